What follows belongs to an exercise in optimizing a design on an open flow for small area; a production flow would make more cautious choices.
The RTL was checked by simulation tests, not by an equivalence proof against the original design.
Runs are listed by start time; runs that overlapped did not see each other's results, and the first one shown may already differ from the original design.
The series may have gaps, and a smaller design here may also do less where the tests do not look.
No activity file was given, so power comes from the tool's default toggle rates.

### run.sh
#!/bin/bash
# synth_recipe.tcl (not shown) runs the flow's synth.tcl, then flattens the netlist and writes it again
# the make line also repeats each setting of config.mk as NAME=value (left out here)
make -C /OpenROAD-flow-scripts/flow DESIGN_CONFIG=/design/flow/config.mk WORK_HOME=/design/flow/orfs CLKGATE_MAP_FILE= SYNTH_SCRIPT=/design/flow/synth_recipe.tcl finish
### config.mk
export PLATFORM = sky130hd
export DESIGN_NAME = b1c_interleaver
export DESIGN_NICKNAME = b1c_interleaver
export VERILOG_FILES = /design/flow/design.v
export SDC_FILE = /design/flow/constraint.sdc
export NUM_CORES = 4
export LEC_CHECK = 0
export CAP_MARGIN = 20
export CORE_MARGIN = 2
export CORE_UTILIZATION = 40
export SLEW_MARGIN = 20
### constraint.sdc
create_clock -name core_clock -period 10.0 [get_ports {clk}]
set_input_delay 2.0000 -clock core_clock [delete_from_list [all_inputs] [get_ports {clk}]]
set_output_delay 2.0000 -clock core_clock [all_outputs]
set_load 0.01 [all_outputs]
### design.v
module b1c_interleaver (
    input  wire clk,
    input  wire rst,
    input  wire in_valid,
    output wire in_ready,
    input  wire in_bit,
    output wire out_valid,
    input  wire out_ready,
    output wire out_bit
);
    localparam N = 1728;
    reg [N-1:0] ring;
    reg [10:0]  wait_cnt;   
    reg [5:0]   row;
    reg [5:0]   col;
    reg         draining;   
    reg         ibuf, ifull;
    reg         obuf, ofull;
    assign in_ready  = !draining && !ifull;
    assign out_valid = ofull;
    assign out_bit   = obuf;
    wire take  = in_valid && in_ready;
    wire give  = ofull && out_ready;
    wire here  = (wait_cnt == 11'd0);
    wire write = !draining && here && ifull;
    wire read  = draining && here && (!ofull || out_ready);
    reg [5:0]  next_row;
    reg [10:0] row_gap;
    always @(*) begin
        if (row == 6'd35) begin
            next_row = 6'd2;                   
            row_gap  = 11'd132;
        end else if (row < 6'd33 && (row % 6'd3 == 6'd2)) begin
            next_row = row + 6'd3;             
            row_gap  = 11'd132;
        end else if (row < 6'd32 && (row % 6'd3 == 6'd1)) begin
            next_row = row + 6'd2;             
            row_gap  = 11'd84;
        end else begin
            next_row = row + 6'd1;
            row_gap  = 11'd36;
        end
    end
    always @(posedge clk)
        ring <= {ring[N-2:0], write ? ibuf : ring[N-1]};
    always @(posedge clk) begin
        if (rst) begin
            wait_cnt <= 11'd0;
            row      <= 6'd0;
            col      <= 6'd0;
            draining <= 1'b0;
            ifull    <= 1'b0;
            ofull    <= 1'b0;
        end else begin
            if (take) begin
                ibuf  <= in_bit;
                ifull <= 1'b1;
            end
            if (give)
                ofull <= 1'b0;
            if (write) begin
                ifull <= 1'b0;
                if (col == 6'd47) begin
                    col <= 6'd0;
                    if (row == 6'd32) begin
                        row      <= 6'd0;
                        draining <= 1'b1;
                        wait_cnt <= 11'd180;
                    end else begin
                        row      <= next_row;
                        wait_cnt <= row_gap;
                    end
                end else begin
                    col      <= col + 6'd1;
                    wait_cnt <= 11'd36;
                end
            end else if (read) begin
                obuf  <= ring[N-1];
                ofull <= 1'b1;
                if (row == 6'd35) begin
                    row <= 6'd0;
                    if (col == 6'd47) begin
                        col      <= 6'd0;
                        draining <= 1'b0;
                        wait_cnt <= 11'd36;
                    end else begin
                        col      <= col + 6'd1;
                        wait_cnt <= 11'd84;
                    end
                end else begin
                    row      <= row + 6'd1;
                    wait_cnt <= 11'd47;
                end
            end else begin
                wait_cnt <= here ? N - 1 : wait_cnt - 11'd1;
            end
        end
    end
endmodule
==> results of run 1 <==
-- placed cells by master, fill, tap and decap left out, types with 3 or more instances in the layout --
cell / count
sky130_fd_sc_hd__or3_1: 9
sky130_fd_sc_hd__clkinv_2: 21
sky130_fd_sc_hd__and3_1: 7
sky130_fd_sc_hd__dfxtp_1: 1754
sky130_fd_sc_hd__clkinvlp_4: 5
sky130_fd_sc_hd__nor2_1: 31
sky130_fd_sc_hd__xnor2_1: 10
sky130_fd_sc_hd__clkbuf_8: 35
sky130_fd_sc_hd__clkbuf_1: 35
sky130_fd_sc_hd__a211o_1: 4
sky130_fd_sc_hd__ha_1: 11
sky130_fd_sc_hd__clkbuf_16: 160
sky130_fd_sc_hd__inv_16: 7
sky130_fd_sc_hd__a21oi_1: 21
sky130_fd_sc_hd__nor3_1: 13
sky130_fd_sc_hd__nand2_1: 29
sky130_fd_sc_hd__inv_1: 8
sky130_fd_sc_hd__o21a_1: 3
sky130_fd_sc_hd__nand2b_1: 4
sky130_fd_sc_hd__nor3b_1: 4
sky130_fd_sc_hd__nand3_1: 17
sky130_fd_sc_hd__a31oi_1: 6
sky130_fd_sc_hd__clkdlybuf4s50_1: 7
sky130_fd_sc_hd__clkinv_16: 3
sky130_fd_sc_hd__xor2_1: 3
sky130_fd_sc_hd__o21ai_0: 19
sky130_fd_sc_hd__bufinv_16: 8
-- cells by family (layout without fill, tap and decap cells) --
logic type | after synthesis | in the layout | share of synthesized area [%]
XOR/XNOR | 13 | 13 | 0.309
adder cells (fa/ha/maj) | 11 | 11 | 0.373
flip-flops | 1756 | 1756 | 95.4
AND/OR/NAND/NOR | 130 | 130 | 1.84
AO/OA/AOI/OAI | 87 | 87 | 1.64
multiplexers | 2 | 2 | 0.0984
buffers and inverters | 24 | 293 | 0.326
-- cells in the mapped netlist, types with 3 or more instances --
cell / count
sky130_fd_sc_hd__a211o_1: 4
sky130_fd_sc_hd__a21oi_1: 21
sky130_fd_sc_hd__a31oi_1: 6
sky130_fd_sc_hd__and3_1: 7
sky130_fd_sc_hd__buf_2: 3
sky130_fd_sc_hd__buf_4: 3
sky130_fd_sc_hd__clkbuf_1: 8
sky130_fd_sc_hd__dfxtp_1: 1754
sky130_fd_sc_hd__ha_1: 11
sky130_fd_sc_hd__inv_1: 8
sky130_fd_sc_hd__nand2_1: 29
sky130_fd_sc_hd__nand2b_1: 4
sky130_fd_sc_hd__nand3_1: 17
sky130_fd_sc_hd__nor2_1: 31
sky130_fd_sc_hd__nor3_1: 13
sky130_fd_sc_hd__nor3b_1: 4
sky130_fd_sc_hd__o21a_1: 3
sky130_fd_sc_hd__o21ai_0: 19
sky130_fd_sc_hd__or3_1: 9
sky130_fd_sc_hd__xnor2_1: 10
sky130_fd_sc_hd__xor2_1: 3
-- layout make-up --
cell class | instances | area [µm²]
clock buffer | 230 | 4620
fill | 7422 | 47900
sequential | 1756 | 35200
inverter | 8 | 30.0
tap | 1186 | 1480
timing repair buffer | 7 | 70.1
multi-input combinational | 243 | 1570
clock inverter | 48 | 648
-- through the flow --
| stage | setup slack, ns | power, mW | hold slack, ns | std cells |
|---|---|---|---|---|
| floorplan | 6.21 | 7.29 | 0.310 | 2023 |
| global placement | 5.81 | 7.31 | 0.311 | 3200 |
| detailed placement | 5.36 | 7.32 | 0.312 | 3200 |
| CTS | 5.35 | 13.3 | 0.305 | 3478 |
| global route | 4.92 | 13.6 | 0.316 | 3478 |
| finish | 5.05 | 13.1 | 0.305 | 3478 |
-- path summary, 6_finish.rpt --
check / to / slack (ns) / startpoint
setup / recovery: row[5]$_SDFFE_PP0P_ / 5.05 / row[5]$_SDFFE_PP0P_
hold / removal: ring[67]$_DFF_P_ / 0.31 / ring[66]$_DFF_P_
setup reg to reg: row[5]$_SDFFE_PP0P_ / 5.05 / row[5]$_SDFFE_PP0P_
hold reg to reg: ring[67]$_DFF_P_ / 0.31 / ring[66]$_DFF_P_
-- worst max-delay path, stage by stage (launching register included) --
cell and delay, ns:
sky130_fd_sc_hd__dfxtp_1 0.83, sky130_fd_sc_hd__o211ai_1 0.37, sky130_fd_sc_hd__nand2_1 0.19, sky130_fd_sc_hd__inv_1 0.08
sky130_fd_sc_hd__ha_1 0.27, sky130_fd_sc_hd__a31o_1 0.24, sky130_fd_sc_hd__o21a_1 0.22, sky130_fd_sc_hd__nor2_1 0.12
sky130_fd_sc_hd__ha_1 0.29, sky130_fd_sc_hd__nand2_1 0.08, sky130_fd_sc_hd__a31oi_1 0.14, sky130_fd_sc_hd__o21ai_0 0.11
sky130_fd_sc_hd__a2111oi_0 0.45, sky130_fd_sc_hd__a31oi_1 0.11, sky130_fd_sc_hd__nand4_1 0.33, sky130_fd_sc_hd__o21ai_0 0.21
sky130_fd_sc_hd__a221o_1 0.40, sky130_fd_sc_hd__a221oi_1 0.37
-- power groups by stage --
stage | combinational [mW] | clock (mW) | sequential, mW
3_3_place_gp | 0.112 | 0 | 7.20
5_1_grt | 0.132 | 6.37 | 7.05
4_1_cts | 0.117 | 6.09 | 7.05
6_report | 0.117 | 5.90 | 7.05
2_1_floorplan | 0.0956 | 0 | 7.20
3_5_place_dp | 0.116 | 0 | 7.20
-- metal layers --
layer | part of all wire (%) | global-route usage (%) | wire [µm] | vias to the layer above
li1 | - | - | - | 6751
met1 | 53 | 12.9 | 21200 | 6239
met2 | 37 | 11.7 | 15000 | 348
met3 | 5.8 | 2.95 | 2340 | 180
met4 | 4.3 | 5.75 | 1740 | 0
met5 | 0 | 0 | 0 | -
-- sequential cells by signal (all words and copies together) (netlist names), 6 cells and up --
| register | count |
|---|---|
| row | 6 |
| ring | 1728 |
| col | 6 |
| wait_cnt | 11 |
==> qor.txt, run 1 <==
Status -> no timing/DRC/antenna violations
Final worst path period need -> 4.95 ns
Remaining DRCs -> 0
CTS tree -> done
Launching element type of the critical path -> flip-flop
Cell Area, Synth -> 36,900 µm²
Clock tree root buffer cell -> sky130_fd_sc_hd__clkbuf_16
Post-synth top flop -> sky130_fd_sc_hd__dfxtp_1
Reported net switching power -> 2.54 mW
Number of distinct library cells after synthesis -> 62
Final setup skew -> 0.0274 ns
HPWL after DPL -> 18,200 µm
Hold-fix buffers, CTS -> 0
Post-CTS clock slew at the launch and capture registers of the worst setup and hold paths -> 0.06 ns
Avg Synthesized Cell Area -> 18.2 µm²
Proportion of power drawn by the clock network -> 45.2%
Final wirelength -> 40,300 µm
Period utilization -> 49.5%
Die outline height -> 308 µm
Kind of end point of the critical path -> flip-flop
Wire length of the first global-routing pass -> 70,900 µm
EDFF count, synth -> 2
Die ar. -> 94,600 µm²
Setup Crit Path Kind -> reg2reg
Cell area after layout -> 43,600 µm²
Switching share of power -> 19.5%
Largest area contributor in the synthesized netlist -> sky130_fd_sc_hd__dfxtp_1
Share of Yosys cell area claimed by the top area cell type -> 95.3%
Mean number of vias per cell -> 3.89
Resize count post-CTS -> 0
Internal power consumption -> 10.5 mW
Sequential-to-total area share from yosys stat -> 95.4%
Total leakage power -> 17.3 nW
Maximum clock frequency -> 0.202 GHz
Tightest slew margin relative to the limit -> 30.7%
Total setup buffers inserted after CTS -> 0
Synth async-reset ratio -> 0%
Maximum number of pins on one net before global-route repair -> 27
Final GP Congestion -> 0.819
# H-tree levels -> 4
Warnings from Yosys -> 1
Required time at the endpoint of the critical path -> 10.57 ns
Number of detailed-routing iterations run before antenna repair -> 6
Routed Antenna Nets -> 0
Critical Path AT -> 5.52 ns
IO Port Bufs -> 7
Number of hold-slack violations in the final timing report -> 0
Mapped Nets -> 2,039
Horizontal die dimension -> 308 µm
RSZ-0062 raised after global routing -> no
Initial Utilization -> 40.3%
Slew at the pin with the worst max-slew slack -> 1.04 ns
Via count -> 13.5k
Post-Route Setup TNS -> 0 ns
Post-layout net count -> 2,189
Clk buf depth -> 3
Post-Syn Instances -> 2,023
Remaining global-route overflow -> 0
Cts bufs inserted -> 157
Part of the total power dissipated in sequential elements -> 53.9%
Count of cells along the worst hold path -> 0
Clock insertion delay at the later pin of the skew report -> 0.72 ns
Initial antenna violation count -> 0
Global Route Usage Sum -> 9.06%
Number of setup violations in the final report -> 0
Area after DPL -> 38,300 µm²
Wirelength per Cell -> 11.6 µm
Post-synthesis register bit count -> 1,756
Comb pwr share -> 0.9%
Maximum fanout count along the critical path -> 21
Layout cell share with drive strength beyond 1 -> 11.1%
Floorplan Core Area -> 91,500 µm²
Max-cap check violation count -> 0
Worst r2r path cells -> 17
Vias in the first global route -> 14.3k
Row Count -> 111
Sink count of the clock tree -> 1,756
Min-delay worst type -> reg2reg
Area delta synth->final -> 18.3%
I/O pin count -> 8
Number of diodes added for antenna fixing -> 0
Pwr dens -> 300 nW/µm²
Post-layout utilization of the core -> 47.6%
Detailed router's first-iteration violation count -> 738
Final slew viol count -> 0
IR drop worst, VDD -> 0.000146 V
Main area contributors after synthesis -> sky130_fd_sc_hd__dfxtp_1 95%, sky130_fd_sc_hd__ha_1 0.37%, sky130_fd_sc_hd__nor2_1 0.32%
==> run 2: changes to the inputs <==
--- a/config.mk
+++ b/config.mk
@@ -10,2 +10,4 @@
 export CORE_UTILIZATION = 40
+export CTS_CLUSTER_DIAMETER = 100
+export CTS_CLUSTER_SIZE = 30
 export SLEW_MARGIN = 20
==> run 2 against run 1 <==
Against the previous run: still clean; first-iteration DRC count is 14% higher; sequential power is essentially flat; cell area down 7.8%; cell count is 5.6% lower; critical endpoint unchanged; largest cell class unchanged; highest routed layer unchanged.
==> qor.txt, run 2 <==
Max reg flops -> 1,728 (unchanged)
Horizontal die dimension -> 308 µm (unchanged)
Kind of end point of the critical path -> flip-flop (unchanged)
Wire length of the first global-routing pass -> 66,700 µm (was 70,900 µm)
Number of detailed-routing iterations run before antenna repair -> 7 (was 6)
Floorplan Core Area -> 91,500 µm² (unchanged)
Slew at the pin with the worst max-slew slack -> 1.03 ns (was 1.04 ns)
Setup Crit Path Kind -> reg2reg (unchanged)
Post-Syn Instances -> 2,023 (unchanged)
Most flops, register -> ring (unchanged)
Switching share of power -> 19.4% (was 19.5%)
Initial Utilization -> 40.3% (unchanged)
Total setup buffers inserted after CTS -> 0 (unchanged)
Detailed router's first-iteration violation count -> 839 (was 738)
Global Route Usage Sum -> 8.36% (was 9.06%)
Internal power consumption -> 8.36 mW (was 10.5 mW)
Synth async-reset ratio -> 0% (unchanged)
Minimum setup slack among reg-to-reg paths -> 5.04 ns (was 5.05 ns)
Remaining DRCs -> 0 (unchanged)
IO Port Bufs -> 7 (unchanged)
Layout cell share with drive strength beyond 1 -> 4.39% (was 11.1%)
Cts bufs inserted -> 69 (was 157)
Post-layout net count -> 2,101 (was 2,189)
Share of Yosys cell area claimed by the top area cell type -> 95.3% (unchanged)
Post-CTS clock slew at the launch and capture registers of the worst setup and hold paths -> 0.11 ns (was 0.06 ns)
CTS tree -> done (unchanged)
Buffers and inverters on the worst path -> 1 (unchanged)
Die outline height -> 308 µm (unchanged)
HPWL after DPL -> 18,200 µm (unchanged)
Maximum fanout count along the critical path -> 16 (was 21)
Critical-path cell list -> xnor2_1, a211o_1, nand2_1, inv_1, ha_1, a31o_1, o21a_1, nor2_1, ha_1, nand2_1, a31oi_1, o21ai_0, a2111oi_0, a31oi_1, nand4_1, o21ai_0, a221o_1, a221oi_1 (was o211ai_1, nand2_1, inv_1, ha_1, a31o_1, o21a_1, nor2_1, ha_1, nand2_1, a31oi_1, o21ai_0, a2111oi_0, a31oi_1, nand4_1, o21ai_0, a221o_1, a221oi_1)
Highest cell delay on the worst timing path -> 0.69 ns (was 0.83 ns)
Post-synthesis register bit count -> 1,756 (unchanged)
Cell Area, Synth -> 36,900 µm² (unchanged)
Hold Startpoint -> ring[513]$_DFF_P_ (was ring[66]$_DFF_P_)
Period utilization -> 49.6% (was 49.5%)
Wirelength per Cell -> 11.6 µm (about the same)
Final setup skew -> 0.0273 ns (was 0.0274 ns)
Area delta synth->final -> 9.08% (was 18.3%)
Maximum number of pins on one net before global-route repair -> 32 (was 27)
Via count -> 12.8k (was 13.5k)
Status -> no timing/DRC/antenna violations (unchanged)
Hold-fix buffers, CTS -> 0 (unchanged)
Required time at the endpoint of the critical path -> 10.51 ns (was 10.57 ns)
Number of distinct library cells after synthesis -> 62 (unchanged)
Worst path top cell family by delay -> compound AO/OA/AOI/OAI gates (unchanged)
Reported net switching power -> 2.02 mW (was 2.54 mW)
Part of the total power dissipated in sequential elements -> 67.9% (was 53.9%)
Cell area after layout -> 40,200 µm² (was 43,600 µm²)
Largest registers -> ring x1728, wait_cnt x11 (unchanged)
Number of diodes added for antenna fixing -> 0 (unchanged)
Final slew viol count -> 0 (unchanged)
RSZ-0062 raised after global routing -> no (unchanged)
RR Startpoint -> row[3]$_SDFFE_PP0P_ (was row[5]$_SDFFE_PP0P_)
Clock insertion delay at the later pin of the skew report -> 0.64 ns (was 0.72 ns)
Final wirelength -> 38,000 µm (was 40,300 µm)
Commonest cells in the netlist -> 1,754 x sky130_fd_sc_hd__dfxtp_1, 31 x sky130_fd_sc_hd__nor2_1, 29 x sky130_fd_sc_hd__nand2_1 (unchanged)
Area after DPL -> 38,300 µm² (unchanged)
Clk buf depth -> 3 (unchanged)
Avg Synthesized Cell Area -> 18.2 µm² (unchanged)
Pwr dens -> 258 nW/µm² (was 300 nW/µm²)
Initial antenna violation count -> 0 (unchanged)
Die ar. -> 94,600 µm² (unchanged)
Warnings from Yosys -> 1 (unchanged)
Max-cap check violation count -> 0 (unchanged)
# H-tree levels -> 3 (was 4)
Launching element type of the critical path -> flip-flop (unchanged)
Main area contributors after synthesis -> sky130_fd_sc_hd__dfxtp_1 95%, sky130_fd_sc_hd__ha_1 0.37%, sky130_fd_sc_hd__nor2_1 0.32% (unchanged)
Critical Path Source -> row[3]$_SDFFE_PP0P_ (was row[5]$_SDFFE_PP0P_)
Final GP Congestion -> 0.819 (unchanged)
Post-synth top flop -> sky130_fd_sc_hd__dfxtp_1 (unchanged)
Tightest slew margin relative to the limit -> 30.9% (was 30.7%)
Sequential-to-total area share from yosys stat -> 95.4% (unchanged)
Leading cell type in the layout, fill and taps excluded -> sky130_fd_sc_hd__dfxtp_1 (unchanged)
IR drop worst, VDD -> 0.000118 V (was 0.000146 V)
Mapped Nets -> 2,039 (unchanged)
I/O pin count -> 8 (unchanged)
Comb pwr share -> 1.1% (was 0.9%)
Number of hold-slack violations in the final timing report -> 0 (unchanged)
Vias in the first global route -> 13.3k (was 14.3k)
Number of setup violations in the final report -> 0 (unchanged)
Proportion of power drawn by the clock network -> 31.0% (was 45.2%)
EDFF count, synth -> 2 (unchanged)
Critical Path AT -> 5.47 ns (was 5.52 ns)
Min-delay worst type -> reg2reg (unchanged)
Routed Antenna Nets -> 0 (unchanged)
Post-Route Setup TNS -> 0 ns (unchanged)
Total leakage power -> 15.6 nW (was 17.3 nW)
Commonest cells after routing, fill and taps aside -> 1,754 x sky130_fd_sc_hd__dfxtp_1, 69 x sky130_fd_sc_hd__clkbuf_16, 31 x sky130_fd_sc_hd__nor2_1, 29 x sky130_fd_sc_hd__nand2_1, 21 x sky130_fd_sc_hd__a21oi_1 (was 1,754 x sky130_fd_sc_hd__dfxtp_1, 160 x sky130_fd_sc_hd__clkbuf_16, 35 x sky130_fd_sc_hd__clkbuf_1, 35 x sky130_fd_sc_hd__clkbuf_8, 31 x sky130_fd_sc_hd__nor2_1)
Row Count -> 111 (unchanged)
Maximum clock frequency -> 0.201 GHz (was 0.202 GHz)
Most frequently used cell type in the post-synthesis netlist -> sky130_fd_sc_hd__dfxtp_1 (unchanged)
Sink count of the clock tree -> 1,756 (unchanged)
Slowest CP cell -> sky130_fd_sc_hd__dfxtp_1 (unchanged)
Remaining global-route overflow -> 0 (unchanged)
Resize count post-CTS -> 0 (unchanged)
Largest area contributor in the synthesized netlist -> sky130_fd_sc_hd__dfxtp_1 (unchanged)
Final worst path period need -> 4.96 ns (was 4.95 ns)
Mean number of vias per cell -> 3.91 (was 3.89)
Clock tree root buffer cell -> sky130_fd_sc_hd__clkbuf_16 (unchanged)
-- run 2: cell counts after synthesis --
Identical to the previous run, type by type.
-- run 2: path summary, 6_finish.rpt --
kind / to / cells after the start
setup / recovery: row[5]$_SDFFE_PP0P_ / 18
hold / removal: ring[514]$_DFF_P_ / 0
setup reg to reg: row[5]$_SDFFE_PP0P_ / 18
hold reg to reg: ring[514]$_DFF_P_ / 0
-- run 2: logic make-up after synthesis --
logic type | Yosys count | synth area share (%)
muxes | 2 | 0.0984
DFF | 1756 | 95.4
xor gates and xnor gates | 13 | 0.309
and+or+nand+nor | 130 | 1.84
AOI/OAI and AO/OA | 87 | 1.64
buffers and inverters | 24 | 0.326
adders and majority gates | 11 | 0.373
-- run 2: power by group through the flow --
stage | clock network [mW] | logic (mW) | registers, mW
detailed placement | 0 | 0.116 | 7.20
finish | 3.22 | 0.117 | 7.04
floorplan | 0 | 0.0956 | 7.20
global route | 3.59 | 0.132 | 7.05
CTS | 3.35 | 0.117 | 7.04
global placement | 0 | 0.112 | 7.20
-- run 2: final cells by class --
type / instances / area [µm²]
Fill cell: 7698 / 51300
Sequential cell: 1756 / 35200
Clock buffer: 70 / 1730
Multi-Input combinational cell: 243 / 1570
Tap cell: 1186 / 1480
Clock inverter: 12 / 151
Timing Repair Buffer: 7 / 70.1
Inverter: 8 / 30.0
-- run 2: routing by layer --
| metal | GRT usage, % | vias to the layer above | part of all wire (%) |
|---|---|---|---|
| li1 | - | 6441 | - |
| met1 | 12.5 | 5969 | 55 |
| met2 | 11.3 | 279 | 37 |
| met3 | 2.23 | 144 | 4.7 |
| met4 | 3.54 | 0 | 3.7 |
| met5 | 0 | - | 0 |
-- run 2: per-stage QoR --
stage | hold WS, ns | worst slack (ns) | instances | power, mW | util [%]
6_report | 0.313 | 5.04 | 3282 | 10.4 | 43.9
5_1_grt | 0.318 | 4.92 | 3282 | 10.8 | 43.9
4_1_cts | 0.306 | 5.34 | 3282 | 10.5 | 43.9
3_5_place_dp | 0.312 | 5.36 | 3200 | 7.32 | 41.9
3_3_place_gp | 0.311 | 5.81 | 3200 | 7.31 | 41.9
2_1_floorplan | 0.310 | 6.21 | 2023 | 7.29 | -
-- run 2: worst reg2reg max path, cell delays in order, from the launching register on --
cell                        delay, ns
sky130_fd_sc_hd__dfxtp_1         0.69
sky130_fd_sc_hd__xnor2_1         0.19
sky130_fd_sc_hd__a211o_1         0.39
sky130_fd_sc_hd__nand2_1         0.13
sky130_fd_sc_hd__inv_1           0.07
sky130_fd_sc_hd__ha_1            0.27
sky130_fd_sc_hd__a31o_1          0.24
sky130_fd_sc_hd__o21a_1          0.22
sky130_fd_sc_hd__nor2_1          0.12
sky130_fd_sc_hd__ha_1            0.28
sky130_fd_sc_hd__nand2_1         0.08
sky130_fd_sc_hd__a31oi_1         0.14
sky130_fd_sc_hd__o21ai_0         0.12
sky130_fd_sc_hd__a2111oi_0       0.45
sky130_fd_sc_hd__a31oi_1         0.13
sky130_fd_sc_hd__nand4_1         0.35
sky130_fd_sc_hd__o21ai_0         0.23
sky130_fd_sc_hd__a221o_1         0.38
sky130_fd_sc_hd__a221oi_1        0.37
==> run 3: changes to the inputs <==
==> design.v (replaced) <==
module b1c_interleaver (
    input  wire clk,
    input  wire rst,
    input  wire in_valid,
    output wire in_ready,
    input  wire in_bit,
    output wire out_valid,
    input  wire out_ready,
    output wire out_bit
);
    localparam N = 1728;
    reg [N-1:0] ring;
    reg [10:0]  wait_cnt;   
    reg [3:0]   grp;        
    reg [1:0]   pos;        
    reg [5:0]   col;
    reg         draining;   
    reg         buf_bit;    
    reg         full;
    assign in_ready  = !draining && !full;
    assign out_valid = draining && full;
    assign out_bit   = buf_bit;
    wire take  = in_valid && in_ready;
    wire give  = out_valid && out_ready;
    wire here  = (wait_cnt == 11'd0);
    wire last  = (grp == 4'd0) && (pos == 2'd0) && (col == 6'd0);
    wire write = !draining && full && here;
    wire read  = draining && here && !(full && (last || !out_ready));
    always @(posedge clk)
        ring <= {ring[N-2:0], write ? buf_bit : ring[N-1]};
    always @(posedge clk) begin
        if (rst) begin
            wait_cnt <= 11'd0;
            grp      <= 4'd0;
            pos      <= 2'd0;
            col      <= 6'd0;
            draining <= 1'b0;
            full     <= 1'b0;
        end else begin
            if (take) begin
                buf_bit <= in_bit;
                full    <= 1'b1;
            end
            if (give) begin
                full <= 1'b0;
                if (last)
                    draining <= 1'b0;
            end
            if (write) begin
                full <= 1'b0;
                if (col == 6'd47) begin
                    col <= 6'd0;
                    if (pos == 2'd0) begin
                        pos      <= 2'd1;
                        wait_cnt <= 11'd36;
                    end else if (pos == 2'd1) begin
                        if (grp == 4'd11) begin
                            pos      <= 2'd2;
                            wait_cnt <= 11'd36;
                        end else begin
                            pos      <= 2'd0;
                            grp      <= grp + 4'd1;
                            wait_cnt <= 11'd84;
                        end
                    end else if (grp == 4'd11) begin
                        grp      <= 4'd0;
                        wait_cnt <= 11'd132;
                    end else if (grp == 4'd10) begin
                        grp      <= 4'd0;
                        pos      <= 2'd0;
                        draining <= 1'b1;
                        wait_cnt <= 11'd180;
                    end else begin
                        grp      <= grp + 4'd1;
                        wait_cnt <= 11'd132;
                    end
                end else begin
                    col      <= col + 6'd1;
                    wait_cnt <= 11'd36;
                end
            end else if (read) begin
                buf_bit <= ring[N-1];
                full    <= 1'b1;
                if (pos == 2'd2) begin
                    pos <= 2'd0;
                    if (grp == 4'd11) begin
                        grp <= 4'd0;
                        if (col == 6'd47) begin
                            col      <= 6'd0;
                            wait_cnt <= 11'd36;
                        end else begin
                            col      <= col + 6'd1;
                            wait_cnt <= 11'd84;
                        end
                    end else begin
                        grp      <= grp + 4'd1;
                        wait_cnt <= 11'd47;
                    end
                end else begin
                    pos      <= pos + 2'd1;
                    wait_cnt <= 11'd47;
                end
            end else begin
                wait_cnt <= here ? N - 1 : wait_cnt - 11'd1;
            end
        end
    end
endmodule
==> run 3 against run 2 <==
Against the previous run: worst hold slack worse by 0.0025 ns; combinational power is 78% higher; die area is 1.5% lower; sequential share of layout area rose by 0.96 points; synthesized cell count fell by 4.4%; global-route usage decreased by 0.39 points; via count decreased by 5.7%; cell count shrank 2.8%; clock power about the same; highest routed layer unchanged.
==> qor.txt, run 3 <==
Mean number of vias per cell -> 3.79 (was 3.91)
Detailed router's first-iteration violation count -> 686 (was 839)
Minimum setup slack among reg-to-reg paths -> 6.79 ns (was 5.04 ns)
I/O pin count -> 8 (unchanged)
Maximum clock frequency -> 0.234 GHz (was 0.201 GHz)
Number of diodes added for antenna fixing -> 0 (unchanged)
Remaining global-route overflow -> 0 (unchanged)
Final wirelength -> 36,100 µm (was 38,000 µm)
Critical Path AT -> 2.27 ns (was 5.47 ns)
Warnings from Yosys -> 1 (unchanged)
Number of hold-slack violations in the final timing report -> 0 (unchanged)
# H-tree levels -> 3 (unchanged)
Global Route Usage Sum -> 7.98% (was 8.36%)
Area after DPL -> 37,800 µm² (was 38,300 µm²)
Row Count -> 110 (was 111)
Wire length of the first global-routing pass -> 62,700 µm (was 66,700 µm)
Main area contributors after synthesis -> sky130_fd_sc_hd__dfxtp_1 97%, sky130_fd_sc_hd__ha_1 0.24%, sky130_fd_sc_hd__a21oi_1 0.21% (was sky130_fd_sc_hd__dfxtp_1 95%, sky130_fd_sc_hd__ha_1 0.37%, sky130_fd_sc_hd__nor2_1 0.32%)
Overall power consumption -> 10.5 mW (was 10.4 mW)
Horizontal die dimension -> 305 µm (was 308 µm)
Cell Area, Synth -> 36,300 µm² (was 36,900 µm²)
Number of detailed-routing iterations run before antenna repair -> 5 (was 7)
Setup Crit Path Kind -> reg2out (was reg2reg)
Cell area after layout -> 39,700 µm² (was 40,200 µm²)
Initial antenna violation count -> 0 (unchanged)
Routed Antenna Nets -> 0 (unchanged)
Filler-free cell count of the finished design -> 3,189 (was 3,282)
Min-delay worst type -> reg2reg (unchanged)
Wirelength per Cell -> 11.3 µm (was 11.6 µm)
Largest area contributor in the synthesized netlist -> sky130_fd_sc_hd__dfxtp_1 (unchanged)
Hold Startpoint -> ring[1045]$_DFF_P_ (was ring[513]$_DFF_P_)
Maximum number of pins on one net before global-route repair -> 31 (was 32)
Floorplan Core Area -> 90,000 µm² (was 91,500 µm²)
Worst R2R End -> wait_cnt[4]$_SDFF_PP0_ (was row[5]$_SDFFE_PP0P_)
Die ar. -> 93,200 µm² (was 94,600 µm²)
Post-Syn Instances -> 1,934 (was 2,023)
Tightest slew margin relative to the limit -> 36.6% (was 30.9%)
Avg Synthesized Cell Area -> 18.8 µm² (was 18.2 µm²)
Total setup buffers inserted after CTS -> 0 (unchanged)
Number of setup violations in the final report -> 0 (unchanged)
Hold-fix buffers, CTS -> 0 (unchanged)
Status -> no timing/DRC/antenna violations (unchanged)
Maximum fanout count along the critical path -> 10 (was 16)
Number of distinct library cells after synthesis -> 60 (was 62)
Commonest cells in the netlist -> 1,753 x sky130_fd_sc_hd__dfxtp_1, 18 x sky130_fd_sc_hd__nand2_1, 15 x sky130_fd_sc_hd__a21oi_1 (was 1,754 x sky130_fd_sc_hd__dfxtp_1, 31 x sky130_fd_sc_hd__nor2_1, 29 x sky130_fd_sc_hd__nand2_1)
Leading cell type in the layout, fill and taps excluded -> sky130_fd_sc_hd__dfxtp_1 (unchanged)
EDFF count, synth -> 1 (was 2)
CTS tree -> done (unchanged)
Remaining DRCs -> 0 (unchanged)
RSZ-0062 raised after global routing -> no (unchanged)
Sequential-to-total area share from yosys stat -> 96.7% (was 95.4%)
Die outline height -> 305 µm (was 308 µm)
Worst-case setup margin in the final layout -> 5.73 ns (was 5.04 ns)
Max reg flops -> 1,728 (unchanged)
Final worst path period need -> 4.27 ns (was 4.96 ns)
Max-cap check violation count -> 0 (unchanged)
Post-layout net count -> 2,016 (was 2,101)
Final GP Congestion -> 0.781 (was 0.819)
Share of Yosys cell area claimed by the top area cell type -> 96.7% (was 95.3%)
Count of cells along the worst hold path -> 0 (unchanged)
Terminating pin of the worst hold path -> ring[1046]$_DFF_P_ (was ring[514]$_DFF_P_)
Required time at the endpoint of the critical path -> 8.00 ns (was 10.51 ns)
Post-CTS clock slew at the launch and capture registers of the worst setup and hold paths -> 0.11 ns (about the same)
Final setup skew -> 0.0202 ns (was 0.0273 ns)
Largest registers -> ring x1728, wait_cnt x11, col x6 (was ring x1728, wait_cnt x11)
Worst slack, placed -> 6.05 ns (was 5.36 ns)
Sink count of the clock tree -> 1,754 (was 1,756)
Post-synthesis register bit count -> 1,754 (was 1,756)
Commonest cells after routing, fill and taps aside -> 1,753 x sky130_fd_sc_hd__dfxtp_1, 72 x sky130_fd_sc_hd__clkbuf_16, 18 x sky130_fd_sc_hd__nand2_1, 15 x sky130_fd_sc_hd__a21oi_1, 12 x sky130_fd_sc_hd__nor2_1 (was 1,754 x sky130_fd_sc_hd__dfxtp_1, 69 x sky130_fd_sc_hd__clkbuf_16, 31 x sky130_fd_sc_hd__nor2_1, 29 x sky130_fd_sc_hd__nand2_1, 21 x sky130_fd_sc_hd__a21oi_1)
Most frequently used cell type in the post-synthesis netlist -> sky130_fd_sc_hd__dfxtp_1 (unchanged)
IO Port Bufs -> 7 (unchanged)
Mapped Nets -> 1,946 (was 2,039)
Clock tree root buffer cell -> sky130_fd_sc_hd__clkbuf_16 (unchanged)
Synth async-reset ratio -> 0% (unchanged)
Slew at the pin with the worst max-slew slack -> 0.947 ns (was 1.03 ns)
Kind of end point of the critical path -> output port (was flip-flop)
HPWL after DPL -> 17,200 µm (was 18,200 µm)
Cts bufs inserted -> 69 (unchanged)
Via count -> 12.1k (was 12.8k)
Worst r2r path cells -> 7 (was 18)
Post-synth top flop -> sky130_fd_sc_hd__dfxtp_1 (unchanged)
Post-Route Setup TNS -> 0 ns (unchanged)
Launching element type of the critical path -> flip-flop (unchanged)
Area delta synth->final -> 9.40% (was 9.08%)
Initial Utilization -> 40.3% (about the same)
IR drop worst, VDD -> 0.000158 V (was 0.000118 V)
Final slew viol count -> 0 (unchanged)
Total leakage power -> 15.4 nW (was 15.6 nW)
Layout cell share with drive strength beyond 1 -> 4.62% (was 4.39%)
RR Startpoint -> wait_cnt[0]$_SDFF_PP0_ (was row[3]$_SDFFE_PP0P_)
Clk buf depth -> 3 (unchanged)
Period utilization -> 42.7% (was 49.6%)
Pwr dens -> 264 nW/µm² (was 258 nW/µm²)
Resize count post-CTS -> 0 (unchanged)
Clock insertion delay at the later pin of the skew report -> 0.62 ns (was 0.64 ns)
Most flops, register -> ring (unchanged)
Vias in the first global route -> 12.6k (was 13.3k)
Placed insts -> 3,109 (was 3,200)
run 3: cell count changes after synthesis, sizes merged, moves of 6 or more:
cell	previous run	this run
a211oi	1	7
o21ai	21	11
buf	8	2
or3	10	2
nor2	31	12
xnor2	10	1
a21oi	22	15
nand3	17	8
nand2	29	18
run 3: worst max-delay path by stage:
stage                              from                  end  slack [ns]
finish              draining$_SDFF_PP0_            out_valid        5.73
floorplan                     out_ready  col[5]$_SDFFE_PP0P_        6.78
global route        draining$_SDFF_PP0_            out_valid        5.67
detailed placement            out_ready  col[5]$_SDFFE_PP0P_        6.05
global placement              out_ready  col[5]$_SDFFE_PP0P_        6.13
CTS                 draining$_SDFF_PP0_            out_valid        5.77
run 3: area by class of cell:
type / instances / area, µm²
Clock buffer: 72 / 1800
Clock inverter: 8 / 100
Fill cell: 7635 / 50300
Inverter: 11 / 41.3
Multi-Input combinational cell: 161 / 1110
Sequential cell: 1754 / 35100
Tap cell: 1176 / 1470
Timing Repair Buffer: 7 / 70.1
run 3: cells by family after synthesis:
logic type               Yosys count  synth area share (%)
flip-flops                      1754                  96.7
AND/OR/NAND/NOR                   87                  1.48
AO/OA/AOI/OAI                     60                  1.15
buffers and inverters             19                 0.203
adder cells (fa/ha/maj)            7                 0.241
XOR/XNOR                           4                0.0965
multiplexers                       3                0.0862
run 3: where the power goes:
group | switching (mW) | internal, mW
registers | 0.0353 | 7.02
clock network | 1.89 | 1.32
logic | 0.129 | 0.0785
run 3: stage by stage:
step / hold WS (ns) / util [%]
2_1_floorplan: 0.310 / -
3_3_place_gp: 0.311 / 42.0
3_5_place_dp: 0.312 / 42.0
4_1_cts: 0.315 / 44.1
5_1_grt: 0.319 / 44.1
6_report: 0.310 / 44.1
run 3: critical path, cell delays in order, from the launching register on:
cell and delay [ns]:
sky130_fd_sc_hd__dfxtp_1 0.54, sky130_fd_sc_hd__inv_1 0.14, sky130_fd_sc_hd__nor2_1 0.35, sky130_fd_sc_hd__clkdlybuf4s50_1 0.63
run 3: metal layers:
layer  routed length, µm  global-route usage [%]  up-vias  share of wire (%)
met4                1160                    3.86        0                3.2
met1               19800                    12.0     5626                 55
met3                1660                    1.90      100                4.6
met5                   0                       0        -                  0
met2               13500                    10.6      222                 37
li1                    -                       -     6151                  -
==> run 4: changes to the inputs <==
==> design.v (replaced) <==
module b1c_interleaver (
    input  wire clk,
    input  wire rst,
    input  wire in_valid,
    output wire in_ready,
    input  wire in_bit,
    output wire out_valid,
    input  wire out_ready,
    output wire out_bit
);
    localparam N = 1680;
    localparam [10:0] W47 = 11'd935, W70 = 11'd1879, W118 = 11'd188,
                      W166 = 11'd1036, W310 = 11'd1546, W1679 = 11'd1784;
    localparam [5:0]  COL47 = 6'd34;
    localparam [3:0]  GRP9 = 4'd9, GRP10 = 4'd2, GRP11 = 4'd5;
    reg [N-1:0] ring;
    reg [10:0]  wait_cnt;   
    reg [3:0]   grp;        
    reg [1:0]   pos;        
    reg [5:0]   col;
    reg         draining;   
    reg         buf_bit;    
    reg         full;
    wire [10:0] wait_step = {wait_cnt[9:0], ~(wait_cnt[10] ^ wait_cnt[8])};
    wire [5:0]  col_step  = {col[4:0], ~(col[5] ^ col[4])};
    wire [3:0]  grp_step  = {grp[2:0], ~(grp[3] ^ grp[2])};
    wire bypass = (grp == GRP10) && (pos == 2'd2);
    wire last   = (grp == 4'd0) && (pos == 2'd0) && (col == 6'd0);
    assign in_ready  = !full && (!draining || bypass);
    assign out_valid = draining && full;
    assign out_bit   = buf_bit;
    wire take  = in_valid && in_ready;
    wire give  = out_valid && out_ready;
    wire here  = (wait_cnt == 11'd0);
    wire write = !draining && full && here;
    wire read  = draining && here && !bypass && !(full && (last || !out_ready));
    always @(posedge clk)
        ring <= {ring[N-2:0], write ? buf_bit : ring[N-1]};
    always @(posedge clk) begin
        if (rst) begin
            wait_cnt <= 11'd0;
            grp      <= 4'd0;
            pos      <= 2'd0;
            col      <= 6'd0;
            draining <= 1'b0;
            full     <= 1'b0;
        end else begin
            if (take) begin
                buf_bit <= in_bit;
                full    <= 1'b1;
                if (draining) begin            
                    grp <= GRP11;
                    pos <= 2'd0;
                end
            end
            if (give) begin
                full <= 1'b0;
                if (last)
                    draining <= 1'b0;
            end
            if (write) begin
                full <= 1'b0;
                if (col == COL47) begin
                    col <= 6'd0;
                    if (pos == 2'd0) begin
                        pos      <= 2'd1;
                        wait_cnt <= W70;
                    end else if (pos == 2'd1) begin
                        if (grp == GRP11) begin
                            pos      <= 2'd2;
                            wait_cnt <= W70;
                        end else begin
                            pos      <= 2'd0;
                            grp      <= grp_step;
                            wait_cnt <= (grp == GRP10) ? W70 : W118;
                        end
                    end else if (grp == GRP11) begin
                        grp      <= 4'd0;
                        wait_cnt <= W166;
                    end else if (grp == GRP9) begin
                        grp      <= 4'd0;
                        pos      <= 2'd0;
                        draining <= 1'b1;
                        wait_cnt <= W310;
                    end else begin
                        grp      <= grp_step;
                        wait_cnt <= W166;
                    end
                end else begin
                    col      <= col_step;
                    wait_cnt <= W70;
                end
            end else if (read) begin
                buf_bit <= ring[N-1];
                full    <= 1'b1;
                if (pos == 2'd2) begin
                    pos <= 2'd0;
                    if (grp == GRP11) begin
                        grp <= 4'd0;
                        if (col == COL47) begin
                            col      <= 6'd0;
                            wait_cnt <= W70;
                        end else begin
                            col      <= col_step;
                            wait_cnt <= W118;
                        end
                    end else begin
                        grp      <= grp_step;
                        wait_cnt <= W47;
                    end
                end else begin
                    pos      <= pos + 2'd1;
                    wait_cnt <= W47;
                end
            end else begin
                wait_cnt <= here ? W1679 : wait_step;
            end
        end
    end
endmodule
==> run 4 against run 3 <==
Against the previous run: register-to-register slack better by 0.57 ns; sequential share of layout area rose by 0.24 points; critical path depth grew 1; cell count down 2.9%; clock skew increased by 0.0069 ns; critical endpoint is now in_ready; largest cell class unchanged; largest power group unchanged; highest routed layer unchanged.
==> qor.txt, run 4 <==
Wirelength per Cell -> 11.3 µm (about the same)
Required time at the endpoint of the critical path -> 8.00 ns (about the same)
Total setup buffers inserted after CTS -> 0 (unchanged)
Pwr dens -> 262 nW/µm² (was 264 nW/µm²)
Most frequently used cell type in the post-synthesis netlist -> sky130_fd_sc_hd__dfxtp_1 (unchanged)
Number of hold-slack violations in the final timing report -> 0 (unchanged)
Kind of end point of the critical path -> output port (unchanged)
IO Port Bufs -> 7 (unchanged)
Detailed router's first-iteration violation count -> 680 (was 686)
Via count -> 11.7k (was 12.1k)
Post-Route Setup TNS -> 0 ns (unchanged)
Slowest CP cell -> sky130_fd_sc_hd__dfxtp_1 (was sky130_fd_sc_hd__clkdlybuf4s50_1)
Min-delay worst type -> reg2reg (unchanged)
Remaining global-route overflow -> 0 (unchanged)
Highest cell delay on the worst timing path -> 0.64 ns (was 0.63 ns)
Cts bufs inserted -> 67 (was 69)
Post-layout net count -> 1,944 (was 2,016)
Met1 Track Usage GR -> 12.3% (was 12.0%)
Post-synthesis register bit count -> 1,706 (was 1,754)
Clk buf depth -> 3 (unchanged)
Routed Antenna Nets -> 0 (unchanged)
Maximum fanout count along the critical path -> 12 (was 10)
Filler cells -> 7,441 (was 7,635)
Resize count post-CTS -> 0 (unchanged)
Share of Yosys cell area claimed by the top area cell type -> 96.8% (was 96.7%)
Number of setup violations in the final report -> 0 (unchanged)
Critical Path AT -> 2.65 ns (was 2.27 ns)
Initial Utilization -> 40.5% (was 40.3%)
Commonest cells in the netlist -> 1,705 x sky130_fd_sc_hd__dfxtp_1, 17 x sky130_fd_sc_hd__nand2_1, 13 x sky130_fd_sc_hd__nor2_1 (was 1,753 x sky130_fd_sc_hd__dfxtp_1, 18 x sky130_fd_sc_hd__nand2_1, 15 x sky130_fd_sc_hd__a21oi_1)
Sequential-to-total area share from yosys stat -> 96.9% (was 96.7%)
Number of detailed-routing iterations run before antenna repair -> 8 (was 5)
Max reg flops -> 1,680 (was 1,728)
Maximum number of pins on one net before global-route repair -> 31 (unchanged)
Final GP Congestion -> 0.803 (was 0.781)
IR drop worst, VDD -> 0.000119 V (was 0.000158 V)
Slew at the pin with the worst max-slew slack -> 0.984 ns (was 0.947 ns)
Layout cell share with drive strength beyond 1 -> 4.69% (was 4.62%)
Largest registers -> ring x1680, wait_cnt x11, col x6 (was ring x1728, wait_cnt x11, col x6)
Initial antenna violation count -> 0 (unchanged)
Tightest slew margin relative to the limit -> 33.8% (was 36.6%)
Floorplan Core Area -> 87,000 µm² (was 90,000 µm²)
Commonest cells after routing, fill and taps aside -> 1,705 x sky130_fd_sc_hd__dfxtp_1, 68 x sky130_fd_sc_hd__clkbuf_16, 17 x sky130_fd_sc_hd__nand2_1, 13 x sky130_fd_sc_hd__nor2_1, 12 x sky130_fd_sc_hd__a21oi_1 (was 1,753 x sky130_fd_sc_hd__dfxtp_1, 72 x sky130_fd_sc_hd__clkbuf_16, 18 x sky130_fd_sc_hd__nand2_1, 15 x sky130_fd_sc_hd__a21oi_1, 12 x sky130_fd_sc_hd__nor2_1)
Total leakage power -> 15.0 nW (was 15.4 nW)
Warnings from Yosys -> 1 (unchanged)
Global Route Usage Sum -> 8.07% (was 7.98%)
Remaining DRCs -> 0 (unchanged)
Main area contributors after synthesis -> sky130_fd_sc_hd__dfxtp_1 97%, sky130_fd_sc_hd__nand2_1 0.18%, sky130_fd_sc_hd__ha_1 0.18% (was sky130_fd_sc_hd__dfxtp_1 97%, sky130_fd_sc_hd__ha_1 0.24%, sky130_fd_sc_hd__a21oi_1 0.21%)
Wire length of the first global-routing pass -> 61,300 µm (was 62,700 µm)
GR Util met2 -> 10.4% (was 10.6%)
CTS tree -> done (unchanged)
Horizontal die dimension -> 301 µm (was 305 µm)
EDFF count, synth -> 1 (unchanged)
Grt peak-use layer -> met1 (unchanged)
Die outline height -> 301 µm (was 305 µm)
Post-CTS clock slew at the launch and capture registers of the worst setup and hold paths -> 0.11 ns (about the same)
Synth async-reset ratio -> 0% (unchanged)
Vias in the first global route -> 12.1k (was 12.6k)
Leading cell type in the layout, fill and taps excluded -> sky130_fd_sc_hd__dfxtp_1 (unchanged)
Status -> no timing/DRC/antenna violations (unchanged)
Avg Synthesized Cell Area -> 18.9 µm² (was 18.8 µm²)
Launching element type of the critical path -> flip-flop (unchanged)
Maximum clock frequency -> 0.215 GHz (was 0.234 GHz)
Cell Area, Synth -> 35,200 µm² (was 36,300 µm²)
Number of distinct library cells after synthesis -> 58 (was 60)
Die ar. -> 90,500 µm² (was 93,200 µm²)
RSZ-0062 raised after global routing -> no (unchanged)
I/O pin count -> 8 (unchanged)
Final worst path period need -> 4.65 ns (was 4.27 ns)
Critical-path cell list -> nand2b_2, o31ai_4, nor2b_1, clkdlybuf4s50_1 (was inv_1, nor2_1, clkdlybuf4s50_1)
Hold-fix buffers, CTS -> 0 (unchanged)
Area delta synth->final -> 9.30% (was 9.40%)
Post-Syn Instances -> 1,868 (was 1,934)
HPWL after DPL -> 16,500 µm (was 17,200 µm)
Max-cap check violation count -> 0 (unchanged)
Mapped Nets -> 1,878 (was 1,946)
Sink count of the clock tree -> 1,706 (was 1,754)
Cell area after layout -> 38,500 µm² (was 39,700 µm²)
Setup Crit Path Kind -> reg2out (unchanged)
Clock tree root buffer cell -> sky130_fd_sc_hd__clkbuf_16 (unchanged)
Final slew viol count -> 0 (unchanged)
Largest area contributor in the synthesized netlist -> sky130_fd_sc_hd__dfxtp_1 (unchanged)
Period utilization -> 46.5% (was 42.7%)
Mean number of vias per cell -> 3.77 (was 3.79)
Row Count -> 108 (was 110)
Final wirelength -> 35,000 µm (was 36,100 µm)
Number of diodes added for antenna fixing -> 0 (unchanged)
Final setup skew -> 0.0270 ns (was 0.0202 ns)
Area after DPL -> 36,700 µm² (was 37,800 µm²)
Post-synth top flop -> sky130_fd_sc_hd__dfxtp_1 (unchanged)
# H-tree levels -> 3 (unchanged)
Most flops, register -> ring (unchanged)
Clock insertion delay at the later pin of the skew report -> 0.63 ns (was 0.62 ns)
Global routing usage on met3 -> 2.34% (was 1.90%)
## run 4: cell types whose count changed after synthesis, moves of 4 or more
| cell | previous run | this run |
|---|---|---|
| sky130_fd_sc_hd__dfxtp_1 | 1753 | 1705 |
| sky130_fd_sc_hd__a211oi_1 | 7 | 2 |
| sky130_fd_sc_hd__o211ai_1 | 0 | 5 |
| sky130_fd_sc_hd__inv_1 | 11 | 7 |
| sky130_fd_sc_hd__nor3_1 | 8 | 4 |
## run 4: report_power, final
part           internal (mW)  switching [mW]
sequential              6.83          0.0274
combinational         0.0497          0.0743
clock                   1.25            1.85
total                   8.14            1.95
## run 4: final timing paths
kind / start / end / slack [ns] / cells after the start
min reg2reg: ring[1640]$_DFF_P_ / ring[1641]$_DFF_P_ / 0.32 / 0
min: ring[1640]$_DFF_P_ / ring[1641]$_DFF_P_ / 0.32 / 0
max reg2reg: pos[1]$_SDFF_PP0_ / grp[0]$_SDFF_PP0_ / 7.36 / 5
max: pos[1]$_SDFF_PP0_ / in_ready / 5.35 / 4
## run 4: cell families (layout without fill, tap and decap cells)
kind of cell / after synthesis / after routing / share of synthesized area (%)
flops: 1706 / 1706 / 96.9
simple gates: 75 / 75 / 1.33
compound gates: 58 / 58 / 1.15
buf+inv: 17 / 91 / 0.202
mux: 6 / 6 / 0.185
fa+ha+maj: 5 / 5 / 0.177
xor+xnor: 1 / 1 / 0.0249
## run 4: per-layer routing
layer	share of wire, %	wire, µm	vias up
met5	0	0	-
met4	3.5	1220	0
met3	5.2	1820	124
met2	36	12700	235
met1	55	19200	5397
li1	-	-	5921
## run 4: area by class of cell
| cell class | instances | area [µm²] | area share [%] |
|---|---|---|---|
| sequential | 1706 | 34200 | 88.7 |
| clock buffer | 68 | 1700 | 4.42 |
| multi-input combinational | 145 | 1010 | 2.63 |
| tap | 1155 | 1450 | 3.75 |
| clock inverter | 9 | 105 | 0.273 |
| inverter | 7 | 26.3 | 0.0682 |
| timing repair buffer | 7 | 70.1 | 0.182 |
## run 4: worst max-delay path, delay by kind of cell, from the launching register on
kind | cells | cell delay, ns
AO/OA/AOI/OAI | 1 | 0.42
buffers and inverters | 1 | 0.54
flip-flops | 1 | 0.64
AND/OR/NAND/NOR | 2 | 0.44
## run 4: through the flow
stage               hold slack, ns  power (mW)  instances  setup WS [ns]  utilization, %
CTS                          0.318        10.2       3097           5.38            44.3
finish                       0.316        10.1       3097           5.35            44.3
global placement             0.312        7.12       3020           6.09            42.2
global route                 0.323        10.5       3097           5.27            44.3
detailed placement           0.312        7.14       3020           5.95            42.2
floorplan                    0.310        7.10       1868           6.75               -
==> run 5: changes to the inputs <==
--- a/config.mk
+++ b/config.mk
@@ -9,5 +9,7 @@
 export CORE_MARGIN = 2
-export CORE_UTILIZATION = 40
-export CTS_CLUSTER_DIAMETER = 100
-export CTS_CLUSTER_SIZE = 30
+export CORE_UTILIZATION = 60
+export CTS_BUF_LIST = sky130_fd_sc_hd__clkbuf_8
+export CTS_CLUSTER_DIAMETER = 80
+export CTS_CLUSTER_SIZE = 18
+export PLACE_DENSITY = 0.7
 export SLEW_MARGIN = 20
==> run 5 against run 4 <==
Against the previous run: combinational power fell by 3%; largest power group unchanged; highest routed layer unchanged; non-clock buffer count unchanged; via count increased by 0.73%; clock power is 11% lower; die area decreased by 33%; flip-flop and latch count is the same; area after synthesis unchanged; routed wire length decreased by 1.2%; power shrank 3.3%; synthesized cell count unchanged; clock skew down 0.014 ns.
==> qor.txt, run 5 <==
Cell Area, Synth -> 35,200 µm² (unchanged)
Commonest cells in the netlist -> 1,705 x sky130_fd_sc_hd__dfxtp_1, 17 x sky130_fd_sc_hd__nand2_1, 13 x sky130_fd_sc_hd__nor2_1 (unchanged)
Post-Route Setup TNS -> 0 ns (unchanged)
Sink count of the clock tree -> 1,706 (unchanged)
Post-Syn Instances -> 1,868 (unchanged)
Main area contributors after synthesis -> sky130_fd_sc_hd__dfxtp_1 97%, sky130_fd_sc_hd__nand2_1 0.18%, sky130_fd_sc_hd__ha_1 0.18% (unchanged)
Worst-case setup margin in the final layout -> 5.40 ns (was 5.35 ns)
Area after DPL -> 36,200 µm² (was 36,700 µm²)
Maximum fanout count along the critical path -> 12 (unchanged)
Resize count post-CTS -> 0 (unchanged)
Tightest slew margin relative to the limit -> 26.4% (was 33.8%)
IO Port Bufs -> 7 (unchanged)
Required time at the endpoint of the critical path -> 8.00 ns (about the same)
Launching element type of the critical path -> flip-flop (unchanged)
# H-tree levels -> 3 (unchanged)
Number of distinct library cells after synthesis -> 58 (unchanged)
Highest cell delay on the worst timing path -> 0.61 ns (was 0.64 ns)
IR drop worst, VDD -> 0.000162 V (was 0.000119 V)
Most frequently used cell type in the post-synthesis netlist -> sky130_fd_sc_hd__dfxtp_1 (unchanged)
Number of hold-slack violations in the final timing report -> 0 (unchanged)
I/O pin count -> 8 (unchanged)
Total leakage power -> 14.9 nW (was 15.0 nW)
Mapped Nets -> 1,878 (unchanged)
Min-delay worst type -> reg2reg (unchanged)
Remaining global-route overflow -> 0 (unchanged)
Clk buf depth -> 3 (unchanged)
Share of Yosys cell area claimed by the top area cell type -> 96.8% (unchanged)
Largest area contributor in the synthesized netlist -> sky130_fd_sc_hd__dfxtp_1 (unchanged)
Post-layout net count -> 1,981 (was 1,944)
Layout cell share with drive strength beyond 1 -> 6.37% (was 4.69%)
Commonest cells after routing, fill and taps aside -> 1,705 x sky130_fd_sc_hd__dfxtp_1, 106 x sky130_fd_sc_hd__clkbuf_8, 17 x sky130_fd_sc_hd__nand2_1, 13 x sky130_fd_sc_hd__nor2_1, 12 x sky130_fd_sc_hd__a21oi_1 (was 1,705 x sky130_fd_sc_hd__dfxtp_1, 68 x sky130_fd_sc_hd__clkbuf_16, 17 x sky130_fd_sc_hd__nand2_1, 13 x sky130_fd_sc_hd__nor2_1, 12 x sky130_fd_sc_hd__a21oi_1)
Post-synth top flop -> sky130_fd_sc_hd__dfxtp_1 (unchanged)
Global Route Usage Sum -> 12.0% (was 8.07%)
Post-synthesis register bit count -> 1,706 (unchanged)
Post-CTS clock slew at the launch and capture registers of the worst setup and hold paths -> 0.10 ns (was 0.11 ns)
Hold-fix buffers, CTS -> 0 (unchanged)
Worst slack, placed -> 6.00 ns (was 5.95 ns)
Area of all sequential standard cells -> 34,200 µm² (unchanged)
Max reg flops -> 1,680 (unchanged)
Avg Synthesized Cell Area -> 18.9 µm² (unchanged)
RSZ-0062 raised after global routing -> no (unchanged)
Largest registers -> ring x1680, wait_cnt x11, col x6 (unchanged)
Tightest hold margin -> 0.325 ns (was 0.316 ns)
Setup Crit Path Kind -> reg2out (unchanged)
Status -> no timing/DRC/antenna violations (unchanged)
Number of diodes added for antenna fixing -> 0 (unchanged)
Final wirelength -> 34,600 µm (was 35,000 µm)
Cell area after layout -> 37,800 µm² (was 38,500 µm²)
Final setup skew -> 0.0132 ns (was 0.0270 ns)
Slew at the pin with the worst max-slew slack -> 1.09 ns (was 0.984 ns)
Wirelength per Cell -> 12.6 µm (was 11.3 µm)
HPWL after DPL -> 16,100 µm (was 16,500 µm)
Via count -> 11.8k (was 11.7k)
Row Count -> 88 (was 108)
Post-layout utilization of the core -> 65.2% (was 44.3%)
Leading cell type in the layout, fill and taps excluded -> sky130_fd_sc_hd__dfxtp_1 (unchanged)
CTS tree -> done (unchanged)
Wire length of the first global-routing pass -> 59,700 µm (was 61,300 µm)
Most flops, register -> ring (unchanged)
Maximum clock frequency -> 0.217 GHz (was 0.215 GHz)
Final worst path period need -> 4.60 ns (was 4.65 ns)
Die outline height -> 246 µm (was 301 µm)
Sequential-to-total area share from yosys stat -> 96.9% (unchanged)
Slowest CP cell -> sky130_fd_sc_hd__dfxtp_1 (unchanged)
Detailed router's first-iteration violation count -> 605 (was 680)
Clock tree root buffer cell -> sky130_fd_sc_hd__clkbuf_8 (was sky130_fd_sc_hd__clkbuf_16)
Period utilization -> 46.0% (was 46.5%)
Floorplan Core Area -> 57,900 µm² (was 87,000 µm²)
Cts bufs inserted -> 104 (was 67)
Pwr dens -> 258 nW/µm² (was 262 nW/µm²)
Mean number of vias per cell -> 4.29 (was 3.77)
Remaining DRCs -> 0 (unchanged)
Total area of multi-input combinational cells -> 1010 µm² (unchanged)
Kind of end point of the critical path -> output port (unchanged)
EDFF count, synth -> 1 (unchanged)
Vias in the first global route -> 12.0k (was 12.1k)
Maximum number of pins on one net before global-route repair -> 20 (was 31)
Routed Antenna Nets -> 0 (unchanged)
Die ar. -> 60,700 µm² (was 90,500 µm²)
Warnings from Yosys -> 1 (unchanged)
Horizontal die dimension -> 246 µm (was 301 µm)
Max-cap check violation count -> 0 (unchanged)
Initial antenna violation count -> 0 (unchanged)
Final GP Congestion -> 0.823 (was 0.803)
Critical-path cell list -> nand2b_2, o31ai_4, nor2b_1, clkdlybuf4s50_1 (unchanged)
Number of detailed-routing iterations run before antenna repair -> 5 (was 8)
Total setup buffers inserted after CTS -> 0 (unchanged)
Area delta synth->final -> 7.15% (was 9.30%)
Critical Path AT -> 2.60 ns (was 2.65 ns)
Filler cells -> 3,961 (was 7,441)
Clock insertion delay at the later pin of the skew report -> 0.69 ns (was 0.63 ns)
Number of setup violations in the final report -> 0 (unchanged)
Synth async-reset ratio -> 0% (unchanged)
Initial Utilization -> 60.9% (was 40.5%)
Final slew viol count -> 0 (unchanged)
[run 5: final cells by class]
cell class	count	area share (%)
multi-input cells	145	2.68
clock buffers	106	3.86
inverters	7	0.0696
well taps	765	2.53
flip-flops and latches	1706	90.5
clock inverters	7	0.212
repair buffers	7	0.186
[run 5: through the flow]
stage                     power [mW]  instances
final                           9.75       2743
after global routing            10.2       2743
after CTS                       9.87       2743
after detailed placement        7.13       2630
after global placement          7.13       2630
after floorplan                 7.10       1868
[run 5: critical path, delay by kind of cell, from the launching register on]
family | cells | cell delay [ns]
buffers and inverters | 1 | 0.54
DFF | 1 | 0.61
AOI/OAI and AO/OA | 1 | 0.37
and+or+nand+nor | 2 | 0.41
[run 5: kinds of logic (layout without fill, tap and decap cells)]
kind of cell               Yosys count  count (layout)  share of synthesized area [%]
DFF                               1706            1706                           96.9
and+or+nand+nor                     75              75                           1.33
AOI/OAI and AO/OA                   58              58                           1.15
buffers and inverters               17             127                          0.202
muxes                                6               6                          0.185
adders and majority gates            5               5                          0.177
xor gates and xnor gates             1               1                         0.0249
[run 5: path summary, 6_finish.rpt]
check                    startpoint                 to  slack (ns)  cells past startpoint
hold / removal    ring[892]$_DFF_P_  ring[893]$_DFF_P_        0.33                      0
hold reg to reg   ring[892]$_DFF_P_  ring[893]$_DFF_P_        0.33                      0
setup / recovery  pos[1]$_SDFF_PP0_           in_ready        5.40                      4
setup reg to reg  pos[1]$_SDFF_PP0_  grp[1]$_SDFF_PP0_        7.49                      5
[run 5: report_power, final]
group,switching [mW],leakage (nW),total [mW],internal (mW)
Clock,1.79,0.799,2.77,0.989
Sequential,0.0267,13.7,6.86,6.83
Combinational,0.0707,0.331,0.120,0.0497
[run 5: per-layer routing]
metal | wire [µm] | global-route usage, %
met5 | 0 | 0
met4 | 1170 | 5.99
met3 | 1680 | 2.96
met2 | 12700 | 15.4
met1 | 19000 | 18.8
==> run 6: changes to the inputs <==
==> flow/run.sh (new file) <==
#!/bin/bash
# The standard layout (standard.sh: ORFS from synthesis to the final layout),
# with only the clock-tree synthesis arguments changed: small clock buffers
# (clkbuf_4), sink clusters of at most 12 flip-flops within 40 um, and no
# dummy loads, to spend less cell area on the clock tree.
set -euo pipefail
export CTS_ARGS="-sink_clustering_enable -repair_clock_nets -dont_use_dummy_load -buf_list {sky130_fd_sc_hd__clkbuf_4} -sink_clustering_size 12 -sink_clustering_max_diameter 40"
bash standard.sh finish > standard_flow.log 2>&1
==> standard.sh (new file) <==
#!/bin/bash
# synth_recipe.tcl (not shown) runs the flow's synth.tcl, then flattens the netlist and writes it again
# the make line also repeats each setting of config.mk as NAME=value (left out here)
make -C /OpenROAD-flow-scripts/flow DESIGN_CONFIG=/design/flow/config.mk WORK_HOME=/design/flow/orfs CLKGATE_MAP_FILE= SYNTH_SCRIPT=/design/flow/synth_recipe.tcl "${@:-finish}"
--- a/config.mk
+++ b/config.mk
@@ -10,5 +10,2 @@
 export CORE_UTILIZATION = 60
-export CTS_BUF_LIST = sky130_fd_sc_hd__clkbuf_8
-export CTS_CLUSTER_DIAMETER = 80
-export CTS_CLUSTER_SIZE = 18
 export PLACE_DENSITY = 0.7
removed: run.sh
==> run 6 against run 5 <==
Against the previous run: sequential share of layout area up 0.73 points; clock skew grew 0.046 ns; non-clock buffer count is the same; fmax shrank 4.9%; largest cell class unchanged.
==> qor.txt, run 6 <==
Status -> no timing/DRC/antenna violations (unchanged)
Synth async-reset ratio -> 0% (unchanged)
Most flops, register -> ring (unchanged)
Number of hold-slack violations in the final timing report -> 0 (unchanged)
Max-cap check violation count -> 0 (unchanged)
Die outline height -> 246 µm (unchanged)
Tightest hold margin -> 0.275 ns (was 0.325 ns)
Tightest slew margin relative to the limit -> 26.7% (was 26.4%)
Routed Antenna Nets -> 0 (unchanged)
I/O pin count -> 8 (unchanged)
Sequential-to-total area share from yosys stat -> 96.9% (unchanged)
Launching element type of the critical path -> flip-flop (unchanged)
Slew at the pin with the worst max-slew slack -> 1.09 ns (about the same)
IO Port Bufs -> 7 (unchanged)
# H-tree levels -> 4 (was 3)
Post-synthesis compound-gate area fraction -> 1.15% (unchanged)
Mapped Nets -> 1,878 (unchanged)
Floorplan Core Area -> 57,900 µm² (unchanged)
EDFF count, synth -> 1 (unchanged)
Wirelength per Cell -> 12.6 µm (about the same)
Final worst path period need -> 4.84 ns (was 4.60 ns)
Most frequently used cell type in the post-synthesis netlist -> sky130_fd_sc_hd__dfxtp_1 (unchanged)
Max reg flops -> 1,680 (unchanged)
Number of setup violations in the final report -> 0 (unchanged)
HPWL after DPL -> 16,100 µm (unchanged)
Clock tree root buffer cell -> sky130_fd_sc_hd__clkbuf_4 (was sky130_fd_sc_hd__clkbuf_8)
Final wirelength -> 35,200 µm (was 34,600 µm)
Post-Syn Instances -> 1,868 (unchanged)
Area share of fa/ha/maj cells after synthesis -> 0.177% (unchanged)
Mean number of vias per cell -> 4.33 (was 4.29)
Share of Yosys cell area claimed by the top area cell type -> 96.8% (unchanged)
Number of distinct library cells after synthesis -> 58 (unchanged)
Wire length of the first global-routing pass -> 61,100 µm (was 59,700 µm)
Total leakage power -> 14.8 nW (was 14.9 nW)
CTS tree -> done (unchanged)
Final slew viol count -> 0 (unchanged)
Commonest cells in the netlist -> 1,705 x sky130_fd_sc_hd__dfxtp_1, 17 x sky130_fd_sc_hd__nand2_1, 13 x sky130_fd_sc_hd__nor2_1 (unchanged)
Setup Crit Path Kind -> reg2out (unchanged)
Area delta synth->final -> 6.30% (was 7.15%)
Clk buf depth -> 3 (unchanged)
Post-CTS clock slew at the launch and capture registers of the worst setup and hold paths -> 0.11 ns (was 0.10 ns)
Clock insertion delay at the later pin of the skew report -> 0.98 ns (was 0.69 ns)
Hold-fix buffers, CTS -> 0 (unchanged)
Cell Area, Synth -> 35,200 µm² (unchanged)
Total setup buffers inserted after CTS -> 0 (unchanged)
Avg Synthesized Cell Area -> 18.9 µm² (unchanged)
Post-layout net count -> 2,040 (was 1,981)
Overall power consumption -> 9.52 mW (was 9.75 mW)
Row Count -> 88 (unchanged)
Largest family of logic cells by synthesized area -> simple AND/OR/NAND/NOR gates (unchanged)
Leading cell type in the layout, fill and taps excluded -> sky130_fd_sc_hd__dfxtp_1 (unchanged)
Main area contributors after synthesis -> sky130_fd_sc_hd__dfxtp_1 97%, sky130_fd_sc_hd__nand2_1 0.18%, sky130_fd_sc_hd__ha_1 0.18% (unchanged)
Layout cell share with drive strength beyond 1 -> 8.73% (was 6.37%)
Maximum fanout count along the critical path -> 12 (unchanged)
Share of synthesized area spent on multiplexers -> 0.185% (unchanged)
Largest area contributor in the synthesized netlist -> sky130_fd_sc_hd__dfxtp_1 (unchanged)
Simple-gate share of the synthesized area -> 1.33% (unchanged)
Global Route Usage Sum -> 12.6% (was 12.0%)
Critical Path AT -> 2.84 ns (was 2.60 ns)
Maximum number of pins on one net before global-route repair -> 18 (was 20)
Post-synth top flop -> sky130_fd_sc_hd__dfxtp_1 (unchanged)
Initial Utilization -> 60.9% (unchanged)
Resize count post-CTS -> 0 (unchanged)
Detailed router's first-iteration violation count -> 522 (was 605)
Largest registers -> ring x1680, wait_cnt x11, col x6 (unchanged)
Post-synthesis register bit count -> 1,706 (unchanged)
Min-delay worst type -> reg2reg (unchanged)
IR drop worst, VDD -> 0.000168 V (was 0.000162 V)
Number of detailed-routing iterations run before antenna repair -> 6 (was 5)
Horizontal die dimension -> 246 µm (unchanged)
Die ar. -> 60,700 µm² (unchanged)
Sink count of the clock tree -> 1,706 (unchanged)
XOR/XNOR Fraction of Synth Area -> 0.0248% (unchanged)
Post-Route Setup TNS -> 0 ns (unchanged)
Via count -> 12.1k (was 11.8k)
Initial antenna violation count -> 2 (was 0)
Remaining DRCs -> 0 (unchanged)
Kind of end point of the critical path -> output port (unchanged)
Maximum clock frequency -> 0.207 GHz (was 0.217 GHz)
Cts bufs inserted -> 163 (was 104)
Pwr dens -> 254 nW/µm² (was 258 nW/µm²)
Final setup skew -> 0.0594 ns (was 0.0132 ns)
RSZ-0062 raised after global routing -> no (unchanged)
Vias in the first global route -> 12.7k (was 12.0k)
Warnings from Yosys -> 1 (unchanged)
Period utilization -> 48.4% (was 46.0%)
Remaining global-route overflow -> 0 (unchanged)
Required time at the endpoint of the critical path -> 8.00 ns (about the same)
Commonest cells after routing, fill and taps aside -> 1,705 x sky130_fd_sc_hd__dfxtp_1, 163 x sky130_fd_sc_hd__clkbuf_4, 17 x sky130_fd_sc_hd__nand2_1, 13 x sky130_fd_sc_hd__nor2_1, 12 x sky130_fd_sc_hd__a21oi_1 (was 1,705 x sky130_fd_sc_hd__dfxtp_1, 106 x sky130_fd_sc_hd__clkbuf_8, 17 x sky130_fd_sc_hd__nand2_1, 13 x sky130_fd_sc_hd__nor2_1, 12 x sky130_fd_sc_hd__a21oi_1)
Final GP Congestion -> 0.823 (unchanged)
## run 6: cell types whose count changed in the layout (fill, tap and decap cells not counted)
cell                         before  now
sky130_fd_sc_hd__diode_2          0    6
sky130_fd_sc_hd__clkinvlp_4       2    0
sky130_fd_sc_hd__inv_1            8    7
sky130_fd_sc_hd__inv_8            2    0
sky130_fd_sc_hd__bufinv_16        1    0
sky130_fd_sc_hd__clkbuf_4         0  163
sky130_fd_sc_hd__inv_6            1    0
sky130_fd_sc_hd__clkbuf_8       106    0
## run 6: path summary, 6_finish.rpt
check / from / to / slack (ns) / cells past startpoint
worst min-delay path: ring[1577]$_DFF_P_ / ring[1578]$_DFF_P_ / 0.27 / 0
worst max-delay path: pos[1]$_SDFF_PP0_ / in_ready / 5.16 / 4
worst min register to register: ring[1577]$_DFF_P_ / ring[1578]$_DFF_P_ / 0.27 / 0
worst max register to register: pos[1]$_SDFF_PP0_ / grp[1]$_SDFF_PP0_ / 7.52 / 5
## run 6: power by group
part           internal (mW)  total, mW  leakage, nW  switching (mW)
clock network          0.755       2.53        0.750            1.78
logic                 0.0497      0.120        0.331          0.0700
registers               6.84       6.86         13.7          0.0271
total                   7.64       9.52         14.8            1.87
## run 6: per-layer routing
| layer | routed length, µm | vias up | share of wire [%] | track usage, % |
|---|---|---|---|---|
| li1 | - | 6159 | - | - |
| met1 | 18800 | 5541 | 53 | 18.6 |
| met2 | 13100 | 275 | 37 | 15.6 |
| met3 | 1990 | 134 | 5.6 | 4.14 |
| met4 | 1350 | 0 | 3.8 | 8.22 |
| met5 | 0 | - | 0 | 0 |
## run 6: layout make-up
type | instances | area, µm²
sequential | 1706 | 34200
fill | 4069 | 20400
clock buffer | 163 | 1220
multi-input combinational | 145 | 1010
tap | 765 | 957
timing repair buffer | 7 | 70.1
inverter | 7 | 26.3
antenna | 6 | 15.0
## run 6: cells by family (layout without fill, tap and decap cells)
| group | Yosys count | in the layout |
|---|---|---|
| simple gates | 75 | 75 |
| compound gates | 58 | 58 |
| flops | 1706 | 1706 |
| xor+xnor | 1 | 1 |
| fa+ha+maj | 5 | 5 |
| buf+inv | 17 | 177 |
| other cells | 0 | 6 |
| mux | 6 | 6 |
## run 6: worst max-delay path: stages (launching register included)
cell and delay [ns]:
sky130_fd_sc_hd__dfxtp_1 0.61, sky130_fd_sc_hd__nand2b_2 0.23, sky130_fd_sc_hd__o31ai_4 0.36, sky130_fd_sc_hd__nor2b_1 0.18
sky130_fd_sc_hd__clkdlybuf4s50_1 0.54
## run 6: stage by stage
| stage | setup WS, ns | cells | instance area [µm²] | utilization, % |
|---|---|---|---|---|
| 2_1_floorplan | 6.75 | 1868 | 35200 | - |
| 3_3_place_gp | 6.08 | 2630 | 36200 | 62.6 |
| 3_5_place_dp | 6.00 | 2630 | 36200 | 62.6 |
| 4_1_cts | 5.05 | 2793 | 37500 | 64.7 |
| 5_1_grt | 4.93 | 2799 | 37500 | 64.7 |
| 6_report | 5.16 | 2799 | 37500 | 64.7 |
==> run 7: changes to the inputs <==
==> flow/run.sh (replaced) <==
#!/bin/bash
# The standard layout (standard.sh: ORFS from synthesis to the final layout),
# with only the clock-tree synthesis arguments changed: buf_4 clock buffers,
# sink clusters of at most 13 flip-flops within 40 um, and no dummy loads, to
# spend less cell area on the clock tree.
set -euo pipefail
export CTS_ARGS="-sink_clustering_enable -repair_clock_nets -dont_use_dummy_load -buf_list {sky130_fd_sc_hd__buf_4} -sink_clustering_size 13 -sink_clustering_max_diameter 40"
bash standard.sh finish > standard_flow.log 2>&1
==> run 7 against run 6 <==
Against the previous run: still clean on timing, DRC and antenna; flip-flop and latch count stayed put; count of clock-buffer cells in the layout is 9 lower; first-iteration DRC count is 8.0% higher; largest cell class unchanged; critical endpoint unchanged.
==> qor.txt, run 7 <==
Initial antenna violation count -> 1 (was 2)
Cell area after layout -> 37,400 µm² (was 37,500 µm²)
Required time at the endpoint of the critical path -> 8.00 ns (about the same)
Final worst path period need -> 4.71 ns (was 4.84 ns)
Largest area contributor in the synthesized netlist -> sky130_fd_sc_hd__dfxtp_1 (unchanged)
Maximum clock frequency -> 0.212 GHz (was 0.207 GHz)
Leading cell type in the layout, fill and taps excluded -> sky130_fd_sc_hd__dfxtp_1 (unchanged)
Horizontal die dimension -> 246 µm (unchanged)
Final slew viol count -> 0 (unchanged)
CTS tree -> done (unchanged)
Sequential-to-total area share from yosys stat -> 96.9% (unchanged)
Number of detailed-routing iterations run before antenna repair -> 7 (was 6)
Via count -> 12.0k (was 12.1k)
Min-delay worst type -> reg2reg (unchanged)
Post-Route Setup TNS -> 0 ns (unchanged)
Resize count post-CTS -> 0 (unchanged)
Post-Syn Instances -> 1,868 (unchanged)
Hold-fix buffers, CTS -> 0 (unchanged)
Total area of multi-input combinational cells -> 1010 µm² (unchanged)
Row Count -> 88 (unchanged)
Wirelength per Cell -> 12.7 µm (was 12.6 µm)
IR drop worst, VDD -> 0.000145 V (was 0.000168 V)
Layout cell share with drive strength beyond 1 -> 8.32% (was 8.73%)
Most flops, register -> ring (unchanged)
Worst slack, placed -> 6.00 ns (unchanged)
# H-tree levels -> 4 (unchanged)
Main area contributors after synthesis -> sky130_fd_sc_hd__dfxtp_1 97%, sky130_fd_sc_hd__nand2_1 0.18%, sky130_fd_sc_hd__ha_1 0.18% (unchanged)
Number of hold-slack violations in the final timing report -> 0 (unchanged)
Filler cells -> 4,033 (was 4,069)
Die ar. -> 60,700 µm² (unchanged)
Number of setup violations in the final report -> 0 (unchanged)
Filler-free cell count of the finished design -> 2,786 (was 2,799)
Initial Utilization -> 60.9% (unchanged)
Final setup skew -> 0.0675 ns (was 0.0594 ns)
Synth async-reset ratio -> 0% (unchanged)
Count of cells along the worst hold path -> 0 (unchanged)
Mapped Nets -> 1,878 (unchanged)
Mean number of vias per cell -> 4.32 (was 4.33)
Clk buf depth -> 3 (unchanged)
Most frequently used cell type in the post-synthesis netlist -> sky130_fd_sc_hd__dfxtp_1 (unchanged)
Post-layout net count -> 2,031 (was 2,040)
Critical Path AT -> 2.71 ns (was 2.84 ns)
Vias in the first global route -> 12.6k (was 12.7k)
Commonest cells in the netlist -> 1,705 x sky130_fd_sc_hd__dfxtp_1, 17 x sky130_fd_sc_hd__nand2_1, 13 x sky130_fd_sc_hd__nor2_1 (unchanged)
Area delta synth->final -> 6.08% (was 6.30%)
Setup Crit Path Kind -> reg2out (unchanged)
Max-cap check violation count -> 0 (unchanged)
Remaining global-route overflow -> 0 (unchanged)
Post-synth top flop -> sky130_fd_sc_hd__dfxtp_1 (unchanged)
Placed insts -> 2,630 (unchanged)
Global Route Usage Sum -> 12.5% (was 12.6%)
Routed Antenna Nets -> 0 (unchanged)
Period utilization -> 47.1% (was 48.4%)
Die outline height -> 246 µm (unchanged)
Detailed router's first-iteration violation count -> 564 (was 522)
Slew at the pin with the worst max-slew slack -> 1.07 ns (was 1.09 ns)
Avg Synthesized Cell Area -> 18.9 µm² (unchanged)
Pwr dens -> 255 nW/µm² (was 254 nW/µm²)
Share of Yosys cell area claimed by the top area cell type -> 96.8% (unchanged)
Cts bufs inserted -> 154 (was 163)
Overall power consumption -> 9.55 mW (was 9.52 mW)
Area of all sequential standard cells -> 34,200 µm² (unchanged)
Total leakage power -> 14.8 nW (about the same)
Post-CTS clock slew at the launch and capture registers of the worst setup and hold paths -> 0.11 ns (about the same)
Post-synthesis register bit count -> 1,706 (unchanged)
Number of distinct library cells after synthesis -> 58 (unchanged)
Remaining DRCs -> 0 (unchanged)
Clock tree root buffer cell -> sky130_fd_sc_hd__buf_4 (was sky130_fd_sc_hd__clkbuf_4)
Tightest slew margin relative to the limit -> 28.3% (was 26.7%)
Final GP Congestion -> 0.823 (unchanged)
Worst r2r path cells -> 5 (unchanged)
Max reg flops -> 1,680 (unchanged)
Status -> no timing/DRC/antenna violations (unchanged)
EDFF count, synth -> 1 (unchanged)
Cell Area, Synth -> 35,200 µm² (unchanged)
IO Port Bufs -> 7 (unchanged)
Final wirelength -> 35,300 µm (was 35,200 µm)
Floorplan Core Area -> 57,900 µm² (unchanged)
Area after DPL -> 36,200 µm² (unchanged)
Largest registers -> ring x1680, wait_cnt x11, col x6 (unchanged)
Warnings from Yosys -> 1 (unchanged)
Kind of end point of the critical path -> output port (unchanged)
Worst-case setup margin in the final layout -> 5.29 ns (was 5.16 ns)
Sink count of the clock tree -> 1,706 (unchanged)
I/O pin count -> 8 (unchanged)
RSZ-0062 raised after global routing -> no (unchanged)
Maximum fanout count along the critical path -> 12 (unchanged)
Total setup buffers inserted after CTS -> 0 (unchanged)
Launching element type of the critical path -> flip-flop (unchanged)
Clock insertion delay at the later pin of the skew report -> 0.82 ns (was 0.98 ns)
Commonest cells after routing, fill and taps aside -> 1,705 x sky130_fd_sc_hd__dfxtp_1, 154 x sky130_fd_sc_hd__buf_4, 17 x sky130_fd_sc_hd__nand2_1, 13 x sky130_fd_sc_hd__nor2_1, 12 x sky130_fd_sc_hd__a21oi_1 (was 1,705 x sky130_fd_sc_hd__dfxtp_1, 163 x sky130_fd_sc_hd__clkbuf_4, 17 x sky130_fd_sc_hd__nand2_1, 13 x sky130_fd_sc_hd__nor2_1, 12 x sky130_fd_sc_hd__a21oi_1)
HPWL after DPL -> 16,100 µm (unchanged)
Wire length of the first global-routing pass -> 60,800 µm (was 61,100 µm)
Maximum number of pins on one net before global-route repair -> 18 (unchanged)
-- run 7: cell counts after synthesis --
No cell type changed its count.
-- run 7: final cells by class --
type / instances / share of cell area [%]
Multi-Input combinational cell: 145 / 2.71
Timing Repair Buffer: 7 / 0.187
Inverter: 7 / 0.0703
Clock buffer: 154 / 3.09
Tap cell: 765 / 2.56
Sequential cell: 1706 / 91.4
Antenna cell: 2 / 0.0134
-- run 7: cell families after synthesis --
| family | share of synthesized area (%) |
|---|---|
| xor+xnor | 0.0249 |
| flops | 96.9 |
| fa+ha+maj | 0.177 |
| buf+inv | 0.202 |
| simple gates | 1.33 |
| compound gates | 1.15 |
| mux | 0.185 |
-- run 7: layer usage --
layer / global-route usage [%] / up-vias / part of all wire, % / wire [µm]
li1: - / 6061 / - / -
met1: 18.6 / 5521 / 54 / 18900
met2: 15.6 / 305 / 37 / 12900
met3: 3.91 / 142 / 5.7 / 2030
met4: 7.90 / 0 / 3.9 / 1390
met5: 0 / - / 0 / 0
-- run 7: worst paths after layout --
| path | start | to | slack (ns) |
|---|---|---|---|
| max | pos[1]$_SDFF_PP0_ | in_ready | 5.29 |
| min | ring[204]$_DFF_P_ | ring[205]$_DFF_P_ | 0.27 |
| max reg2reg | pos[1]$_SDFF_PP0_ | grp[0]$_SDFF_PP0_ | 7.52 |
| min reg2reg | ring[204]$_DFF_P_ | ring[205]$_DFF_P_ | 0.27 |
-- run 7: worst max-delay path, cell delays in order, from the launching register on --
cell	delay (ns)
sky130_fd_sc_hd__dfxtp_1	0.60
sky130_fd_sc_hd__nand2b_2	0.24
sky130_fd_sc_hd__o31ai_4	0.36
sky130_fd_sc_hd__nor2b_1	0.18
sky130_fd_sc_hd__clkdlybuf4s50_1	0.54
-- run 7: per-stage QoR --
stage	utilization, %	hold WS, ns
2_1_floorplan	-	0.310
3_3_place_gp	62.6	0.312
3_5_place_dp	62.6	0.312
4_1_cts	64.6	0.270
5_1_grt	64.6	0.270
6_report	64.6	0.270
-- run 7: power breakdown --
group / switching [mW] / leakage, nW / internal, mW
sequential: 0.0270 / 13.7 / 6.83
combinational: 0.0705 / 0.331 / 0.0497
clock: 1.78 / 0.740 / 0.785
==> run 8: changes to the inputs <==
==> flow/run.sh (replaced) <==
#!/bin/bash
# The standard layout (standard.sh: ORFS from synthesis to the final layout),
# with these changes only:
# - clock-tree synthesis: buf_4 clock buffers, sink clusters of at most 13
#   flip-flops within 40 um, and no dummy loads;
# - the port buffers (one on every input and output, as standard) are buf_1;
# - after clock-tree synthesis, gates with timing slack are downsized
#   (ORFS's power recovery, RECOVER_POWER).
set -euo pipefail
export CTS_ARGS="-sink_clustering_enable -repair_clock_nets -dont_use_dummy_load -buf_list {sky130_fd_sc_hd__buf_4} -sink_clustering_size 13 -sink_clustering_max_diameter 40"
export BUFFER_PORTS_ARGS="-buffer_cell sky130_fd_sc_hd__buf_1"
export RECOVER_POWER=100
bash standard.sh finish > standard_flow.log 2>&1
==> run 8 against run 7 <==
Against the previous run: count of clock-buffer cells in the layout is the same; via count grew 0.16%; first-iteration DRC count grew 4.6%; cell count is essentially flat.
==> qor.txt, run 8 <==
HPWL after DPL -> 16,000 µm (was 16,100 µm)
Maximum number of pins on one net before global-route repair -> 18 (unchanged)
Final slew viol count -> 0 (unchanged)
Pwr dens -> 255 nW/µm² (about the same)
Critical Path Source -> pos[1]$_SDFF_PP0_ (unchanged)
RSZ-0062 raised after global routing -> no (unchanged)
Setup Crit Path Kind -> reg2out (unchanged)
Number of distinct library cells after synthesis -> 58 (unchanged)
Area delta synth->final -> 5.84% (was 6.08%)
Final worst path period need -> 4.74 ns (was 4.71 ns)
Placed insts -> 2,630 (unchanged)
Warnings from Yosys -> 1 (unchanged)
Final GP Congestion -> 0.830 (was 0.823)
Initial antenna violation count -> 1 (unchanged)
Cell Area, Synth -> 35,200 µm² (unchanged)
I/O pin count -> 8 (unchanged)
Cell area after layout -> 37,300 µm² (was 37,400 µm²)
Resize count post-CTS -> 0 (unchanged)
Horizontal die dimension -> 246 µm (unchanged)
Post-CTS clock slew at the launch and capture registers of the worst setup and hold paths -> 0.10 ns (was 0.11 ns)
Total leakage power -> 14.8 nW (about the same)
Post-Route Setup TNS -> 0 ns (unchanged)
Largest registers -> ring x1680, wait_cnt x11, col x6 (unchanged)
Area of all sequential standard cells -> 34,200 µm² (unchanged)
Largest area contributor in the synthesized netlist -> sky130_fd_sc_hd__dfxtp_1 (unchanged)
Total area of multi-input combinational cells -> 973 µm² (was 1010 µm²)
Worst-case setup margin in the final layout -> 5.26 ns (was 5.29 ns)
Row Count -> 88 (unchanged)
Area after DPL -> 36,200 µm² (about the same)
Post-synthesis register bit count -> 1,706 (unchanged)
Max-cap check violation count -> 0 (unchanged)
Remaining DRCs -> 0 (unchanged)
RR Startpoint -> wait_cnt[3]$_SDFF_PP0_ (was pos[1]$_SDFF_PP0_)
Hold-fix buffers, CTS -> 0 (unchanged)
Status -> no timing/DRC/antenna violations (unchanged)
Hold Startpoint -> ring[376]$_DFF_P_ (was ring[204]$_DFF_P_)
Tightest hold margin -> 0.250 ns (was 0.270 ns)
Remaining global-route overflow -> 0 (unchanged)
Kind of end point of the critical path -> output port (unchanged)
Most flops, register -> ring (unchanged)
Number of hold-slack violations in the final timing report -> 0 (unchanged)
Synth async-reset ratio -> 0% (unchanged)
Minimum setup slack among reg-to-reg paths -> 7.05 ns (was 7.52 ns)
Sink count of the clock tree -> 1,706 (unchanged)
Share of Yosys cell area claimed by the top area cell type -> 96.8% (unchanged)
Max reg flops -> 1,680 (unchanged)
CTS tree -> done (unchanged)
IR drop worst, VDD -> 0.000141 V (was 0.000145 V)
Routed Antenna Nets -> 0 (unchanged)
Mapped Nets -> 1,878 (unchanged)
Required time at the endpoint of the critical path -> 8.00 ns (about the same)
Tightest slew margin relative to the limit -> 32.0% (was 28.3%)
Highest cell delay on the worst timing path -> 0.77 ns (was 0.60 ns)
Buffers and inverters on the worst path -> 1 (unchanged)
Critical-path cell list -> nand2b_2, o31ai_1, nor2b_1, buf_1 (was nand2b_2, o31ai_4, nor2b_1, clkdlybuf4s50_1)
Total setup buffers inserted after CTS -> 0 (unchanged)
Critical Path AT -> 2.74 ns (was 2.71 ns)
Worst slack, placed -> 6.37 ns (was 6.00 ns)
Clock insertion delay at the later pin of the skew report -> 0.84 ns (was 0.82 ns)
Post-layout net count -> 2,031 (unchanged)
Launching element type of the critical path -> flip-flop (unchanged)
Vias in the first global route -> 12.9k (was 12.6k)
Number of cells on the critical path -> 4 (unchanged)
Layout cell share with drive strength beyond 1 -> 8.07% (was 8.32%)
Wire length of the first global-routing pass -> 61,900 µm (was 60,800 µm)
Leading cell type in the layout, fill and taps excluded -> sky130_fd_sc_hd__dfxtp_1 (unchanged)
Detailed router's first-iteration violation count -> 590 (was 564)
Clock tree root buffer cell -> sky130_fd_sc_hd__buf_4 (unchanged)
Clk buf depth -> 3 (unchanged)
Filler cells -> 4,030 (was 4,033)
Period utilization -> 47.4% (was 47.1%)
IO Port Bufs -> 7 (unchanged)
Post-Syn Instances -> 1,868 (unchanged)
Via count -> 12.0k (about the same)
Slew at the pin with the worst max-slew slack -> 1.01 ns (was 1.07 ns)
Mean number of vias per cell -> 4.33 (was 4.32)
Commonest cells after routing, fill and taps aside -> 1,705 x sky130_fd_sc_hd__dfxtp_1, 154 x sky130_fd_sc_hd__buf_4, 17 x sky130_fd_sc_hd__nand2_1, 13 x sky130_fd_sc_hd__nor2_1, 13 x sky130_fd_sc_hd__o21ai_0 (was 1,705 x sky130_fd_sc_hd__dfxtp_1, 154 x sky130_fd_sc_hd__buf_4, 17 x sky130_fd_sc_hd__nand2_1, 13 x sky130_fd_sc_hd__nor2_1, 12 x sky130_fd_sc_hd__a21oi_1)
Maximum fanout count along the critical path -> 12 (unchanged)
Die ar. -> 60,700 µm² (unchanged)
Global Route Usage Sum -> 12.7% (was 12.5%)
Sequential-to-total area share from yosys stat -> 96.9% (unchanged)
Post-layout utilization of the core -> 64.4% (was 64.6%)
Wirelength per Cell -> 12.6 µm (was 12.7 µm)
Main area contributors after synthesis -> sky130_fd_sc_hd__dfxtp_1 97%, sky130_fd_sc_hd__nand2_1 0.18%, sky130_fd_sc_hd__ha_1 0.18% (unchanged)
Most frequently used cell type in the post-synthesis netlist -> sky130_fd_sc_hd__dfxtp_1 (unchanged)
EDFF count, synth -> 1 (unchanged)
Number of setup violations in the final report -> 0 (unchanged)
Floorplan Core Area -> 57,900 µm² (unchanged)
# H-tree levels -> 4 (unchanged)
Worst r2r path cells -> 5 (unchanged)
Count of cells along the worst hold path -> 0 (unchanged)
Slowest CP cell -> sky130_fd_sc_hd__o31ai_1 (was sky130_fd_sc_hd__dfxtp_1)
Min-delay worst type -> reg2reg (unchanged)
Number of detailed-routing iterations run before antenna repair -> 6 (was 7)
Avg Synthesized Cell Area -> 18.9 µm² (unchanged)
Cts bufs inserted -> 154 (unchanged)
Post-synth top flop -> sky130_fd_sc_hd__dfxtp_1 (unchanged)
Worst path top cell family by delay -> compound AO/OA/AOI/OAI gates (was flip-flops)
Commonest cells in the netlist -> 1,705 x sky130_fd_sc_hd__dfxtp_1, 17 x sky130_fd_sc_hd__nand2_1, 13 x sky130_fd_sc_hd__nor2_1 (unchanged)
Maximum clock frequency -> 0.211 GHz (was 0.212 GHz)
Filler-free cell count of the finished design -> 2,785 (was 2,786)
Initial Utilization -> 60.9% (unchanged)
Final setup skew -> 0.0813 ns (was 0.0675 ns)
Final wirelength -> 35,100 µm (was 35,300 µm)
Die outline height -> 246 µm (unchanged)
Overall power consumption -> 9.53 mW (was 9.55 mW)
[run 8: cell counts after synthesis]
No cell type changed its count.
[run 8: final cells by class]
type                       count  share of cell area (%)
sequential                  1706                    91.6
timing repair buffer           7                  0.0704
tap                          765                    2.57
multi-input combinational    145                    2.61
antenna                        1                 0.00671
inverter                       7                  0.0704
clock buffer                 154                    3.10
[run 8: cell families after synthesis]
logic type      synth area share [%]
flops                           96.9
simple gates                    1.33
compound gates                  1.15
buf+inv                        0.202
mux                            0.185
fa+ha+maj                      0.177
xor+xnor                      0.0249
[run 8: power breakdown]
part / switching (mW) / internal (mW) / leakage, nW
combinational: 0.0700 / 0.0425 / 0.298
clock: 1.77 / 0.785 / 0.740
sequential: 0.0246 / 6.83 / 13.7
total: 1.87 / 7.66 / 14.8
[run 8: path summary, 6_finish.rpt]
path | to
worst min-delay path | ring[377]$_DFF_P_
worst max register to register | wait_cnt[10]$_SDFF_PP0_
worst max-delay path | in_ready
worst min register to register | ring[377]$_DFF_P_
[run 8: metal layers]
| layer | GRT usage (%) | wire [µm] |
|---|---|---|
| met5 | 0 | 0 |
| met4 | 7.53 | 1240 |
| met3 | 4.29 | 1980 |
| met2 | 15.9 | 13000 |
| met1 | 18.8 | 18800 |
==> run 9: changes to the inputs <==
--- a/flow/run.sh
+++ b/flow/run.sh
@@ -3,3 +3,3 @@
 # with these changes only:
-# - clock-tree synthesis: buf_4 clock buffers, sink clusters of at most 13
+# - clock-tree synthesis: buf_4 clock buffers (buf_2 above the leaves), sink clusters of at most 13
 #   flip-flops within 40 um, and no dummy loads;
@@ -9,3 +9,3 @@
 set -euo pipefail
-export CTS_ARGS="-sink_clustering_enable -repair_clock_nets -dont_use_dummy_load -buf_list {sky130_fd_sc_hd__buf_4} -sink_clustering_size 13 -sink_clustering_max_diameter 40"
+export CTS_ARGS="-sink_clustering_enable -repair_clock_nets -dont_use_dummy_load -buf_list {sky130_fd_sc_hd__buf_4} -tree_buf sky130_fd_sc_hd__buf_2 -sink_clustering_size 13 -sink_clustering_max_diameter 40"
 export BUFFER_PORTS_ARGS="-buffer_cell sky130_fd_sc_hd__buf_1"
==> run 9 against run 8 <==
Against the previous run: first-iteration DRC count fell by 3.2%; clock power fell by 2%; clock skew rose by 0.029 ns; worst hold slack got worse by 0.029 ns; sequential power barely moved; critical path type unchanged; critical endpoint unchanged; largest cell class unchanged.
==> qor.txt, run 9 <==
Status -> no timing/DRC/antenna violations (unchanged)
Die outline height -> 246 µm (unchanged)
Post-synth top flop -> sky130_fd_sc_hd__dfxtp_1 (unchanged)
CTS tree -> done (unchanged)
Largest registers -> ring x1680, wait_cnt x11, col x6 (unchanged)
Sink count of the clock tree -> 1,706 (unchanged)
Kind of end point of the critical path -> output port (unchanged)
EDFF count, synth -> 1 (unchanged)
Wirelength per Cell -> 12.6 µm (about the same)
Tightest hold margin -> 0.221 ns (was 0.250 ns)
IO Port Bufs -> 7 (unchanged)
Warnings from Yosys -> 1 (unchanged)
Post-Route Setup TNS -> 0 ns (unchanged)
Clock insertion delay at the later pin of the skew report -> 0.93 ns (was 0.84 ns)
Final setup skew -> 0.111 ns (was 0.0813 ns)
Number of distinct library cells after synthesis -> 58 (unchanged)
Commonest cells after routing, fill and taps aside -> 1,705 x sky130_fd_sc_hd__dfxtp_1, 138 x sky130_fd_sc_hd__buf_4, 17 x sky130_fd_sc_hd__nand2_1, 16 x sky130_fd_sc_hd__buf_2 (was 1,705 x sky130_fd_sc_hd__dfxtp_1, 154 x sky130_fd_sc_hd__buf_4, 17 x sky130_fd_sc_hd__nand2_1, 13 x sky130_fd_sc_hd__nor2_1, 13 x sky130_fd_sc_hd__o21ai_0)
Proportion of power drawn by the clock network -> 26.5% (was 26.8%)
Maximum fanout count along the critical path -> 12 (unchanged)
Post-synthesis register bit count -> 1,706 (unchanged)
Initial antenna violation count -> 2 (was 1)
Vias in the first global route -> 12.9k (about the same)
Remaining global-route overflow -> 0 (unchanged)
Launching element type of the critical path -> flip-flop (unchanged)
Global Route Usage Sum -> 12.7% (about the same)
Clock tree root buffer cell -> sky130_fd_sc_hd__buf_4 (unchanged)
Hold-fix buffers, CTS -> 0 (unchanged)
Max-cap check violation count -> 0 (unchanged)
Required time at the endpoint of the critical path -> 8.00 ns (about the same)
Min-delay worst type -> reg2reg (unchanged)
RSZ-0062 raised after global routing -> no (unchanged)
Total setup buffers inserted after CTS -> 0 (unchanged)
Final GP Congestion -> 0.830 (unchanged)
Switching share of power -> 19.7% (was 19.6%)
Largest area contributor in the synthesized netlist -> sky130_fd_sc_hd__dfxtp_1 (unchanged)
Initial Utilization -> 60.9% (unchanged)
Synth async-reset ratio -> 0% (unchanged)
Mean number of vias per cell -> 4.33 (about the same)
Avg Synthesized Cell Area -> 18.9 µm² (unchanged)
Tightest slew margin relative to the limit -> 32.2% (was 32.0%)
Cts bufs inserted -> 154 (unchanged)
# H-tree levels -> 4 (unchanged)
Slew at the pin with the worst max-slew slack -> 1.01 ns (about the same)
Wire length of the first global-routing pass -> 62,000 µm (was 61,900 µm)
Overall power consumption -> 9.48 mW (was 9.53 mW)
Clk buf depth -> 3 (unchanged)
Part of the total power dissipated in sequential elements -> 72.3% (was 72.0%)
Final worst path period need -> 4.84 ns (was 4.74 ns)
Post-CTS clock slew at the launch and capture registers of the worst setup and hold paths -> 0.10 ns (about the same)
Layout cell share with drive strength beyond 1 -> 8.07% (unchanged)
Area delta synth->final -> 5.78% (was 5.84%)
Maximum clock frequency -> 0.207 GHz (was 0.211 GHz)
I/O pin count -> 8 (unchanged)
Commonest cells in the netlist -> 1,705 x sky130_fd_sc_hd__dfxtp_1, 17 x sky130_fd_sc_hd__nand2_1, 13 x sky130_fd_sc_hd__nor2_1 (unchanged)
Floorplan Core Area -> 57,900 µm² (unchanged)
Critical Path AT -> 2.84 ns (was 2.74 ns)
Internal power consumption -> 7.62 mW (was 7.66 mW)
Mapped Nets -> 1,878 (unchanged)
Share of Yosys cell area claimed by the top area cell type -> 96.8% (unchanged)
Most flops, register -> ring (unchanged)
Remaining DRCs -> 0 (unchanged)
Leading cell type in the layout, fill and taps excluded -> sky130_fd_sc_hd__dfxtp_1 (unchanged)
Most frequently used cell type in the post-synthesis netlist -> sky130_fd_sc_hd__dfxtp_1 (unchanged)
Resize count post-CTS -> 0 (unchanged)
Maximum number of pins on one net before global-route repair -> 18 (unchanged)
Detailed router's first-iteration violation count -> 571 (was 590)
Row Count -> 88 (unchanged)
Pwr dens -> 254 nW/µm² (was 255 nW/µm²)
Main area contributors after synthesis -> sky130_fd_sc_hd__dfxtp_1 97%, sky130_fd_sc_hd__nand2_1 0.18%, sky130_fd_sc_hd__ha_1 0.18% (unchanged)
Reported net switching power -> 1.87 mW (about the same)
Period utilization -> 48.4% (was 47.4%)
Sequential-to-total area share from yosys stat -> 96.9% (unchanged)
Setup Crit Path Kind -> reg2out (unchanged)
Die ar. -> 60,700 µm² (unchanged)
Horizontal die dimension -> 246 µm (unchanged)
Cell area after layout -> 37,300 µm² (about the same)
Number of detailed-routing iterations run before antenna repair -> 5 (was 6)
Total leakage power -> 14.8 nW (about the same)
Comb pwr share -> 1.2% (about the same)
Post-layout net count -> 2,031 (unchanged)
Final wirelength -> 35,100 µm (about the same)
Max reg flops -> 1,680 (unchanged)
Routed Antenna Nets -> 0 (unchanged)
Via count -> 12.1k (was 12.0k)
IR drop worst, VDD -> 0.000141 V (about the same)
HPWL after DPL -> 16,000 µm (unchanged)
Number of hold-slack violations in the final timing report -> 0 (unchanged)
Post-Syn Instances -> 1,868 (unchanged)
Cell Area, Synth -> 35,200 µm² (unchanged)
Final slew viol count -> 0 (unchanged)
Area after DPL -> 36,200 µm² (unchanged)
Number of setup violations in the final report -> 0 (unchanged)
run 9: cell counts after synthesis:
Identical to the previous run, type by type.
run 9: power by group through the flow:
stage	clock network (mW)	registers (mW)	logic, mW
final	2.51	6.86	0.113
after global routing	2.92	6.87	0.123
after floorplan	0	7.01	0.0950
after detailed placement	0	7.02	0.115
after global placement	0	7.02	0.108
after CTS	2.66	6.86	0.115
run 9: stage by stage:
stage / util, % / cells / setup WS [ns]
detailed placement: 62.5 / 2630 / 6.37
CTS: 64.4 / 2784 / 5.48
finish: 64.4 / 2792 / 5.16
floorplan: - / 1868 / 6.75
global placement: 62.5 / 2630 / 6.46
global route: 64.4 / 2792 / 4.86
run 9: routing by layer:
| layer | track usage, % | wire (µm) |
|---|---|---|
| met1 | 18.8 | 18800 |
| met2 | 15.9 | 13100 |
| met3 | 4.26 | 1950 |
| met4 | 7.57 | 1250 |
| met5 | 0 | 0 |
run 9: logic make-up after synthesis:
group | share of synthesized area [%]
flip-flops | 96.9
AO/OA/AOI/OAI | 1.15
AND/OR/NAND/NOR | 1.33
buffers and inverters | 0.202
XOR/XNOR | 0.0249
adder cells (fa/ha/maj) | 0.177
multiplexers | 0.185
run 9: critical path, cell delays in order, from the launching register on:
cell	delay, ns
sky130_fd_sc_hd__dfxtp_1	0.63
sky130_fd_sc_hd__nand2b_2	0.23
sky130_fd_sc_hd__o31ai_1	0.79
sky130_fd_sc_hd__nor2b_1	0.21
sky130_fd_sc_hd__buf_1	0.16
run 9: final cells by class:
| class | instances | area (µm²) |
|---|---|---|
| Fill cell | 4031 | 20600 |
| Clock buffer | 154 | 1120 |
| Sequential cell | 1706 | 34200 |
| Multi-Input combinational cell | 145 | 973 |
| Tap cell | 765 | 957 |
| Timing Repair Buffer | 7 | 26.3 |
| Inverter | 7 | 26.3 |
| Antenna cell | 8 | 20.0 |
run 9: path summary, 6_finish.rpt:
path	start	to	slack, ns	depth (start not counted)
max	pos[1]$_SDFF_PP0_	in_ready	5.16	4
min	ring[376]$_DFF_P_	ring[377]$_DFF_P_	0.22	0
max reg2reg	wait_cnt[3]$_SDFF_PP0_	wait_cnt[10]$_SDFF_PP0_	7.02	5
min reg2reg	ring[376]$_DFF_P_	ring[377]$_DFF_P_	0.22	0

afterwards: timing with drivers on the ports:
The results above use ideal ports. As a check the final layouts listed here were re-extracted and re-timed, cells and wires unchanged.
Step 1 sets driving cells, clkbuf_16 on the clock port and buf_2 on the other inputs (assumed; they add their load-dependent delay and slew).
Step 2 adds t to the input delays and takes it off the output delays; t is the mean of the earliest and latest rising clock arrival at the registers after step 1. Input paths then give back, and output paths get back, about the clock's delay inside the block.
Three values: ideal ports, drivers, drivers and shift; two values: the first two.
run	t (ns)	setup WS [ns]	worst hold slack (ns)	clock arrival spread, ns
run 1	0.768	5.046 / 5.046 / 5.046	0.305 / 0.305 / 0.305	0.035 / 0.035
run 2	0.684	5.037 / 5.037 / 5.037	0.313 / 0.313 / 0.313	0.032 / 0.032
run 3	0.673	5.726 / 5.665 / 5.994	0.310 / 0.310 / 0.310	0.026 / 0.027
run 4	0.673	5.351 / 5.292 / 5.709	0.316 / 0.316 / 0.316	0.033 / 0.033
run 5	0.733	5.397 / 5.345 / 5.798	0.325 / 0.325 / 0.325	0.020 / 0.020
run 6	0.998	5.160 / 5.107 / 5.811	0.275 / 0.275 / 0.275	0.090 / 0.090
run 7	0.845	5.289 / 5.244 / 5.823	0.270 / 0.270 / 0.270	0.087 / 0.088
run 8	0.848	5.260 / 5.212 / 6.060	0.250 / 0.250 / 0.250	0.098 / 0.098
run 9	0.927	5.160 / 5.109 / 6.037	0.221 / 0.221 / 0.221	0.128 / 0.129
After both steps every run listed still meets setup and hold.
